Context: an optimization exercise on an open-source flow, tuned for small area and a short achievable clock period. The choices shown serve that exercise and are no tape-out recipe.
RTL that was checked went through simulation tests only; none was proved equivalent to the original.
Runs are listed by start time; runs that overlapped did not see each other's results, and the first one shown may already differ from the original design.
Some runs may be left out. An edit can pass the tests and still lose a function that they never use.
Function not checked in run 2: the RTL went through the layout flow alone.
No activity file was given, so power comes from the tool's default toggle rates.

`design/flow/run.sh`:
```
#!/bin/bash
# synth_recipe.tcl (not shown) runs the flow's synth.tcl, then flattens the netlist and writes it again
# the make line also repeats each setting of config.mk as NAME=value (left out here)
make -C /OpenROAD-flow-scripts/flow DESIGN_CONFIG=/design/flow/config.mk WORK_HOME=/design/flow/orfs CLKGATE_MAP_FILE= SYNTH_SCRIPT=/design/flow/synth_recipe.tcl finish
```
`design/flow/config.mk`:
```
export PLATFORM = sky130hd
export DESIGN_NAME = bte_row_coder
export DESIGN_NICKNAME = bte_row_coder
export VERILOG_FILES = /design/flow/design.v
export SDC_FILE = /design/flow/constraint.sdc
export NUM_CORES = 4
export LEC_CHECK = 0
export CAP_MARGIN = 20
export CORE_MARGIN = 2
export CORE_UTILIZATION = 40
export SLEW_MARGIN = 20
```
`design/flow/constraint.sdc`:
```
create_clock -name core_clock -period 55.0 [get_ports {clk}]
set_input_delay 11.0000 -clock core_clock [delete_from_list [all_inputs] [get_ports {clk}]]
set_output_delay 11.0000 -clock core_clock [all_outputs]
set_load 0.01 [all_outputs]
```
`design/flow/design.v`:
```
module bte_row_coder (
    input  wire         clk,
    input  wire         rst,           
    input  wire         in_valid,
    input  wire         in_first,      
    input  wire [127:0] in_row,        
    output reg          out_valid,
    output reg  [3:0]   out_hdr,
    output reg  [7:0]   out_min,
    output reg  [4:0]   out_len,       
    output reg  [127:0] out_payload    
);
    integer c, i, s, p;
    function [7:0] sub8;
        input [7:0] a;
        input [7:0] b;
        integer k;
        reg cy;
        begin
            cy = 1'b1;
            for (k = 0; k < 8; k = k + 1) begin
                sub8[k] = a[k] ^ ~b[k] ^ cy;
                cy = (a[k] & ~b[k]) | (a[k] & cy) | (~b[k] & cy);
            end
        end
    endfunction
    function [7:0] min16;
        input [127:0] v;
        integer k, j;
        reg [15:0] alive;
        reg        z;
        begin
            alive = 16'hFFFF;
            for (k = 7; k >= 0; k = k - 1) begin
                z = 1'b0;
                for (j = 0; j < 16; j = j + 1)
                    z = z | (alive[j] & ~v[8*j+k]);
                min16[k] = ~z;
                for (j = 0; j < 16; j = j + 1)
                    alive[j] = alive[j] & ~(v[8*j+k] & z);
            end
        end
    endfunction
    function [4:0] add5;
        input [4:0] a;
        input [4:0] b;
        integer k;
        reg cy;
        begin
            cy = 1'b0;
            for (k = 0; k < 5; k = k + 1) begin
                add5[k] = a[k] ^ b[k] ^ cy;
                cy = (a[k] & b[k]) | (a[k] & cy) | (b[k] & cy);
            end
        end
    endfunction
    reg         r1_valid;
    reg         r1_first;
    reg [127:0] r1_row;
    always @(posedge clk) begin
        r1_valid <= rst ? 1'b0 : in_valid;
        r1_first <= in_first;
        r1_row   <= in_row;
    end
    reg [7:0] prev_byte;
    reg [7:0] prev_delta;
    wire [7:0] pred_byte  = r1_first ? 8'd0 : prev_byte;
    wire [7:0] pred_delta = r1_first ? 8'd0 : prev_delta;
    reg [127:0] a_d;
    always @(*) begin
        for (c = 0; c < 16; c = c + 1)
            a_d[8*c +: 8] = sub8(r1_row[8*c +: 8], (c == 0) ? pred_byte : r1_row[8*(c-1) +: 8]);
    end
    wire [7:0] a_min_p = min16(r1_row);
    wire [7:0] a_min_d = min16(a_d);
    wire       a_deq0  = (a_d[7:0] == pred_delta);
    always @(posedge clk) begin
        if (r1_valid) begin
            prev_byte  <= r1_row[127:120];
            prev_delta <= a_d[127:120];
        end
    end
    reg         r2_valid;
    reg [127:0] P;
    reg [127:0] D;
    reg [7:0]   min_p;
    reg [7:0]   min_d;
    reg         deq0;
    always @(posedge clk) begin
        r2_valid <= rst ? 1'b0 : r1_valid;
        P        <= r1_row;
        D        <= a_d;
        min_p    <= a_min_p;
        min_d    <= a_min_d;
        deq0     <= a_deq0;
    end
    reg [15:0] m_eq;      
    reg [15:0] m_deq;     
    always @(*) begin
        for (c = 0; c < 16; c = c + 1) begin
            m_eq[c] = ~|D[8*c +: 8];
            if (c == 0) m_deq[c] = deq0;
            else        m_deq[c] = ~|(D[8*c +: 8] ^ D[8*(c-1) +: 8]);
        end
    end
    function [35:0] count_tree;    
        input [15:0] m;
        reg [1:0] s1 [0:7];
        reg [2:0] s2 [0:3];
        reg [3:0] s3 [0:1];
        integer j;
        begin
            for (j = 0; j < 8; j = j + 1) s1[j] = {m[2*j] & m[2*j+1], m[2*j] ^ m[2*j+1]};
            for (j = 0; j < 4; j = j + 1) s2[j] = add5({3'd0, s1[2*j]}, {3'd0, s1[2*j+1]});
            for (j = 0; j < 2; j = j + 1) s3[j] = add5({2'd0, s2[2*j]}, {2'd0, s2[2*j+1]});
            for (j = 0; j < 8; j = j + 1) count_tree[2*j +: 2] = s1[j];
            for (j = 0; j < 4; j = j + 1) count_tree[16+3*j +: 3] = s2[j];
            for (j = 0; j < 2; j = j + 1) count_tree[28+4*j +: 4] = s3[j];
        end
    endfunction
    function [63:0] ones_below;
        input [15:0] m;
        input [35:0] t;
        reg [3:0] b2 [0:3];
        reg [3:0] b1 [0:7];
        integer j;
        begin
            b2[0] = 4'd0;
            b2[1] = {1'b0, t[18:16]};
            b2[2] = t[31:28];
            b2[3] = add5({1'b0, t[31:28]}, {2'd0, t[24:22]});
            for (j = 0; j < 4; j = j + 1) begin
                b1[2*j]   = b2[j];
                b1[2*j+1] = add5({1'b0, b2[j]}, {3'd0, t[4*j +: 2]});
            end
            for (j = 0; j < 8; j = j + 1) begin
                ones_below[8*j +: 4]   = b1[j];
                ones_below[8*j+4 +: 4] = add5({1'b0, b1[j]}, {4'd0, m[2*j]});
            end
        end
    endfunction
    wire [35:0] ct_eq  = count_tree(m_eq);
    wire [35:0] ct_deq = count_tree(m_deq);
    wire [4:0]  ones_eq  = add5({1'b0, ct_eq[31:28]},  {1'b0, ct_eq[35:32]});
    wire [4:0]  ones_deq = add5({1'b0, ct_deq[31:28]}, {1'b0, ct_deq[35:32]});
    wire [4:0]  n_p = 5'd16 - ones_eq;     
    wire [4:0]  n_d = 5'd16 - ones_deq;
    reg [127:0] uP, uD;
    reg [7:0]   or_p, or_d;
    always @(*) begin
        or_p = 8'd0; or_d = 8'd0;
        for (c = 0; c < 16; c = c + 1) begin
            uP[8*c +: 8] = sub8(P[8*c +: 8], min_p);
            uD[8*c +: 8] = sub8(D[8*c +: 8], min_d);
            or_p = or_p | uP[8*c +: 8];
            or_d = or_d | uD[8*c +: 8];
        end
    end
    function [2:0] width_of;
        input [7:0] o;
        begin
            if      (|o[7:5]) width_of = 3'd6;
            else if (o[4])    width_of = 3'd5;
            else if (o[3])    width_of = 3'd4;
            else if (o[2])    width_of = 3'd3;
            else if (o[1])    width_of = 3'd2;
            else if (o[0])    width_of = 3'd1;
            else              width_of = 3'd0;
        end
    endfunction
    wire [2:0] b_p = width_of(or_p);
    wire [2:0] b_d = width_of(or_d);
    wire [4:0] lit_cost  = (b_p == 3'd6) ? 5'd16 : {1'b0, b_p, 1'b1};
    wire [4:0] del_cost  = (b_d == 3'd6) ? 5'd16 : {1'b0, b_d, 1'b1};
    wire [4:0] rle_cost  = n_p + 5'd2;
    wire [4:0] drle_cost = n_d + 5'd2;
    wire sel_lit = (lit_cost <= del_cost) && (lit_cost <= rle_cost) && (lit_cost <= drle_cost);
    wire sel_del = !sel_lit && (del_cost <= rle_cost) && (del_cost <= drle_cost);
    wire sel_rle = !sel_lit && !sel_del && (rle_cost <= drle_cost);
    wire raw     = sel_lit && (b_p == 3'd6);
    wire use_pk  = (sel_lit && !raw) || sel_del;
    wire       pk_d = (b_d < b_p);
    wire [2:0] pk_b = pk_d ? b_d : b_p;
    wire       pk_b1 = (pk_b == 3'd1), pk_b2 = (pk_b == 3'd2), pk_b3 = (pk_b == 3'd3),
               pk_b4 = (pk_b == 3'd4), pk_b5 = (pk_b == 3'd5);
    reg  [79:0] pk_u;      
    reg  [79:0] pack;
    always @(*) begin
        for (c = 0; c < 16; c = c + 1)
            pk_u[5*c +: 5] = pk_d ? uD[8*c +: 5] : uP[8*c +: 5];
        for (i = 0; i < 80; i = i + 1)
            pack[i] = (pk_b1 & (i < 16) & pk_u[5*(i/1) + (i%1)])
                    | (pk_b2 & (i < 32) & pk_u[5*(i/2) + (i%2)])
                    | (pk_b3 & (i < 48) & pk_u[5*(i/3) + (i%3)])
                    | (pk_b4 & (i < 64) & pk_u[5*(i/4) + (i%4)])
                    | (pk_b5 &            pk_u[5*(i/5) + (i%5)]);
    end
    wire         rl_d   = (n_d < n_p) && (n_d < 5'd14);
    wire         rl_raw = (n_p >= 5'd14) && (n_d >= 5'd14);
    wire [15:0]  rl_m   = rl_d ? m_deq : m_eq;
    wire [63:0]  rl_sh  = rl_d ? ones_below(m_deq, ct_deq) : ones_below(m_eq, ct_eq);
    reg [3:0]   sh   [0:17];
    reg         keep [0:17];
    reg [7:0]   val  [0:17];
    reg [3:0]   sh_n   [0:17];
    reg         keep_n [0:17];
    reg [7:0]   val_n  [0:17];
    reg mv;
    always @(*) begin
        for (p = 0; p < 18; p = p + 1) begin
            if (p < 2) begin
                val[p] = rl_m[8*p +: 8]; keep[p] = 1'b1; sh[p] = 4'd0;
            end else begin
                val[p]  = rl_d ? D[8*(p-2) +: 8] : P[8*(p-2) +: 8];
                keep[p] = rl_raw | ~rl_m[p-2];
                sh[p]   = rl_raw ? 4'd2 : rl_sh[4*(p-2) +: 4];
            end
        end
        for (s = 0; s < 4; s = s + 1) begin
            for (p = 0; p < 18; p = p + 1) begin
                mv = (p + (1 << s) < 18) ? (keep[p + (1 << s)] & sh[p + (1 << s)][s]) : 1'b0;
                if (mv) begin
                    val_n[p] = val[p + (1 << s)]; keep_n[p] = 1'b1; sh_n[p] = sh[p + (1 << s)];
                end else begin
                    val_n[p] = val[p]; keep_n[p] = keep[p] & ~sh[p][s]; sh_n[p] = sh[p];
                end
            end
            for (p = 0; p < 18; p = p + 1) begin
                val[p] = val_n[p]; keep[p] = keep_n[p]; sh[p] = sh_n[p];
            end
        end
    end
    reg [127:0] payload;
    always @(*) begin
        for (p = 0; p < 16; p = p + 1)
            payload[8*p +: 8] = val[p];
        if (use_pk)
            payload[79:0] = pack;
    end
    reg [3:0] hdr;
    reg [7:0] mn;
    reg [4:0] len;
    always @(*) begin
        mn = pk_d ? min_d : min_p;
        if (sel_lit) begin
            if (raw) begin hdr = 4'd15; len = 5'd16; end
            else     begin hdr = {1'b0, b_p}; len = {1'b0, b_p, 1'b0}; end
        end else if (sel_del) begin
            hdr = {1'b1, b_d}; len = {1'b0, b_d, 1'b0};
        end else if (sel_rle) begin
            hdr = 4'd7; len = rle_cost;
        end else begin
            hdr = 4'd6; len = drle_cost;
        end
    end
    always @(posedge clk) begin
        out_valid   <= rst ? 1'b0 : r2_valid;
        out_hdr     <= hdr;
        out_min     <= mn;
        out_len     <= len;
        out_payload <= payload;
    end
endmodule
```
==> results by group, run 1 <==
STA
  – Max-slew violation count: 0
  – Worst-Margin Slew: 1.19 ns
  – Hold Violations, Final: 0
  – Fin Setup TNS: 0 ns
  – Final setup margin: 42.45 ns
  – Crit path time final: 12.55 ns
  – Fmax: 0.0797 GHz
  – Post-route clock skew: 0.0648 ns
  – Final Cycle Share: 22.8%
  – Setup Viol. Count Final: 0
  – RSZ-0062 raised after global routing: false
  – Hold WS: 0.380 ns
  – Slew HR: 19.9%

Logic synthesis
  – Synthesized area: 43100 sq um
  – Async SR Flop Fraction: 0%
  – Ys flop type: dfxtp_1
  – Number of flops mapped to enable cells by yosys: 16
  – Syn Nets: 5419
  – Yosys cell types: 110
  – Post-Syn Area per Cell: 9.00 sq um
  – Yosys top cell area share: 25.5%
  – Leading cell types by count after synthesis: dfxtp_1 (550), inv_1 (543), mux2i_1 (422), nand2_1 (392), fa_1 (324)
  – Count leader, synth: dfxtp_1
  – Synth top area cells: dfxtp_1 (26%), fa_1 (15%), mux2i_1 (9.8%)
  – Post-Synthesis Cells: 4792
  – Area leader, netlist: dfxtp_1
  – Synthesized flop and latch total: 566
  – Seq/Total Area, Yosys: 26.6%
  – Ys Warns: 177

Critical path
  – Worst path slowest cell: clkdlybuf4s50_1
  – Critical Path End Type: output port
  – Crit path DAT: 1.55 ns
  – Crit Path Category: flip-flop to output port
  – Worst EP required: 44.00 ns
  – R2r setup slk: 42.94 ns
  – CP cell instances: clkdlybuf4s50_1
  – Worst path max stage delay: 0.55 ns
  – Crit Path Max Fanout: 1
  – Top delay family on crit path: buffers and inverters
  – Worst setup SP type: flip-flop
  – WP buf/inv: 1

Route
  – Drt drc: 0
  – DR WL/cell: 33.6 microns
  – Final ANT Viol Nets: 0
  – Initial DRT Pass Iterations: 8
  – DRT Wirelength: 216000 microns
  – Routed via count: 40200
  – Vias per std cell: 6.26
  – 1st-iter DRT viols: 6377

Floorplan
  – Die area: 110000 sq um
  – Die Height: 332 microns
  – Core area: 107000 sq um
  – Rows: 120
  – Die X: 332 microns
  – Initial Utilization: 40.3%
  – I/O pins: 278

Cells and area
  – Post-layout util: 46.2%
  – Final nets: 5598
  – Layout cell share with drive strength beyond 1: 6.70%
  – Synth-to-Final Area Change: 14.6%

Placement
  – Post-DP HPWL: 180000 microns
  – Gp weighted congestion: 1.09
  – Port bufs: 277
  – Pre-CTS WS: 43.15 ns

Power
  – PwrDens: 50.1 nW/um^2
  – Peak supply drop: 37.2 uV
  – Leakage power: 20.5 nW

Clock network
  – Clock transition at path regs: 0.06 ns
  – Num CTS Buffers: 56
  – H-tree levels: 2
  – Max clock buf depth: 3
  – Clock sinks: 566
  – Latest clock arrival within the worst-skew pair: 0.71 ns
  – Post-CTS resize count: 0
  – Post-CTS Hold Buffers: 0
  – TritonCTS clock tree: done
  – Clock root cell: clkbuf_16
  – Post-CTS Setup Inserts: 0

GRT
  – First-pass GRT wire length: 296000 microns
  – Global Route Usage Sum: 37.9%
  – Largest net degree at the start of global routing: 107
  – Vias in the first global route: 38400
  – GRT overflow: 0
  – Initial antenna violation count: 10

Status
  – Outcome: complete, no violations

Min path
  – Hold WC Path Type: flip-flop to flip-flop

Flow run
  – Max_cap viols: 0
through the flow:
stage / total power, mW / instances / cell area [sq um]
6_report: 2.48 / 6423 / 49400
5_1_grt: 2.55 / 6420 / 49400
4_1_cts: 2.41 / 6419 / 49400
3_5_place_dp: 1.99 / 6315 / 47400
3_3_place_gp: 1.99 / 6315 / 47400
2_1_floorplan: 1.34 / 4792 / 43100
final cells by class:
class,instances,area (sq um)
multi-input combinational,3453,28800
clock inverter,22,337
clock buffer,82,1680
timing repair buffer,349,3330
fill,10400,57600
antenna,3,7.51
sequential,566,11500
inverter,545,2050
tap,1403,1760
layer usage:
metal  up-vias  track usage [%]  share of wire [%]
met3       669             10.3                 12
met5         -                0              0.019
met4         6             24.4                7.9
li1      17100                -                  -
met1     19300             49.1                 39
met2      3087             55.6                 41
flip-flops by register name, indices dropped and copies added (netlist names), 4 cells and up:
register and cells:
D 128, P 128, out_payload 128, r1_row 128, min_d 8, min_p 8
out_min 8, prev_byte 8, prev_delta 8, out_len 5, out_hdr 4
worst paths after layout:
kind	start	depth (start not counted)	to
min reg2reg	r1_row[120]$_DFF_P_	0	P[120]$_DFF_P_
max reg2reg	D[100]$_DFF_P_	33	out_payload[14]$_DFF_P_
min	r1_row[120]$_DFF_P_	0	P[120]$_DFF_P_
max	out_payload[15]$_DFF_P_	1	out_payload[15]
kinds of logic after synthesis:
kind of cell,count (synthesis),synth area share (%)
muxes,482,11.7
DFF,566,26.6
xor gates and xnor gates,210,4.37
buffers and inverters,773,7.05
and+or+nand+nor,1173,13.3
adders and majority gates,495,20.0
AOI/OAI and AO/OA,1093,16.9
where the power goes:
| group | total, mW | switching, mW | internal (mW) |
|---|---|---|---|
| registers | 0.614 | 0.111 | 0.503 |
| clock network | 0.415 | 0.177 | 0.238 |
| logic | 1.45 | 0.934 | 0.515 |
cells in the final DEF (no fill, tap or decap), types with 20 or more instances in the layout:
cell type,synthesis,routed
a211oi_1,126,125
a21o_1,21,20
a21oi_1,294,291
a22oi_1,22,22
a31oi_1,22,21
and3_1,24,23
buf_4,6,70
clkbuf_16,0,57
clkdlybuf4s50_1,0,277
dfxtp_1,550,550
fa_1,324,324
ha_1,171,171
inv_1,543,543
mux2_2,46,46
mux2i_1,422,420
nand2_1,392,392
nand3_1,48,47
nand4_1,77,77
nor2_1,281,280
nor2b_1,99,99
nor3_1,75,60
nor4_1,58,56
o2111ai_1,31,31
o211ai_1,57,57
o21a_1,30,30
o21ai_0,228,223
o22ai_1,40,39
or4_1,27,27
xnor2_1,159,159
xor2_1,48,48
==> run 2: changes to the inputs <==
--- a/design/flow/design.v
+++ b/design/flow/design.v
@@ -64,4 +64,4 @@
     end
-    reg [7:0] prev_byte;
-    reg [7:0] prev_delta;
+    wire [7:0] prev_byte;
+    wire [7:0] prev_delta;
     wire [7:0] pred_byte  = r1_first ? 8'd0 : prev_byte;
@@ -76,8 +76,2 @@
     wire       a_deq0  = (a_d[7:0] == pred_delta);
-    always @(posedge clk) begin
-        if (r1_valid) begin
-            prev_byte  <= r1_row[127:120];
-            prev_delta <= a_d[127:120];
-        end
-    end
     reg         r2_valid;
@@ -89,9 +83,15 @@
     always @(posedge clk) begin
-        r2_valid <= rst ? 1'b0 : r1_valid;
-        P        <= r1_row;
-        D        <= a_d;
-        min_p    <= a_min_p;
-        min_d    <= a_min_d;
-        deq0     <= a_deq0;
-    end
+        r2_valid     <= rst ? 1'b0 : r1_valid;
+        P[119:0]     <= r1_row[119:0];
+        D[119:0]     <= a_d[119:0];
+        min_p        <= a_min_p;
+        min_d        <= a_min_d;
+        deq0         <= a_deq0;
+        if (r1_valid) begin
+            P[127:120] <= r1_row[127:120];
+            D[127:120] <= a_d[127:120];
+        end
+    end
+    assign prev_byte  = P[127:120];
+    assign prev_delta = D[127:120];
     reg [15:0] m_eq;      
==> design/flow/flow/run.sh (new file) <==
#!/bin/bash
# Layout flow: the standard ORFS flow, with the port buffers made of the
# platform's plain buffer (sky130_fd_sc_hd__buf_1) instead of the delay
# buffer buffer_ports picks by default.  Every input and output port still
# gets its own buffer; nothing else changes.
set -euo pipefail
export BUFFER_PORTS_ARGS="-buffer_cell sky130_fd_sc_hd__buf_1"
bash standard.sh BUFFER_PORTS_ARGS="-buffer_cell sky130_fd_sc_hd__buf_1" finish > standard_flow.log 2>&1
==> design/flow/standard.sh (new file) <==
#!/bin/bash
# synth_recipe.tcl (not shown) runs the flow's synth.tcl, then flattens the netlist and writes it again
# the make line also repeats each setting of config.mk as NAME=value (left out here)
make -C /OpenROAD-flow-scripts/flow DESIGN_CONFIG=/design/flow/config.mk WORK_HOME=/design/flow/orfs CLKGATE_MAP_FILE= SYNTH_SCRIPT=/design/flow/synth_recipe.tcl "${@:-finish}"
--- a/design/flow/config.mk
+++ b/design/flow/config.mk
@@ -9,3 +9,4 @@
 export CORE_MARGIN = 2
-export CORE_UTILIZATION = 40
+export CORE_UTILIZATION = 50
+export CTS_BUF_LIST = sky130_fd_sc_hd__clkbuf_8
 export SLEW_MARGIN = 20
removed: design/flow/run.sh
==> results by group, run 2 <==
Route
  – DRT Wirelength: 218000 microns
  – Vias per std cell: 6.63
  – DR WL/cell: 34.9 microns
  – Initial DRT Pass Iterations: 6
  – 1st-iter DRT viols: 6064
  – Drt drc: 0
  – Routed via count: 41500
  – Final ANT Viol Nets: 0

Critical path
  – Top delay family on crit path: flip-flops
  – Worst path slowest cell: dfxtp_1
  – Worst EP required: 44.00 ns
  – WP buf/inv: 1
  – CP cell instances: buf_1
  – Critical Path End Type: output port
  – Crit Path Category: flip-flop to output port
  – Worst path max stage delay: 0.32 ns
  – Worst setup SP type: flip-flop
  – Crit path DAT: 1.29 ns
  – Crit Path Max Fanout: 1

Cells and area
  – Layout cell share with drive strength beyond 1: 7.08%
  – Most common cell after layout, fill and taps aside: inv_1
  – Final nets: 5672
  – Most frequent cells in the layout: inv_1 (571), dfxtp_1 (534), mux2i_1 (394)
  – Final Cell Area: 47100 sq um
  – Synth-to-Final Area Change: 9.60%

Logic synthesis
  – Yosys cell types: 103
  – Synthesized area: 43000 sq um
  – Async SR Flop Fraction: 0%
  – Ys flop type: dfxtp_1
  – Yosys top cell area share: 24.9%
  – Post-Syn Area per Cell: 8.86 sq um
  – Post-Synthesis Cells: 4849
  – Synth top area cells: dfxtp_1 (25%), fa_1 (15%), mux2i_1 (9.2%)
  – Seq/Total Area, Yosys: 26.0%
  – Syn Nets: 5476
  – Area leader, netlist: dfxtp_1
  – Leading cell types by count after synthesis: inv_1 (556), dfxtp_1 (534), mux2i_1 (394), nand2_1 (388)
  – Synthesized flop and latch total: 550
  – Count leader, synth: inv_1
  – Ys Warns: 177
  – Number of flops mapped to enable cells by yosys: 16

Placement
  – Port bufs: 277
  – Post-DP HPWL: 180000 microns
  – Gp weighted congestion: 1.12
  – Post-place instance area: 45100 sq um

GRT
  – Largest net degree at the start of global routing: 181
  – First-pass GRT wire length: 299000 microns
  – Initial antenna violation count: 8
  – GRT overflow: 0
  – Vias in the first global route: 39200
  – Global Route Usage Sum: 48.0%

Clock network
  – Max clock buf depth: 3
  – Clock root cell: clkbuf_8
  – Latest clock arrival within the worst-skew pair: 0.81 ns
  – TritonCTS clock tree: done
  – Clock sinks: 550
  – Post-CTS Setup Inserts: 0
  – Clock transition at path regs: 0.08 ns
  – Num CTS Buffers: 87
  – H-tree levels: 3
  – Post-CTS Hold Buffers: 0
  – Post-CTS resize count: 0

STA
  – Crit path time final: 12.29 ns
  – Final Cycle Share: 22.3%
  – Fmax: 0.0814 GHz
  – RSZ-0062 raised after global routing: false
  – Max-slew violation count: 0
  – Post-route clock skew: 0.0795 ns
  – Worst-Margin Slew: 1.22 ns
  – Fin Setup TNS: 0 ns
  – Setup Viol. Count Final: 0
  – Hold Violations, Final: 0
  – Slew HR: 18.4%

Power
  – Clock power share: 16.7%
  – Pwr Total: 2.39 mW
  – Peak supply drop: 39.6 uV
  – PwrDens: 50.7 nW/um^2
  – Switching Fraction: 51.6%
  – Pint: 1.16 mW
  – Seq pwr share: 25.4%
  – Combinational share of power: 57.9%
  – Leakage power: 19.7 nW
  – Switch Pwr: 1.23 mW

Min path
  – Hold WC Path Type: flip-flop to flip-flop

Floorplan
  – Die area: 88300 sq um
  – I/O pins: 278
  – Die X: 297 microns
  – Initial Utilization: 50.5%
  – Core area: 85100 sq um
  – Rows: 107
  – Die Height: 297 microns

Flow run
  – Max_cap viols: 0

Status
  – Outcome: complete, no violations
==> run 2: cell types whose count changed after synthesis, moves of 13 or more <==
cell      before  now
dfxtp_1      550  534
mux2i_1      422  394
nor2_1       281  314
inv_1        543  556
a21oi_1      294  324
o31ai_1       18   31
clkbuf_1     159  172
o2111a_1      16    3
==> run 2: final cells by class <==
cell class,instances,area [sq um]
Antenna cell,4,10.0
Multi-Input combinational cell,3501,28800
Fill cell,8076,38000
Clock inverter,49,490
Clock buffer,108,1490
Timing Repair Buffer,343,1560
Tap cell,1144,1430
Sequential cell,550,11200
Inverter,562,2130
==> run 2: worst paths after layout <==
path	start	end	slack [ns]	cells past startpoint
worst max-delay path	out_payload[108]$_DFF_P_	out_payload[108]	42.71	1
worst max register to register	r1_row[57]$_DFF_P_	min_d[0]$_DFF_P_	43.13	30
worst min register to register	r1_row[117]$_DFF_P_	P[117]$_DFF_P_	0.41	0
worst min-delay path	r1_row[117]$_DFF_P_	P[117]$_DFF_P_	0.41	0
==> run 2: worst reg2reg max path: cells and delay by family, from the launching register on <==
kind,cells,cell delay [ns]
compound gates,10,3.95
simple gates,10,3.66
fa+ha+maj,6,2.75
flops,1,0.67
buf+inv,3,0.53
xor+xnor,1,0.20
==> run 2: through the flow <==
stage                     setup slack [ns]  utilization (%)  hold WS (ns)  cells
after floorplan                      43.67                -         0.326   4849
after global placement               43.56             53.0         0.404   6099
after detailed placement             43.53             53.0         0.410   6099
after CTS                            42.70             55.3         0.411   6256
after global routing                 42.68             55.3         0.426   6258
final                                42.71             55.3         0.409   6261
==> run 2: cell families (layout without fill, tap and decap cells) <==
family / after synthesis / count (layout) / share of synthesized area [%]
and+or+nand+nor: 1215 / 1215 / 13.7
AOI/OAI and AO/OA: 1118 / 1118 / 17.0
buffers and inverters: 798 / 1062 / 7.33
DFF: 550 / 550 / 26.0
adders and majority gates: 495 / 495 / 20.1
muxes: 463 / 463 / 11.3
xor gates and xnor gates: 210 / 210 / 4.64
other: 0 / 4 / 0
==> run 2: power groups by stage <==
stage                     logic, mW  clock network, mW  registers (mW)
after floorplan               0.750                  0           0.579
after global placement         1.31                  0           0.604
after detailed placement       1.31                  0           0.606
after CTS                      1.31              0.399           0.598
after global routing           1.42              0.417           0.608
final                          1.38              0.399           0.606
==> run 2: layer usage <==
layer	vias up	track usage, %	part of all wire (%)
li1	17300	-	-
met1	19900	59.5	37
met2	3408	70.7	41
met3	883	13.2	12
met4	10	37.1	9.8
met5	-	1.03	0.086
==> run 3: changes to the inputs <==
--- a/design/flow/design.v
+++ b/design/flow/design.v
@@ -191,6 +191,6 @@
         for (i = 0; i < 80; i = i + 1)
-            pack[i] = (pk_b1 & (i < 16) & pk_u[5*(i/1) + (i%1)])
-                    | (pk_b2 & (i < 32) & pk_u[5*(i/2) + (i%2)])
-                    | (pk_b3 & (i < 48) & pk_u[5*(i/3) + (i%3)])
-                    | (pk_b4 & (i < 64) & pk_u[5*(i/4) + (i%4)])
+            pack[i] = (pk_b1 & (i < 16) & pk_u[(5*(i/1) + (i%1)) % 80])
+                    | (pk_b2 & (i < 32) & pk_u[(5*(i/2) + (i%2)) % 80])
+                    | (pk_b3 & (i < 48) & pk_u[(5*(i/3) + (i%3)) % 80])
+                    | (pk_b4 & (i < 64) & pk_u[(5*(i/4) + (i%4)) % 80])
                     | (pk_b5 &            pk_u[5*(i/5) + (i%5)]);
@@ -202,6 +202,4 @@
     reg [3:0]   sh   [0:17];
-    reg         keep [0:17];
     reg [7:0]   val  [0:17];
     reg [3:0]   sh_n   [0:17];
-    reg         keep_n [0:17];
     reg [7:0]   val_n  [0:17];
@@ -211,6 +209,5 @@
             if (p < 2) begin
-                val[p] = rl_m[8*p +: 8]; keep[p] = 1'b1; sh[p] = 4'd0;
+                val[p] = rl_m[8*p +: 8]; sh[p] = 4'd0;
             end else begin
                 val[p]  = rl_d ? D[8*(p-2) +: 8] : P[8*(p-2) +: 8];
-                keep[p] = rl_raw | ~rl_m[p-2];
                 sh[p]   = rl_raw ? 4'd2 : rl_sh[4*(p-2) +: 4];
@@ -220,7 +217,7 @@
             for (p = 0; p < 18; p = p + 1) begin
-                mv = (p + (1 << s) < 18) ? (keep[p + (1 << s)] & sh[p + (1 << s)][s]) : 1'b0;
+                mv = (p + (1 << s) < 18) ? sh[p + (1 << s)][s] : 1'b0;
                 if (mv) begin
-                    val_n[p] = val[p + (1 << s)]; keep_n[p] = 1'b1; sh_n[p] = sh[p + (1 << s)];
+                    val_n[p] = val[p + (1 << s)]; sh_n[p] = sh[p + (1 << s)];
                 end else begin
-                    val_n[p] = val[p]; keep_n[p] = keep[p] & ~sh[p][s]; sh_n[p] = sh[p];
+                    val_n[p] = val[p]; sh_n[p] = sh[p];
                 end
@@ -228,3 +225,3 @@
             for (p = 0; p < 18; p = p + 1) begin
-                val[p] = val_n[p]; keep[p] = keep_n[p]; sh[p] = sh_n[p];
+                val[p] = val_n[p]; sh[p] = sh_n[p];
             end
==> design/flow/flow/run.sh (replaced) <==
#!/bin/bash
# Layout flow: the standard ORFS flow (standard.sh) with two changes:
#  - the port buffers are the platform's plain buffer (buf_1) instead of the
#    delay buffer buffer_ports picks by default; every port still gets one;
#  - the final technology mapping in synthesis (abc) runs flow/abc_map.script,
#    a delay-targeted mapping with area recovery, instead of ORFS's
#    abc_area.script.  Everything else in the standard flow's synthesis script is kept,
#    so the registers, their names and cells are those of the standard
#    synthesis.
set -euo pipefail
here=$(pwd)
{
  echo "proc abc {args} {"
  echo "  set i [lsearch -exact \$args -script]"
  echo "  if {\$i >= 0} { lset args [expr {\$i + 1}] $here/flow/abc_map.script }"
  echo "  yosys abc {*}\$args"
  echo "}"
  cat synth_recipe.tcl
} > synth_custom.tcl
bash standard.sh SYNTH_SCRIPT="$here/synth_custom.tcl" \
    BUFFER_PORTS_ARGS="-buffer_cell sky130_fd_sc_hd__buf_1" finish > standard_flow.log 2>&1
==> design/flow/flow/abc_map.script (new file) <==
strash
dch -f
map -D 4500
mfs2
strash
dch -f
map -D 4500
topo
stime -c
buffer -c
upsize -c -D 4500
dnsize -c -D 4500
--- a/design/flow/config.mk
+++ b/design/flow/config.mk
@@ -7,6 +7,8 @@
 export LEC_CHECK = 0
+export ABC_AREA = 1
 export CAP_MARGIN = 20
 export CORE_MARGIN = 2
-export CORE_UTILIZATION = 50
-export CTS_BUF_LIST = sky130_fd_sc_hd__clkbuf_8
+export CORE_UTILIZATION = 45
+export CTS_CLUSTER_DIAMETER = 80
+export CTS_CLUSTER_SIZE = 20
 export SLEW_MARGIN = 20
==> results by group, run 3 <==
Placement
  – Gp weighted congestion: 1.19
  – Pre-CTS WS: 43.29 ns
  – Cell total after placement: 6408
  – Port bufs: 277
  – Post-DP HPWL: 176000 microns
  – Post-place instance area: 41600 sq um

Logic synthesis
  – Ys flop type: dfxtp_1
  – Post-Syn Area per Cell: 7.72 sq um
  – Post-Synthesis Cells: 5084
  – Synthesized area: 39300 sq um
  – Number of flops mapped to enable cells by yosys: 16
  – Count leader, synth: nand2_1
  – Yosys top cell area share: 27.2%
  – Async SR Flop Fraction: 0%
  – Ys Warns: 15
  – Synthesized flop and latch total: 550
  – Yosys cell types: 69
  – Seq/Total Area, Yosys: 28.4%
  – Synth top area cells: dfxtp_1 (27%), fa_1 (17%), nand2_1 (9.1%)
  – Syn Nets: 5711
  – Leading cell types by count after synthesis: nand2_1 (949), inv_1 (810), o21ai_0 (574), dfxtp_1 (534), a21oi_1 (353)
  – Area leader, netlist: dfxtp_1

STA
  – Fin Setup TNS: 0 ns
  – Crit path time final: 12.43 ns
  – RSZ-0062 raised after global routing: false
  – Hold Violations, Final: 0
  – Fmax: 0.0804 GHz
  – Final setup margin: 42.57 ns
  – Final Cycle Share: 22.6%
  – Setup Viol. Count Final: 0
  – Post-route clock skew: 0.0443 ns
  – Max-slew violation count: 0
  – Worst-Margin Slew: 1.29 ns
  – Slew HR: 13.2%
  – Hold WS: 0.384 ns

Critical path
  – Worst EP required: 44.00 ns
  – Crit Path Category: flip-flop to output port
  – WP buf/inv: 1
  – Crit Path Max Fanout: 1
  – CP cell instances: buf_1
  – Worst path slowest cell: dfxtp_1
  – Worst path max stage delay: 0.57 ns
  – Top delay family on crit path: flip-flops
  – Critical Path End Type: output port
  – Worst setup SP type: flip-flop
  – Crit path DAT: 1.43 ns

Route
  – DRT Wirelength: 208000 microns
  – Drt drc: 0
  – DR WL/cell: 32.0 microns
  – Initial DRT Pass Iterations: 6
  – Vias per std cell: 6.11
  – Routed via count: 39600
  – 1st-iter DRT viols: 5883
  – Final ANT Viol Nets: 0

GRT
  – Initial antenna violation count: 10
  – Vias in the first global route: 37600
  – Largest net degree at the start of global routing: 184
  – Global Route Usage Sum: 45.3%
  – First-pass GRT wire length: 284000 microns
  – GRT overflow: 0

Cells and area
  – Synth-to-Final Area Change: 9.48%
  – Most common cell after layout, fill and taps aside: nand2_1
  – Final nets: 5925
  – Final Cell Area: 43000 sq um
  – FILL cells: 8859
  – Non-Filler Instances: 6487
  – Most frequent cells in the layout: nand2_1 (948), inv_1 (807), o21ai_0 (572)
  – Layout cell share with drive strength beyond 1: 4.54%
  – Post-layout util: 49.6%

Power
  – Pwr Total: 2.34 mW
  – PwrDens: 54.4 nW/um^2
  – Leakage power: 20.3 nW
  – Peak supply drop: 43.5 uV

Clock network
  – Post-CTS Setup Inserts: 0
  – Clock root cell: clkbuf_16
  – H-tree levels: 2
  – Post-CTS Hold Buffers: 0
  – Post-CTS resize count: 0
  – Num CTS Buffers: 41
  – Clock sinks: 550
  – Latest clock arrival within the worst-skew pair: 0.70 ns
  – Max clock buf depth: 3
  – TritonCTS clock tree: done
  – Clock transition at path regs: 0.08 ns

Floorplan
  – Die area: 89600 sq um
  – Die X: 299 microns
  – Die Height: 299 microns
  – I/O pins: 278
  – Rows: 108
  – Core area: 86600 sq um
  – Initial Utilization: 45.3%

Min path
  – Hold WC Path Type: flip-flop to flip-flop

Status
  – Outcome: complete, no violations

Flow run
  – Max_cap viols: 0
## run 3: power breakdown
group / switching, mW / internal (mW) / leakage (nW)
registers: 0.0823 / 0.491 / 4.65
logic: 1.05 / 0.388 / 14.9
clock network: 0.176 / 0.153 / 0.666
## run 3: path summary, 6_finish.rpt
| check | slack, ns | from | cells after the start | endpoint |
|---|---|---|---|---|
| min | 0.38 | r1_row[112]$_DFF_P_ | 0 | P[112]$_DFF_P_ |
| max | 42.57 | out_payload[14]$_DFF_P_ | 1 | out_payload[14] |
| max reg2reg | 43.42 | min_d[1]$_DFF_P_ | 27 | out_payload[79]$_DFF_P_ |
| min reg2reg | 0.38 | r1_row[112]$_DFF_P_ | 0 | P[112]$_DFF_P_ |
## run 3: routing by layer
layer,vias to the layer above,part of all wire (%),track usage [%]
li1,17100,-,-
met1,19000,38,57.3
met2,2877,43,68.8
met3,670,11,10.5
met4,8,8.6,31.2
met5,-,0.021,0
## run 3: area by class of cell
class,instances,area (sq um),area share [%]
timing repair buffer,342,1550,3.60
sequential,550,11200,26.0
inverter,821,3090,7.18
clock buffer,49,1080,2.51
clock inverter,23,298,0.693
tap,1155,1450,3.36
multi-input combinational,3542,24300,56.6
antenna,5,12.5,0.0291
## run 3: cell families after synthesis
family | after synthesis | share of synthesized area, %
buffers and inverters | 992 | 9.73
DFF | 550 | 28.4
AOI/OAI and AO/OA | 1270 | 18.3
muxes | 31 | 0.790
adders and majority gates | 495 | 22.0
xor gates and xnor gates | 141 | 3.15
and+or+nand+nor | 1605 | 17.6
==> run 4: changes to the inputs <==
--- a/design/flow/design.v
+++ b/design/flow/design.v
@@ -120,7 +120,5 @@
     endfunction
-    function [63:0] ones_below;
-        input [15:0] m;
+    function [31:0] ones_below_pair;
         input [35:0] t;
         reg [3:0] b2 [0:3];
-        reg [3:0] b1 [0:7];
         integer j;
@@ -132,8 +130,4 @@
             for (j = 0; j < 4; j = j + 1) begin
-                b1[2*j]   = b2[j];
-                b1[2*j+1] = add5({1'b0, b2[j]}, {3'd0, t[4*j +: 2]});
-            end
-            for (j = 0; j < 8; j = j + 1) begin
-                ones_below[8*j +: 4]   = b1[j];
-                ones_below[8*j+4 +: 4] = add5({1'b0, b1[j]}, {4'd0, m[2*j]});
+                ones_below_pair[8*j +: 4]   = b2[j];
+                ones_below_pair[8*j+4 +: 4] = add5({1'b0, b2[j]}, {3'd0, t[4*j +: 2]});
             end
@@ -147,11 +141,43 @@
     wire [4:0]  n_d = 5'd16 - ones_deq;
-    reg [127:0] uP, uD;
-    reg [7:0]   or_p, or_d;
-    always @(*) begin
-        or_p = 8'd0; or_d = 8'd0;
+    function [5:0] sub5;
+        input [4:0] a;
+        input [4:0] b;
+        integer k;
+        reg bw;
+        begin
+            bw = 1'b0;
+            for (k = 0; k < 5; k = k + 1) begin
+                sub5[k] = a[k] ^ b[k] ^ bw;
+                bw = (~a[k] & b[k]) | (~a[k] & bw) | (b[k] & bw);
+            end
+            sub5[5] = bw;
+        end
+    endfunction
+    function no_borrow3;
+        input [2:0] a;
+        input [3:0] h;
+        input       bin;
+        integer k;
+        reg bw;
+        begin
+            bw = bin;
+            for (k = 0; k < 3; k = k + 1)
+                bw = (~a[k] & h[k]) | (~a[k] & bw) | (h[k] & bw);
+            no_borrow3 = ~(h[3] | bw);
+        end
+    endfunction
+    wire [3:0] mh1_p = {1'b0, min_p[7:5]} + 4'd1;
+    wire [3:0] mh1_d = {1'b0, min_d[7:5]} + 4'd1;
+    reg [79:0] uP, uD;        
+    reg [5:0]  op, od;
+    reg [5:0]  or_p, or_d;    
+    always @(*) begin
+        or_p = 6'd0; or_d = 6'd0;
         for (c = 0; c < 16; c = c + 1) begin
-            uP[8*c +: 8] = sub8(P[8*c +: 8], min_p);
-            uD[8*c +: 8] = sub8(D[8*c +: 8], min_d);
-            or_p = or_p | uP[8*c +: 8];
-            or_d = or_d | uD[8*c +: 8];
+            op = sub5(P[8*c +: 5], min_p[4:0]);
+            od = sub5(D[8*c +: 5], min_d[4:0]);
+            uP[5*c +: 5] = op[4:0];
+            uD[5*c +: 5] = od[4:0];
+            or_p = or_p | {no_borrow3(P[8*c+5 +: 3], mh1_p, op[5]), op[4:0]};
+            or_d = or_d | {no_borrow3(D[8*c+5 +: 3], mh1_d, od[5]), od[4:0]};
         end
@@ -159,5 +185,5 @@
     function [2:0] width_of;
-        input [7:0] o;
-        begin
-            if      (|o[7:5]) width_of = 3'd6;
+        input [5:0] o;
+        begin
+            if      (o[5])    width_of = 3'd6;
             else if (o[4])    width_of = 3'd5;
@@ -189,3 +215,3 @@
         for (c = 0; c < 16; c = c + 1)
-            pk_u[5*c +: 5] = pk_d ? uD[8*c +: 5] : uP[8*c +: 5];
+            pk_u[5*c +: 5] = pk_d ? uD[5*c +: 5] : uP[5*c +: 5];
         for (i = 0; i < 80; i = i + 1)
@@ -200,3 +226,3 @@
     wire [15:0]  rl_m   = rl_d ? m_deq : m_eq;
-    wire [63:0]  rl_sh  = rl_d ? ones_below(m_deq, ct_deq) : ones_below(m_eq, ct_eq);
+    wire [31:0]  rl_sh  = rl_d ? ones_below_pair(ct_deq) : ones_below_pair(ct_eq);
     reg [3:0]   sh   [0:17];
@@ -212,5 +238,8 @@
                 val[p]  = rl_d ? D[8*(p-2) +: 8] : P[8*(p-2) +: 8];
-                sh[p]   = rl_raw ? 4'd2 : rl_sh[4*(p-2) +: 4];
-            end
-        end
+                sh[p]   = rl_raw ? 4'd2 : rl_sh[4*((p-2)/2) +: 4];
+            end
+        end
+        for (p = 2; p < 18; p = p + 2)
+            if (!rl_raw && rl_m[p-2])
+                val[p] = val[p+1];
         for (s = 0; s < 4; s = s + 1) begin
--- a/design/flow/config.mk
+++ b/design/flow/config.mk
@@ -11,4 +11,2 @@
 export CORE_UTILIZATION = 45
-export CTS_CLUSTER_DIAMETER = 80
-export CTS_CLUSTER_SIZE = 20
 export SLEW_MARGIN = 20
==> results by group, run 4 <==
STA
  – RSZ-0062 raised after global routing: false
  – Post-route clock skew: 0.0619 ns
  – Fin Setup TNS: 0 ns
  – Final Cycle Share: 22.8%
  – Hold Violations, Final: 0
  – Worst-Margin Slew: 1.35 ns
  – Crit path time final: 12.54 ns
  – Max-slew violation count: 0
  – Fmax: 0.0797 GHz
  – Slew HR: 9.27%
  – Setup Viol. Count Final: 0

Critical path
  – R2r setup slk: 43.00 ns
  – Critical Path End Type: output port
  – Top delay family on crit path: flip-flops
  – Crit path DAT: 1.54 ns
  – Worst path slowest cell: dfxtp_1
  – WP buf/inv: 1
  – Worst path max stage delay: 0.57 ns
  – Worst setup SP type: flip-flop
  – Worst EP required: 44.00 ns
  – Reg-to-reg endpoint: out_payload[22]$_DFF_P_
  – Crit Path Category: flip-flop to output port
  – Crit Path Max Fanout: 1
  – Worst Reg-to-Reg Cells: 32
  – Worst R2R Start: D[100]$_DFF_P_
  – CP cell instances: buf_1

Power
  – Seq pwr share: 21.5%
  – Switch Pwr: 1.50 mW
  – Combinational share of power: 62.2%
  – PwrDens: 64.5 nW/um^2
  – Leakage power: 19.0 nW
  – Pint: 1.18 mW
  – Switching Fraction: 56.0%
  – Clock power share: 16.3%
  – Pwr Total: 2.68 mW
  – Peak supply drop: 39.1 uV

Route
  – Routed via count: 39800
  – 1st-iter DRT viols: 6509
  – DRT Wirelength: 215000 microns
  – Initial DRT Pass Iterations: 7
  – DR WL/cell: 34.4 microns
  – Drt drc: 0
  – Final ANT Viol Nets: 0
  – Vias per std cell: 6.37

GRT
  – Met1 usage in global routing: 61.2%
  – Largest net degree at the start of global routing: 179
  – Global Route Usage Sum: 49.5%
  – Met2 Usage GRT: 71.7%
  – Vias in the first global route: 36800
  – First-pass GRT wire length: 292000 microns
  – Most Crowded Layer GR: met2
  – GRT overflow: 0
  – Initial antenna violation count: 13
  – M3 GR Usage: 14.0%

Clock network
  – Post-CTS Hold Buffers: 0
  – Clock root cell: clkbuf_16
  – H-tree levels: 2
  – TritonCTS clock tree: done
  – Clock transition at path regs: 0.06 ns
  – Latest clock arrival within the worst-skew pair: 0.73 ns
  – Clock sinks: 550
  – Post-CTS Setup Inserts: 0
  – Max clock buf depth: 3
  – Num CTS Buffers: 58
  – Post-CTS resize count: 0

Flow run
  – Max_cap viols: 0

Min path
  – Hold depth: 0
  – Hold wc startpoint: r1_row[112]$_DFF_P_
  – Hold Path Sink: P[112]$_DFF_P_
  – Hold WC Path Type: flip-flop to flip-flop

Logic synthesis
  – Post-Synthesis Cells: 4908
  – Count leader, synth: nand2_1
  – Post-Syn Area per Cell: 7.58 sq um
  – Leading cell types by count after synthesis: nand2_1 (985), inv_1 (714), o21ai_0 (581), dfxtp_1 (534), a21oi_1 (292)
  – Seq/Total Area, Yosys: 30.0%
  – Ys Warns: 13
  – Number of flops mapped to enable cells by yosys: 16
  – Synthesized flop and latch total: 550
  – Yosys cell types: 72
  – Yosys top cell area share: 28.7%
  – Async SR Flop Fraction: 0%
  – Ys flop type: dfxtp_1
  – Syn Nets: 5433
  – Synth top area cells: dfxtp_1 (29%), fa_1 (14%), nand2_1 (9.9%)
  – Synthesized area: 37200 sq um
  – Area leader, netlist: dfxtp_1

Placement
  – Port bufs: 277
  – Gp weighted congestion: 1.16
  – Post-place instance area: 39400 sq um
  – Post-DP HPWL: 179000 microns

Cells and area
  – Layout cell share with drive strength beyond 1: 4.94%
  – Most frequent cells in the layout: nand2_1 (983), inv_1 (711), o21ai_0 (574)
  – Final Cell Area: 41600 sq um
  – Synth-to-Final Area Change: 11.7%
  – Final nets: 5655
  – Most common cell after layout, fill and taps aside: nand2_1

Floorplan
  – Die area: 85000 sq um
  – Die Height: 292 microns
  – Die X: 292 microns
  – I/O pins: 278
  – Rows: 105
  – Initial Utilization: 45.4%
  – Core area: 82000 sq um

Status
  – Outcome: complete, no violations
## run 4: how the worst max path moves through the flow
stage                       startpoint               to  cells after the start
2_1_floorplan       out_hdr[0]$_DFF_P_       out_hdr[0]                      0
3_3_place_gp   out_payload[59]$_DFF_P_  out_payload[59]                      1
3_5_place_dp   out_payload[59]$_DFF_P_  out_payload[59]                      1
4_1_cts        out_payload[59]$_DFF_P_  out_payload[59]                      1
5_1_grt        out_payload[59]$_DFF_P_  out_payload[59]                      1
6_report       out_payload[59]$_DFF_P_  out_payload[59]                      1
## run 4: final cells by class
cell class / count / area [sq um]
Antenna cell: 7 / 17.5
Fill cell: 8257 / 40400
Multi-Input combinational cell: 3443 / 22600
Timing Repair Buffer: 347 / 1590
Sequential cell: 550 / 11200
Inverter: 730 / 2750
Clock buffer: 77 / 1740
Clock inverter: 31 / 392
Tap cell: 1070 / 1340
## run 4: routing by layer
layer / up-vias / part of all wire [%]
li1: 16900 / -
met1: 18800 / 37
met2: 3287 / 41
met3: 824 / 12
met4: 10 / 10
met5: - / 0.029
## run 4: logic make-up (layout without fill, tap and decap cells)
kind of cell	count (synthesis)	count (layout)	share of synthesized area, %
and+or+nand+nor	1603	1603	18.3
DFF	550	550	30.0
xor gates and xnor gates	87	87	2.05
AOI/OAI and AO/OA	1323	1323	20.8
buffers and inverters	915	1185	9.47
muxes	33	33	0.898
adders and majority gates	397	397	18.5
other	0	7	0
## run 4: per-stage QoR
stage,setup WS (ns),cells,hold slack (ns),util [%]
finish,42.46,6255,0.384,50.7
global route,42.46,6249,0.388,50.7
CTS,42.47,6246,0.388,50.6
detailed placement,43.22,6138,0.382,48.0
global placement,43.21,6137,0.379,48.0
floorplan,43.67,4908,0.355,-
## run 4: power by group through the flow
stage | registers [mW] | logic, mW | clock network, mW
finish | 0.576 | 1.67 | 0.436
CTS | 0.571 | 1.55 | 0.435
global route | 0.580 | 1.69 | 0.452
floorplan | 0.578 | 0.820 | 0
detailed placement | 0.580 | 1.54 | 0
global placement | 0.579 | 1.55 | 0
==> run 5: changes to the inputs <==
==> design/flow/flow/abc_map.script (replaced) <==
strash
dch -f
map -D 5000
mfs2
strash
dch -f
map -D 5000
topo
stime -c
buffer -c
upsize -c -D 5000
dnsize -c -D 5000
--- a/design/flow/config.mk
+++ b/design/flow/config.mk
@@ -10,3 +10,5 @@
 export CORE_MARGIN = 2
-export CORE_UTILIZATION = 45
+export CORE_UTILIZATION = 50
+export CTS_CLUSTER_DIAMETER = 80
+export CTS_CLUSTER_SIZE = 20
 export SLEW_MARGIN = 20
==> results by group, run 5 <==
Status
  – Outcome: complete, no violations

GRT
  – GRT overflow: 0
  – Initial antenna violation count: 17
  – Global Route Usage Sum: 52.2%
  – M3 GR Usage: 19.3%
  – Largest net degree at the start of global routing: 166
  – First-pass GRT wire length: 280000 microns
  – Met2 Usage GRT: 75.1%
  – Most Crowded Layer GR: met2
  – Met1 usage in global routing: 62.0%
  – Vias in the first global route: 37200

Power
  – Pwr Total: 2.52 mW
  – PwrDens: 62.5 nW/um^2
  – Switching Fraction: 58.0%
  – Switch Pwr: 1.46 mW
  – Peak supply drop: 40.9 uV
  – Clock power share: 11.6%
  – Leakage power: 18.4 nW
  – Combinational share of power: 65.8%
  – Seq pwr share: 22.6%
  – Pint: 1.06 mW

Clock network
  – Post-CTS resize count: 0
  – H-tree levels: 2
  – Max clock buf depth: 3
  – Post-CTS Setup Inserts: 0
  – Clock sinks: 550
  – Clock root cell: clkbuf_16
  – Post-CTS Hold Buffers: 0
  – Num CTS Buffers: 38
  – Clock transition at path regs: 0.08 ns
  – Latest clock arrival within the worst-skew pair: 0.65 ns
  – TritonCTS clock tree: done

Floorplan
  – Initial Utilization: 50.7%
  – I/O pins: 278
  – Die Height: 276 microns
  – Die X: 276 microns
  – Core area: 73100 sq um
  – Die area: 76200 sq um
  – Rows: 99

Cells and area
  – Storage cell area: 11200 sq um
  – Most common cell after layout, fill and taps aside: nand2_1
  – Multi-input logic area: 22400 sq um
  – Synth-to-Final Area Change: 8.73%
  – FILL cells: 7171
  – Most frequent cells in the layout: nand2_1 (929), inv_1 (722), o21ai_0 (579)
  – Layout cell share with drive strength beyond 1: 3.71%
  – Final nets: 5604

Critical path
  – Worst path slowest cell: dfxtp_1
  – Worst path max stage delay: 0.34 ns
  – Worst EP required: 44.00 ns
  – CP cell instances: buf_1
  – Crit Path Category: flip-flop to output port
  – Top delay family on crit path: flip-flops
  – Crit path DAT: 1.17 ns
  – Worst setup SP type: flip-flop
  – WP buf/inv: 1
  – Critical Path End Type: output port
  – R2r setup slk: 42.91 ns
  – Crit Path Max Fanout: 1

Route
  – DR WL/cell: 33.8 microns
  – 1st-iter DRT viols: 7303
  – Final ANT Viol Nets: 0
  – Initial DRT Pass Iterations: 28
  – Drt drc: 0
  – Vias per std cell: 6.61
  – DRT Wirelength: 205000 microns
  – Routed via count: 40100

Logic synthesis
  – Area leader, netlist: dfxtp_1
  – Synthesized flop and latch total: 550
  – Syn Nets: 5400
  – Number of flops mapped to enable cells by yosys: 16
  – Yosys top cell area share: 28.9%
  – Ys Warns: 13
  – Ys flop type: dfxtp_1
  – Synth top area cells: dfxtp_1 (29%), fa_1 (14%), nand2_1 (9.4%)
  – Post-Syn Area per Cell: 7.59 sq um
  – Count leader, synth: nand2_1
  – Leading cell types by count after synthesis: nand2_1 (931), inv_1 (727), o21ai_0 (591), dfxtp_1 (534), nor2_1 (299)
  – Synthesized area: 37000 sq um
  – Yosys cell types: 70
  – Async SR Flop Fraction: 0%
  – Seq/Total Area, Yosys: 30.2%
  – Post-Synthesis Cells: 4875

STA
  – Fin Setup TNS: 0 ns
  – Fmax: 0.0822 GHz
  – Crit path time final: 12.17 ns
  – Setup Viol. Count Final: 0
  – Max-slew violation count: 0
  – Slew HR: 11.6%
  – Hold Violations, Final: 0
  – Worst-Margin Slew: 1.31 ns
  – Final Cycle Share: 22.1%
  – Post-route clock skew: 0.0448 ns
  – RSZ-0062 raised after global routing: false

Placement
  – Post-DP HPWL: 168000 microns
  – Gp weighted congestion: 1.19
  – Port bufs: 277

Flow run
  – Max_cap viols: 0

Min path
  – Hold WC Path Type: flip-flop to flip-flop
run 5: kinds of logic after synthesis:
family,count (synthesis),share of synthesized area (%)
mux,30,0.815
flops,550,30.2
compound gates,1350,21.3
simple gates,1540,17.5
fa+ha+maj,397,18.6
xor+xnor,85,2.01
buf+inv,923,9.56
run 5: power groups by stage:
stage | Sequential [mW] | Clock [mW] | Combinational (mW)
4_1_cts | 0.563 | 0.289 | 1.52
3_5_place_dp | 0.573 | 0 | 1.51
2_1_floorplan | 0.577 | 0 | 0.805
3_3_place_gp | 0.570 | 0 | 1.52
5_1_grt | 0.573 | 0.305 | 1.67
6_report | 0.568 | 0.293 | 1.65
run 5: final timing paths:
check | end | depth (start not counted) | startpoint
worst max-delay path | out_payload[13] | 1 | out_payload[13]$_DFF_P_
worst min-delay path | P[16]$_DFF_P_ | 0 | r1_row[16]$_DFF_P_
worst max register to register | out_payload[31]$_DFF_P_ | 30 | D[107]$_DFF_P_
worst min register to register | P[16]$_DFF_P_ | 0 | r1_row[16]$_DFF_P_
run 5: cell type report:
type                       instances  area share, %
timing repair buffer             341           3.83
inverter                         746           6.96
multi-input combinational       3402           55.6
antenna                            7         0.0435
clock buffer                      50           2.47
tap                              959           2.98
sequential                       550           27.8
clock inverter                    11          0.354
run 5: routing by layer:
metal | wire length (microns) | up-vias | part of all wire [%]
li1 | - | 16700 | -
met1 | 71100 | 18900 | 35
met2 | 82100 | 3622 | 40
met3 | 29100 | 905 | 14
met4 | 22400 | 18 | 11
met5 | 119 | - | 0.058
run 5: stage by stage:
step	std cells	instance area (sq um)	hold WS [ns]	setup slack, ns	util [%]
after floorplan	4875	37000	0.355	43.67	-
after global placement	5996	39000	0.363	43.45	53.4
after detailed placement	5996	39000	0.370	43.49	53.4
after CTS	6057	40200	0.381	42.84	55.0
after global routing	6060	40200	0.385	42.75	55.1
final	6066	40200	0.381	42.83	55.1
==> run 6: changes to the inputs <==
--- a/design/flow/config.mk
+++ b/design/flow/config.mk
@@ -10,3 +10,3 @@
 export CORE_MARGIN = 2
-export CORE_UTILIZATION = 50
+export CORE_UTILIZATION = 45
 export CTS_CLUSTER_DIAMETER = 80
==> results by group, run 6 <==
Placement
  – Post-DP HPWL: 174000 microns
  – Port bufs: 277
  – Post-place instance area: 39200 sq um
  – Gp weighted congestion: 1.14
  – Pre-CTS WS: 43.16 ns
  – Cell total after placement: 6108

Clock network
  – Clock transition at path regs: 0.09 ns
  – Post-CTS resize count: 0
  – TritonCTS clock tree: done
  – Clock root cell: clkbuf_16
  – H-tree levels: 2
  – Num CTS Buffers: 40
  – Post-CTS Hold Buffers: 0
  – Post-CTS Setup Inserts: 0
  – Latest clock arrival within the worst-skew pair: 0.64 ns
  – Clock sinks: 550
  – Max clock buf depth: 3

Floorplan
  – Die X: 291 microns
  – I/O pins: 278
  – Rows: 105
  – Initial Utilization: 45.3%
  – Core area: 81700 sq um
  – Die Height: 291 microns
  – Die area: 84600 sq um

Logic synthesis
  – Synth top area cells: dfxtp_1 (29%), fa_1 (14%), nand2_1 (9.4%)
  – Yosys top cell area share: 28.9%
  – Ys Warns: 13
  – Syn Nets: 5400
  – Seq/Total Area, Yosys: 30.2%
  – Area leader, netlist: dfxtp_1
  – Synthesized area: 37000 sq um
  – Leading cell types by count after synthesis: nand2_1 (931), inv_1 (727), o21ai_0 (591), dfxtp_1 (534), nor2_1 (299)
  – Post-Synthesis Cells: 4875
  – Synthesized flop and latch total: 550
  – Post-Syn Area per Cell: 7.59 sq um
  – Yosys cell types: 70
  – Count leader, synth: nand2_1
  – Ys flop type: dfxtp_1
  – Number of flops mapped to enable cells by yosys: 16
  – Async SR Flop Fraction: 0%

Critical path
  – Worst Reg-to-Reg Cells: 46
  – Worst path slowest cell: dfxtp_1
  – Reg-to-reg endpoint: min_d[0]$_DFF_P_
  – Worst R2R Start: r1_first$_DFF_P_
  – Crit Path Max Fanout: 16
  – Worst path max stage delay: 0.85 ns
  – R2r setup slk: 42.78 ns
  – CP most frequent cell: fa_1
  – Crit Path Category: flip-flop to flip-flop
  – Worst setup SP type: flip-flop
  – Crit path DAT: 12.75 ns
  – Critical Path End Type: flip-flop
  – Worst EP required: 55.54 ns

STA
  – Slew HR: 10.4%
  – Max-slew violation count: 0
  – Crit path time final: 12.22 ns
  – Fin Setup TNS: 0 ns
  – Worst-Margin Slew: 1.33 ns
  – Hold Violations, Final: 0
  – RSZ-0062 raised after global routing: false
  – Final setup margin: 42.78 ns
  – Post-route clock skew: 0.0370 ns
  – Final Cycle Share: 22.2%
  – Fmax: 0.0819 GHz
  – Setup Viol. Count Final: 0

Cells and area
  – Multi-input logic area: 22400 sq um
  – FILL cells: 8397
  – Non-Filler Instances: 6187
  – Storage cell area: 11200 sq um
  – Final nets: 5612
  – Final Cell Area: 40600 sq um
  – Most common cell after layout, fill and taps aside: nand2_1
  – Most frequent cells in the layout: nand2_1 (929), inv_1 (723), o21ai_0 (576)
  – Synth-to-Final Area Change: 9.80%
  – Layout cell share with drive strength beyond 1: 4.03%

GRT
  – First-pass GRT wire length: 289000 microns
  – Initial antenna violation count: 15
  – GRT overflow: 0
  – Largest net degree at the start of global routing: 180
  – Vias in the first global route: 37000
  – Global Route Usage Sum: 49.0%

Route
  – M1 wire length: 76600 microns
  – Routed via count: 39600
  – Drt drc: 0
  – 1st-iter DRT viols: 6511
  – Initial DRT Pass Iterations: 9
  – DR WL/cell: 34.1 microns
  – Vias per std cell: 6.40
  – DR WL met2: 86800 microns
  – DR top layer: met5
  – Final ANT Viol Nets: 0
  – DRT Wirelength: 211000 microns
  – Met3 WL: 26900 microns

Min path
  – Hold depth: 0
  – Hold WC Path Type: flip-flop to flip-flop
  – Hold wc startpoint: r1_row[29]$_DFF_P_
  – Hold Path Sink: P[29]$_DFF_P_

Power
  – PwrDens: 62.9 nW/um^2
  – Peak supply drop: 34.0 uV
  – Leakage power: 18.5 nW

Flow run
  – Max_cap viols: 0

Status
  – Outcome: complete, no violations
==> run 6: cell counts after synthesis <==
No cell type changed its count.
==> run 6: where the power goes <==
group	switching, mW	total, mW	leakage [nW]	internal, mW
Sequential	0.0724	0.567	4.65	0.495
Clock	0.171	0.318	0.643	0.147
Combinational	1.24	1.67	13.2	0.429
==> run 6: metal layers <==
layer  global-route usage [%]  vias up
met5                        0        -
met4                     37.7       12
met3                     14.7      827
met2                     71.3     3324
met1                     60.7    18700
li1                         -    16700
==> run 6: worst max-delay path by stage <==
stage,start,endpoint,cells after the start,slack [ns]
finish,r1_first$_DFF_P_,min_d[0]$_DFF_P_,46,42.78
global route,r1_first$_DFF_P_,min_d[0]$_DFF_P_,47,42.38
CTS,out_payload[31]$_DFF_P_,out_payload[31],1,42.79
detailed placement,r1_first$_DFF_P_,min_d[0]$_DFF_P_,46,43.16
global placement,r1_first$_DFF_P_,min_d[0]$_DFF_P_,46,43.18
floorplan,out_hdr[0]$_DFF_P_,out_hdr[0],0,43.67
==> run 6: logic make-up after synthesis <==
kind of cell / synth area share, %
AO/OA/AOI/OAI: 21.3
XOR/XNOR: 2.01
adder cells (fa/ha/maj): 18.6
buffers and inverters: 9.56
flip-flops: 30.2
multiplexers: 0.815
AND/OR/NAND/NOR: 17.5
==> run 6: stage by stage <==
| step | power [mW] | utilization (%) | hold slack (ns) |
|---|---|---|---|
| after global routing | 2.61 | 49.7 | 0.390 |
| after global placement | 2.11 | 48.0 | 0.384 |
| after CTS | 2.42 | 49.6 | 0.388 |
| after detailed placement | 2.10 | 48.0 | 0.388 |
| after floorplan | 1.38 | - | 0.355 |
| final | 2.56 | 49.7 | 0.384 |
==> run 6: critical path: cells and delay by family, from the launching register on <==
kind	cells	cell delay, ns
compound gates	11	2.90
buf+inv	2	0.21
xor+xnor	2	0.39
simple gates	24	4.88
fa+ha+maj	7	2.82
flops	1	0.85
==> run 6: layout make-up <==
type | instances | area share (%)
well taps | 1070 | 3.29
multi-input cells | 3402 | 55.1
diodes | 5 | 0.0308
flip-flops and latches | 550 | 27.5
clock buffers | 50 | 2.66
repair buffers | 347 | 3.92
inverters | 746 | 6.90
clock inverters | 17 | 0.634
==> run 7: changes to the inputs <==
==> design/flow/flow/abc_map.script (replaced) <==
strash
dch -f
map -D 5500
mfs2
strash
dch -f
map -D 5500
topo
stime -c
buffer -c
upsize -c -D 5500
dnsize -c -D 5500
==> results by group, run 7 <==
STA
  – RSZ-0062 raised after global routing: false
  – Hold Violations, Final: 0
  – Fmax: 0.0799 GHz
  – Post-route clock skew: 0.0379 ns
  – Final Cycle Share: 22.7%
  – Fin Setup TNS: 0 ns
  – Crit path time final: 12.51 ns
  – Max-slew violation count: 0
  – Worst-Margin Slew: 1.38 ns
  – Setup Viol. Count Final: 0
  – Slew HR: 7.29%
  – Hold WS: 0.397 ns

Clock network
  – Latest clock arrival within the worst-skew pair: 0.65 ns
  – Post-CTS Hold Buffers: 0
  – TritonCTS clock tree: done
  – Clock root cell: clkbuf_16
  – Post-CTS resize count: 0
  – Num CTS Buffers: 38
  – Clock transition at path regs: 0.08 ns
  – H-tree levels: 2
  – Max clock buf depth: 3
  – Post-CTS Setup Inserts: 0
  – Clock sinks: 550

Power
  – Leakage power: 18.3 nW
  – Peak supply drop: 37.1 uV
  – PwrDens: 61.4 nW/um^2

Cells and area
  – Layout cell share with drive strength beyond 1: 4.48%
  – Most frequent cells in the layout: nand2_1 (896), inv_1 (733), o21ai_0 (562)
  – Most common cell after layout, fill and taps aside: nand2_1
  – Final nets: 5549
  – Synth-to-Final Area Change: 9.84%

GRT
  – Largest net degree at the start of global routing: 136
  – Vias in the first global route: 36200
  – First-pass GRT wire length: 279000 microns
  – Global Route Usage Sum: 47.4%
  – GRT overflow: 0
  – Initial antenna violation count: 20

Critical path
  – Crit Path Category: flip-flop to flip-flop
  – Crit path DAT: 12.96 ns
  – Top delay family on crit path: adder cells
  – Worst setup SP type: flip-flop
  – R2r setup slk: 42.49 ns
  – Worst path slowest cell: nor4_1
  – WP depth: 31
  – Worst Reg-to-Reg Cells: 31
  – Crit Path Max Fanout: 81
  – Critical Path End Type: flip-flop
  – Worst EP required: 55.45 ns
  – Worst path max stage delay: 1.15 ns
  – WP buf/inv: 7

Floorplan
  – Rows: 104
  – Initial Utilization: 45.6%
  – Die area: 84100 sq um
  – I/O pins: 278
  – Core area: 80800 sq um
  – Die Height: 290 microns
  – Die X: 290 microns

Route
  – Met3 WL: 26800 microns
  – Initial DRT Pass Iterations: 10
  – DR WL/cell: 33.2 microns
  – DRT Wirelength: 204000 microns
  – M1 wire length: 73800 microns
  – Routed via count: 39000
  – 1st-iter DRT viols: 6507
  – Final ANT Viol Nets: 0
  – DR top layer: met5
  – DR WL met2: 82900 microns
  – Vias per std cell: 6.36
  – Drt drc: 0

Logic synthesis
  – Post-Syn Area per Cell: 7.65 sq um
  – Ys Warns: 13
  – Area leader, netlist: dfxtp_1
  – Leading cell types by count after synthesis: nand2_1 (898), inv_1 (737), o21ai_0 (580), dfxtp_1 (534), a21oi_1 (312)
  – Yosys cell types: 76
  – Post-Synthesis Cells: 4813
  – Syn Nets: 5338
  – Yosys top cell area share: 29.0%
  – Synth top area cells: dfxtp_1 (29%), fa_1 (14%), nand2_1 (9.2%)
  – Ys flop type: dfxtp_1
  – Synthesized area: 36800 sq um
  – Number of flops mapped to enable cells by yosys: 16
  – Synthesized flop and latch total: 550
  – Async SR Flop Fraction: 0%
  – Seq/Total Area, Yosys: 30.3%
  – Count leader, synth: nand2_1

Placement
  – Post-DP HPWL: 168000 microns
  – Port bufs: 277
  – Gp weighted congestion: 1.19

Min path
  – Hold WC Path Type: flip-flop to flip-flop
  – Hold depth: 0

Flow run
  – Max_cap viols: 0

Status
  – Outcome: complete, no violations
[run 7: kinds of logic after synthesis]
logic type	synth area share [%]
AOI/OAI and AO/OA	21.9
xor gates and xnor gates	2.02
adders and majority gates	18.7
buffers and inverters	9.72
DFF	30.3
muxes	0.819
and+or+nand+nor	16.5
[run 7: worst paths after layout]
check,start,end
hold reg to reg,r1_row[113]$_DFF_P_,P[113]$_DFF_P_
hold / removal,r1_row[113]$_DFF_P_,P[113]$_DFF_P_
setup reg to reg,D[100]$_DFF_P_,out_payload[41]$_DFF_P_
setup / recovery,D[100]$_DFF_P_,out_payload[41]$_DFF_P_
[run 7: final cells by class]
type | count | area (sq um)
fillers | 8251 | 40400
multi-input cells | 3328 | 22200
flip-flops and latches | 550 | 11200
inverters | 761 | 2870
repair buffers | 345 | 1580
well taps | 1060 | 1330
clock buffers | 48 | 1010
clock inverters | 17 | 262
diodes | 19 | 47.5
[run 7: metrics by stage]
stage	util, %	instance area, sq um	cells	setup WS, ns	power (mW)
CTS	49.8	40200	6097	42.77	2.35
floorplan	-	36800	4813	43.67	1.37
global placement	48.2	38900	6032	43.32	2.05
global route	50.0	40400	6111	42.42	2.53
finish	50.1	40400	6128	42.49	2.48
detailed placement	48.2	39000	6032	43.41	2.04
[run 7: per-layer routing]
| layer | vias to the layer above | global-route usage, % |
|---|---|---|
| met5 | - | 0.284 |
| met4 | 10 | 36.8 |
| met3 | 864 | 17.3 |
| met2 | 3337 | 68.2 |
| met1 | 18200 | 57.3 |
| li1 | 16500 | - |
[run 7: power breakdown]
part           total, mW  internal, mW  switching (mW)  leakage (nW)
combinational       1.61         0.420            1.19          13.0
clock              0.309         0.146           0.163         0.618
sequential         0.570         0.494          0.0751          4.65
total               2.48          1.06            1.42          18.3
==> run 8: changes to the inputs <==
--- a/design/flow/config.mk
+++ b/design/flow/config.mk
@@ -10,3 +10,3 @@
 export CORE_MARGIN = 2
-export CORE_UTILIZATION = 45
+export CORE_UTILIZATION = 50
 export CTS_CLUSTER_DIAMETER = 80
==> results by group, run 8 <==
STA
  – Slew HR: 16.8%
  – Post-route clock skew: 0.0530 ns
  – Fmax: 0.0806 GHz
  – Crit path time final: 12.40 ns
  – Worst-Margin Slew: 1.21 ns
  – Final Cycle Share: 22.5%
  – Fin Setup TNS: 0 ns
  – Setup Viol. Count Final: 0
  – Max-slew violation count: 0
  – RSZ-0062 raised after global routing: false
  – Hold Violations, Final: 0

Clock network
  – Post-CTS Hold Buffers: 0
  – Latest clock arrival within the worst-skew pair: 0.65 ns
  – Clock transition at path regs: 0.10 ns
  – TritonCTS clock tree: done
  – Post-CTS resize count: 0
  – Clock sinks: 550
  – Max clock buf depth: 3
  – Num CTS Buffers: 38
  – H-tree levels: 2
  – Clock root cell: clkbuf_16
  – Post-CTS Setup Inserts: 0

Cells and area
  – Storage cell area: 11200 sq um
  – Final Cell Area: 40200 sq um
  – FILL cells: 7089
  – Multi-input logic area: 22200 sq um
  – Most frequent cells in the layout: nand2_1 (896), inv_1 (734), o21ai_0 (572)
  – Most common cell after layout, fill and taps aside: nand2_1
  – Final nets: 5556
  – Layout cell share with drive strength beyond 1: 4.41%
  – Synth-to-Final Area Change: 9.27%
  – Non-Filler Instances: 6018

Floorplan
  – Core area: 73000 sq um
  – I/O pins: 278
  – Initial Utilization: 50.5%
  – Die area: 75800 sq um
  – Die Height: 275 microns
  – Die X: 275 microns
  – Rows: 99

Logic synthesis
  – Synthesized area: 36800 sq um
  – Adder-cell area share of the yosys netlist: 18.7%
  – Synth top area cells: dfxtp_1 (29%), fa_1 (14%), nand2_1 (9.2%)
  – Seq/Total Area, Yosys: 30.3%
  – Area leader, netlist: dfxtp_1
  – Post-Synthesis Cells: 4813
  – Largest family of logic cells by synthesized area: compound AO/OA/AOI/OAI gates
  – Post-synthesis compound-gate area fraction: 21.9%
  – Synthesized flop and latch total: 550
  – Async SR Flop Fraction: 0%
  – Yosys top cell area share: 29.0%
  – Number of flops mapped to enable cells by yosys: 16
  – Ys Warns: 13
  – Yosys cell types: 76
  – Mux cell area share after synthesis: 0.819%
  – Count leader, synth: nand2_1
  – Post-Syn Area per Cell: 7.65 sq um
  – Leading cell types by count after synthesis: nand2_1 (898), inv_1 (737), o21ai_0 (580), dfxtp_1 (534), a21oi_1 (312)
  – Ys flop type: dfxtp_1
  – Simple logic cell fraction of the synthesized area: 16.5%
  – Syn Nets: 5338
  – Post-synthesis xor/xnor area fraction: 2.02%

Critical path
  – Critical path origin: D[88]$_DFF_P_
  – Crit Path Category: flip-flop to flip-flop
  – Reg-to-reg endpoint: out_payload[25]$_DFF_P_
  – R2r setup slk: 42.60 ns
  – Worst path slowest cell: nor4_1
  – Crit Path Max Fanout: 75
  – Critical Path End Type: flip-flop
  – Crit path DAT: 12.85 ns
  – CP Capture Point: out_payload[25]$_DFF_P_
  – Worst R2R Start: D[88]$_DFF_P_
  – Worst Reg-to-Reg Cells: 34
  – Worst EP required: 55.45 ns
  – Worst path max stage delay: 1.12 ns
  – Worst setup SP type: flip-flop

GRT
  – Most Crowded Layer GR: met2
  – M3 GR Usage: 18.4%
  – Vias in the first global route: 35900
  – First-pass GRT wire length: 274000 microns
  – GRT overflow: 0
  – Met1 usage in global routing: 63.1%
  – Global Route Usage Sum: 52.5%
  – Initial antenna violation count: 18
  – Met2 Usage GRT: 76.1%
  – Largest net degree at the start of global routing: 85

Placement
  – Port bufs: 277
  – Gp weighted congestion: 1.14
  – Post-place instance area: 38900 sq um
  – Post-DP HPWL: 167000 microns
  – Cell total after placement: 5944

Route
  – 1st-iter DRT viols: 7171
  – DR WL/cell: 33.7 microns
  – DRT Wirelength: 203000 microns
  – Routed via count: 39500
  – Final ANT Viol Nets: 0
  – Vias per std cell: 6.56
  – Initial DRT Pass Iterations: 10
  – Drt drc: 0

Power
  – PwrDens: 61.4 nW/um^2
  – Pwr Total: 2.47 mW
  – Peak supply drop: 54.9 uV
  – Leakage power: 18.3 nW

Flow run
  – Max_cap viols: 0

Min path
  – Hold WC Path Type: flip-flop to flip-flop

Status
  – Outcome: complete, no violations
-- run 8: layer usage --
layer	wire length [microns]	vias up	share of wire, %
li1	-	16500	-
met1	70600	18400	35
met2	82300	3602	41
met3	28400	923	14
met4	21400	16	11
met5	106	-	0.052
-- run 8: area by class of cell --
class,instances,share of cell area [%]
multi-input cells,3328,55.1
well taps,959,2.98
clock buffers,49,2.49
repair buffers,352,4.03
inverters,761,7.12
diodes,7,0.0435
clock inverters,12,0.476
flip-flops and latches,550,27.8
-- run 8: worst max-delay path, delay by kind of cell (launching register included) --
kind,cells,cell delay (ns)
xor+xnor,1,0.17
simple gates,9,3.22
flops,1,0.42
fa+ha+maj,8,3.05
compound gates,8,3.22
buf+inv,8,2.07
-- run 8: cell families after synthesis --
| family | Yosys count |
|---|---|
| XOR/XNOR | 85 |
| flip-flops | 550 |
| multiplexers | 30 |
| AO/OA/AOI/OAI | 1375 |
| AND/OR/NAND/NOR | 1441 |
| buffers and inverters | 935 |
| adder cells (fa/ha/maj) | 397 |
-- run 8: how the worst min path moves through the flow --
stage	start	slack [ns]	cells after the start	to
detailed placement	r1_row[113]$_DFF_P_	0.38	0	P[113]$_DFF_P_
global placement	r1_row[109]$_DFF_P_	0.38	0	P[109]$_DFF_P_
floorplan	r1_row[15]$_DFF_P_	0.35	0	P[15]$_DFF_P_
CTS	r1_row[113]$_DFF_P_	0.40	0	P[113]$_DFF_P_
global route	r1_row[109]$_DFF_P_	0.41	0	P[109]$_DFF_P_
finish	r1_row[106]$_DFF_P_	0.39	0	P[106]$_DFF_P_
-- run 8: report_power, final --
part           leakage [nW]  switching (mW)  internal (mW)
registers              4.65          0.0809          0.494
logic                  13.0            1.18          0.422
clock network         0.577           0.160          0.135
total                  18.3            1.42           1.05
-- run 8: through the flow --
step,util (%),hold WS [ns],worst slack (ns)
after CTS,55.0,0.396,42.89
after detailed placement,53.3,0.385,43.54
final,55.1,0.385,42.60
after global routing,55.1,0.407,42.59
after floorplan,-,0.355,43.67
after global placement,53.3,0.381,43.54

what the ideal ports hide:
The results above use ideal ports. As a check the final layouts listed here were re-extracted and re-timed, cells and wires unchanged. Step 1 assumes that a clkbuf_16 drives the clock port and a buf_2 every other input. Step 2, shift: input delay + t, output delay - t, t = (earliest + latest rising clock arrival at the registers) / 2. This alone moves slack from input paths to output paths. Slacks: no drivers / after step 1 / after step 2; pairs: no drivers / after step 1.
run | t, ns | setup WS [ns] | hold slack, ns | worst setup path after step 2 | slew at the worst register clock pin (ns)
run 1 | 0.747 | 42.449 / 42.379 / 42.942 | 0.380 / 0.380 / 0.380 | register to register | 0.08 / 0.08
run 2 | 0.839 | 42.710 / 42.642 / 43.131 | 0.409 / 0.409 / 0.409 | register to register | 0.09 / 0.09
run 3 | 0.746 | 42.568 / 42.498 / 43.243 | 0.384 / 0.384 / 0.384 | register to output | 0.09 / 0.09
run 4 | 0.769 | 42.461 / 42.392 / 42.996 | 0.384 / 0.384 / 0.384 | register to register | 0.08 / 0.08
run 5 | 0.705 | 42.829 / 42.757 / 42.910 | 0.381 / 0.381 / 0.381 | register to register | 0.09 / 0.09
run 6 | 0.695 | 42.784 / 42.741 / 42.784 | 0.384 / 0.384 / 0.384 | register to register | 0.09 / 0.09
run 7 | 0.706 | 42.491 / 42.491 / 42.491 | 0.397 / 0.397 / 0.397 | register to register | 0.09 / 0.09
run 8 | 0.696 | 42.599 / 42.599 / 42.599 | 0.385 / 0.385 / 0.385 | register to register | 0.10 / 0.10
After both steps setup and hold are still met in every run listed.
